This is an optimization exercise on Yosys and OpenROAD, whose aim is small area, a short achievable clock period and few clock cycles, not a production implementation. Where RTL was checked, it was by simulation tests only, not by an equivalence proof against the original. Runs are listed by start time; runs that overlapped did not see each other's results, and the first one shown may already differ from the original design. Not every run is shown, and edits may drop behaviour that the tests do not exercise. Function not checked in runs 3 to 9: the RTL went through the layout flow alone. No activity file was given, so power comes from the tool's default toggle rates.

===== config.mk =====
export PLATFORM = sky130hd
export DESIGN_NAME = rvc_voice
export DESIGN_NICKNAME = rvc_voice
export VERILOG_FILES = /design/flow/design.v
export SDC_FILE = /design/flow/constraint.sdc
export NUM_CORES = 4
export LEC_CHECK = 0
export CAP_MARGIN = 20
export CORE_MARGIN = 2
export CORE_UTILIZATION = 40
export SLEW_MARGIN = 20

===== constraint.sdc =====
create_clock -name core_clock -period 55.0 [get_ports {clk}]
set_input_delay 11.0000 -clock core_clock [delete_from_list [all_inputs] [get_ports {clk}]]
set_output_delay 11.0000 -clock core_clock [all_outputs]
set_load 0.01 [all_outputs]

===== design.v =====
module fp32_round #(
    parameter W = 48
) (
    input  wire               sign,
    input  wire [W-1:0]       sig,
    input  wire signed [11:0] exp_in,
    output reg  [31:0]        result
);
    integer i;
    reg [6:0]         lz;
    reg               found;
    reg [W-1:0]       norm;
    reg signed [12:0] be;
    reg [12:0]        total_sh;
    reg [W-1:0]       shifted;
    reg [23:0]        keep;
    reg               guard;
    reg               sticky;
    reg               inc;
    reg [7:0]         be_field;
    reg [30:0]        pk;
    always @* begin
        lz = 7'd0;
        found = 1'b0;
        for (i = W - 1; i >= 0; i = i - 1) begin
            if (!found) begin
                if (sig[i]) found = 1'b1;
                else lz = lz + 7'd1;
            end
        end
        norm = sig << lz;
        be = $signed({exp_in[11], exp_in}) - $signed({6'd0, lz}) + (W - 1) + 127;
        if (be < 1)
            total_sh = (W - 24) + (1 - be);
        else
            total_sh = W - 24;
        if (total_sh > W + 1)
            total_sh = W + 1;
        shifted = norm >> total_sh;
        keep    = shifted[23:0];
        guard   = 1'b0;
        sticky  = 1'b0;
        for (i = 0; i < W; i = i + 1) begin
            if (i == total_sh - 1) guard = norm[i];
            if (i < total_sh - 1)  sticky = sticky | norm[i];
        end
        inc = guard & (sticky | keep[0]);
        be_field = (be < 1) ? 8'd0 : be[7:0];
        pk   = {be_field, keep[22:0]} + {30'd0, inc};
        if (sig == {W{1'b0}})
            result = {sign, 31'd0};
        else if (be > 254)
            result = {sign, 8'hFF, 23'd0};
        else
            result = {sign, pk};
    end
endmodule
module fp32_mul (
    input  wire [31:0] a,
    input  wire [31:0] b,
    output wire [31:0] y
);
    wire [7:0]  ea = a[30:23];
    wire [7:0]  eb = b[30:23];
    wire [23:0] ma = {ea != 8'd0, a[22:0]};
    wire [23:0] mb = {eb != 8'd0, b[22:0]};
    wire [8:0]  eae = (ea == 8'd0) ? 9'd1 : {1'b0, ea};
    wire [8:0]  ebe = (eb == 8'd0) ? 9'd1 : {1'b0, eb};
    wire [47:0]        prod   = ma * mb;
    wire signed [11:0] exp_in = $signed({3'd0, eae}) + $signed({3'd0, ebe}) - 12'sd300;
    fp32_round #(.W(48)) u_round (
        .sign   (a[31] ^ b[31]),
        .sig    (prod),
        .exp_in (exp_in),
        .result (y)
    );
endmodule
module fp32_add (
    input  wire [31:0] a,
    input  wire [31:0] b,
    output wire [31:0] y
);
    wire        swap  = b[30:0] > a[30:0];
    wire [31:0] big   = swap ? b : a;
    wire [31:0] sml = swap ? a : b;
    wire [7:0]  eb_raw = big[30:23];
    wire [7:0]  es_raw = sml[30:23];
    wire [7:0]  eb = (eb_raw == 8'd0) ? 8'd1 : eb_raw;
    wire [7:0]  es = (es_raw == 8'd0) ? 8'd1 : es_raw;
    wire [23:0] mb = {eb_raw != 8'd0, big[22:0]};
    wire [23:0] ms = {es_raw != 8'd0, sml[22:0]};
    wire [7:0]  d  = eb - es;
    reg  [26:0] ext;
    reg  [26:0] ms_al;
    reg         st;
    integer i;
    always @* begin
        ext   = {ms, 3'b000};
        ms_al = ext >> d;
        st = 1'b0;
        for (i = 0; i < 27; i = i + 1)
            if (i < d) st = st | ext[i];
        ms_al[0] = ms_al[0] | st;
    end
    wire        sub = big[31] ^ sml[31];
    wire [27:0] sum = sub ? ({1'b0, mb, 3'b000} - {1'b0, ms_al})
                          : ({1'b0, mb, 3'b000} + {1'b0, ms_al});
    wire signed [11:0] exp_in = $signed({4'd0, eb}) - 12'sd153;
    wire        sgn = (sum == 28'd0) ? (a[31] & b[31]) : big[31];
    fp32_round #(.W(28)) u_round (
        .sign   (sgn),
        .sig    (sum),
        .exp_in (exp_in),
        .result (y)
    );
endmodule
module rvc_voice (
    input  wire        clk,
    input  wire        rst,           
    input  wire        cmd_valid,
    output wire        cmd_ready,
    input  wire [3:0]  cmd_op,
    input  wire [2:0]  cmd_voice,
    input  wire [31:0] cmd_data,
    output wire [14:0] mem_addr,      
    input  wire [15:0] mem_rdata,     
    output reg         out_valid,
    output reg  [31:0] out_l,
    output reg  [31:0] out_r,
    output reg         rd_valid,
    output reg  [31:0] rd_data
);
    localparam [3:0] OP_WR_VCTRL = 4'd1,
                     OP_WR_VLEN  = 4'd2,
                     OP_WR_VGAIN = 4'd3,
                     OP_WR_VPAN  = 4'd4,
                     OP_TRIGGER  = 4'd5,
                     OP_SAMPLE   = 4'd6,
                     OP_READ     = 4'd7;
    localparam [12:0] MAX_SAMPLES  = 13'd4096;
    localparam [31:0] DECAY_FACTOR = 32'h3F7D70A4;    
    localparam [31:0] DECAY_FLOOR  = 32'h3A800000;    
    localparam [31:0] F_ONE        = 32'h3F800000;
    localparam [3:0] S_IDLE = 4'd0,
                     S_TRG0 = 4'd1,    
                     S_TRG1 = 4'd2,    
                     S_V0   = 4'd3,    
                     S_V1   = 4'd4,    
                     S_V2   = 4'd5,    
                     S_V3   = 4'd6,    
                     S_V4   = 4'd7,    
                     S_V5   = 4'd8,    
                     S_DONE = 4'd9;
    reg        enabled    [0:7];
    reg        playing    [0:7];
    reg        decay_on   [0:7];
    reg [12:0] length     [0:7];
    reg [11:0] pos        [0:7];
    reg [31:0] gain       [0:7];
    reg [4:0]  pan        [0:7];
    reg [31:0] decay_amp  [0:7];
    reg [3:0]  state;
    reg [2:0]  vi;           
    reg [31:0] acc;
    reg [31:0] prod;
    integer k;
    function [31:0] pan_l;
        input [4:0] p;
        case (p)
            5'd0:  pan_l = 32'h3F800000;
            5'd1:  pan_l = 32'h3F7F069E;
            5'd2:  pan_l = 32'h3F7C1C5C;
            5'd3:  pan_l = 32'h3F7746EA;
            5'd4:  pan_l = 32'h3F708FB2;
            5'd5:  pan_l = 32'h3F6803CA;
            5'd6:  pan_l = 32'h3F5DB3D7;
            5'd7:  pan_l = 32'h3F51B3F3;
            5'd8:  pan_l = 32'h3F441B7D;
            5'd9:  pan_l = 32'h3F3504F3;
            5'd10: pan_l = 32'h3F248DBB;
            5'd11: pan_l = 32'h3F12D5E8;
            5'd12: pan_l = 32'h3F000000;
            5'd13: pan_l = 32'h3ED8616C;
            5'd14: pan_l = 32'h3EAF1D44;
            5'd15: pan_l = 32'h3E8483EE;
            5'd16: pan_l = 32'h3E31D0D4;
            5'd17: pan_l = 32'h3DB27EB6;
            default: pan_l = 32'h00000000;
        endcase
    endfunction
    function [31:0] pan_r;
        input [4:0] p;
        pan_r = pan_l(5'd18 - p);
    endfunction
    function [31:0] sample_to_f32;
        input [15:0] s;
        reg   [15:0] mag;
        reg   [4:0]  msb;
        reg   [22:0] frac;
        integer j;
        begin
            mag = s[15] ? (~s + 16'd1) : s;
            msb = 5'd0;
            for (j = 0; j < 16; j = j + 1)
                if (mag[j]) msb = j[4:0];
            frac = {mag, 7'd0} << (5'd16 - msb);
            if (s == 16'd0)
                sample_to_f32 = 32'd0;
            else if (s == 16'h8000)
                sample_to_f32 = 32'hBF800000;
            else
                sample_to_f32 = {s[15], 8'd112 + {3'd0, msb}, frac};
        end
    endfunction
    function [31:0] clamp_gain;
        input [31:0] g;
        begin
            if ((g[30:23] == 8'hFF && g[22:0] != 23'd0) || g[31] || g[30:0] == 31'd0)
                clamp_gain = 32'd0;
            else if (g[30:0] >= F_ONE[30:0])
                clamp_gain = F_ONE;
            else
                clamp_gain = g;
        end
    endfunction
    reg  [31:0] mul_a, mul_b, add_a, add_b;
    wire [31:0] mul_y, add_y;
    fp32_mul u_mul (.a(mul_a), .b(mul_b), .y(mul_y));
    fp32_add u_add (.a(add_a), .b(add_b), .y(add_y));
    wire [31:0] sample_f = sample_to_f32(mem_rdata);
    always @* begin
        mul_a = acc;
        mul_b = gain[vi];
        add_a = acc;
        add_b = sample_f;
        case (state)
            S_TRG1: begin mul_a = sample_f;     mul_b = gain[vi];        end
            S_V0:   begin mul_a = decay_amp[vi]; mul_b = DECAY_FACTOR;   end
            S_V3:   begin mul_a = acc;          mul_b = pan_l(pan[vi]);  end
            S_V4:   begin mul_a = acc;          mul_b = pan_r(pan[vi]);
                          add_a = out_l;        add_b = prod;            end
            S_V5:   begin add_a = out_r;        add_b = prod;            end
            default: ;
        endcase
    end
    assign cmd_ready = (state == S_IDLE);
    assign mem_addr  = {vi, pos[vi]};
    wire decay_audible = decay_amp[vi][30:0] > DECAY_FLOOR[30:0];
    wire last_voice    = (vi == 3'd7);
    wire at_end        = ({1'b0, pos[vi]} + 13'd1) == length[vi];
    always @(posedge clk) begin
        if (rst) begin
            state     <= S_IDLE;
            vi        <= 3'd0;
            out_valid <= 1'b0;
            rd_valid  <= 1'b0;
            for (k = 0; k < 8; k = k + 1) begin
                enabled[k]   <= 1'b0;
                playing[k]   <= 1'b0;
                decay_on[k]  <= 1'b0;
                length[k]    <= 13'd0;
                pos[k]       <= 12'd0;
                gain[k]      <= F_ONE;
                pan[k]       <= 5'd9;
                decay_amp[k] <= 32'd0;
            end
        end else begin
            out_valid <= 1'b0;
            rd_valid  <= 1'b0;
            case (state)
                S_IDLE: if (cmd_valid) begin
                    vi <= cmd_voice;
                    case (cmd_op)
                        OP_WR_VCTRL:
                            if (cmd_data[0] && !enabled[cmd_voice] && length[cmd_voice] != 13'd0)
                                enabled[cmd_voice] <= 1'b1;
                        OP_WR_VLEN:
                            if (!enabled[cmd_voice])
                                length[cmd_voice] <= (cmd_data > {19'd0, MAX_SAMPLES}) ?
                                                     MAX_SAMPLES : cmd_data[12:0];
                        OP_WR_VGAIN:
                            gain[cmd_voice] <= clamp_gain(cmd_data);
                        OP_WR_VPAN:
                            pan[cmd_voice] <= (cmd_data > 32'd18) ? 5'd18 : cmd_data[4:0];
                        OP_TRIGGER:
                            if (enabled[cmd_voice]) begin
                                if (!playing[cmd_voice])
                                    playing[cmd_voice] <= 1'b1;
                                else
                                    state <= S_TRG0;
                            end
                        OP_SAMPLE: begin
                            vi    <= 3'd0;
                            out_l <= 32'd0;
                            out_r <= 32'd0;
                            state <= S_V0;
                        end
                        OP_READ: begin
                            rd_valid <= 1'b1;
                            case (cmd_data[2:0])
                                3'd0: rd_data <= {29'd0, decay_on[cmd_voice], playing[cmd_voice],
                                                  enabled[cmd_voice]};
                                3'd1: rd_data <= {19'd0, length[cmd_voice]};
                                3'd2: rd_data <= gain[cmd_voice];
                                3'd3: rd_data <= {27'd0, pan[cmd_voice]};
                                3'd4: rd_data <= {20'd0, pos[cmd_voice]};
                                3'd5: rd_data <= decay_amp[cmd_voice];
                                default: rd_data <= 32'd0;
                            endcase
                        end
                        default: ;
                    endcase
                end
                S_TRG0: state <= S_TRG1;
                S_TRG1: begin
                    decay_amp[vi] <= mul_y;
                    decay_on[vi]  <= 1'b1;
                    pos[vi]       <= 12'd0;
                    state         <= S_IDLE;
                end
                S_V0: begin
                    acc <= 32'd0;
                    if (!enabled[vi]) begin
                        if (last_voice) state <= S_DONE;
                        else vi <= vi + 3'd1;
                    end else begin
                        if (decay_on[vi]) begin
                            if (decay_audible) begin
                                decay_amp[vi] <= mul_y;
                                acc           <= mul_y;    
                            end else begin
                                decay_on[vi]  <= 1'b0;
                            end
                        end
                        state <= S_V1;
                    end
                end
                S_V1: begin
                    if (playing[vi]) begin
                        acc   <= add_y;
                        state <= S_V2;
                    end else begin
                        if (last_voice) state <= S_DONE;
                        else begin
                            vi    <= vi + 3'd1;
                            state <= S_V0;
                        end
                    end
                end
                S_V2: begin
                    acc <= mul_y;
                    if (at_end) begin
                        playing[vi]   <= 1'b0;
                        decay_amp[vi] <= mul_y;
                        decay_on[vi]  <= 1'b1;
                        pos[vi]       <= 12'd0;
                    end else begin
                        pos[vi]       <= pos[vi] + 12'd1;
                    end
                    state <= S_V3;
                end
                S_V3: begin
                    prod  <= mul_y;
                    state <= S_V4;
                end
                S_V4: begin
                    out_l <= add_y;
                    prod  <= mul_y;
                    state <= S_V5;
                end
                S_V5: begin
                    out_r <= add_y;
                    if (last_voice) state <= S_DONE;
                    else begin
                        vi    <= vi + 3'd1;
                        state <= S_V0;
                    end
                end
                S_DONE: begin
                    out_valid <= 1'b1;
                    state     <= S_IDLE;
                end
                default: state <= S_IDLE;
            endcase
        end
    end
endmodule

===== run.sh =====
#!/bin/bash
# synth_recipe.tcl (not shown) runs the flow's synth.tcl, then flattens the netlist and writes it again
# the make line also repeats each setting of config.mk as NAME=value (left out here)
make -C /OpenROAD-flow-scripts/flow DESIGN_CONFIG=/design/flow/config.mk WORK_HOME=/design/flow/orfs CLKGATE_MAP_FILE= SYNTH_SCRIPT=/design/flow/synth_recipe.tcl finish

==> metrics.csv, run 1 <==
metric,value,unit
status,timing/DRC/antenna clean,
ys_seq_area_frac,0.266,
nNetsFinal,13400,
fin_ws,2360,ps
io_pins,172,
synth_area,106000,um^2
max_freq,0.0190,GHz
path_clk_slew,60,ps
slew_headroom,0.0983,
netlist_instances,12500,
coreArea,265000,um^2
ant_nets,0,
cts_root_buffer,clkbuf_16,
path_max_fanout,39,
final_common_cell,nor2_1,
ys_seq_elements,948,
cts_tree,built,
vias_per_cell,6.42,
cpMostUsedCell,ha_1,
grt_antenna_before_repair,18,
drcViolationCount,0,
yosysWarnings,4,
overflow,0,
synth-main-ff-cell,edfxtp_1,
min_period,52640,ps
start_util,0.401,
gp_congestion,1.03,
mostFrequentLayoutCells,"nor2_1 (1,536), nand2_1 (1,453), edfxtp_1 (928), inv_1 (900), a21oi_1 (646)",
rrSetupSlack,12190,ps
synth_edf_count,928,
drt_iter0_markers,13400,
drt_first_pass_iters,7,
crit_start,mem_rdata[0],
grt_max_degree,139,
worstSkewPairLatency,750,ps
grt_pass1_vias,99400,
grt_util_all_layers,0.316,
pre_cts_ws,255,ps
fin_crit_sh,0.957,
skew,79.5,ps
hold_viol,0,
dieArea,270000,um^2
htree_levels,3,
layout-area-overhead-vs-synth,10.1,%
path_buf_inv,19,
netlist-cell-type-count,132,
die_x,519,um
critPathKind,input port to register,
io_buffers,171,
async_flop_share,0,
cp.required,55400,ps
worstHoldStart,enabled[1],
crit_slowest_cell,a2111oi_1,
wl_per_cell,27.6,um
drive_above_1_share,0.0974,
die_h,519,um
routed_wl,444000,um
syn_avg_cell_area,8.46,um^2
clock_tree.buffer_depth,3,
grt_pass1_wl,654000,um
vias,103000,
arrival,53040,ps
cpLargestDelayFamily,compound AO/OA/AOI/OAI gates,
setup.worst_path.end_class,register,
rsz0062_at_grt,yes,
ctsHoldBuffers,0,
hold_path.class,register to register,
dp_hpwl,330000,um
drv_slew,0,
maxCapViolations,0,
clock-sinks,948,
worst_pin_slew,1340,ps
critPathMaxStageDelay,910,ps
crit_path_start_kind,input port,
row_count,189,
cts_made_buffers,96,
finalSetupTns,0,ps
finalSetupViolations,0,
Yosys cell counts (43+ instances only):
cell / count / area share
o21bai_1: 43 / 0.0030
o211ai_1: 122 / 0.0086
inv_1: 902 / 0.032
mux2i_1: 268 / 0.025
fa_1: 487 / 0.092
or3_1: 79 / 0.0047
nor4_1: 88 / 0.0052
and2_1: 374 / 0.022
edfxtp_1: 928 / 0.26
nor3_1: 251 / 0.012
nand2b_1: 116 / 0.0068
nand4_1: 175 / 0.010
o31ai_1: 63 / 0.0045
a21oi_1: 658 / 0.031
nand2_1: 1460 / 0.052
a22oi_1: 341 / 0.024
xor2_1: 128 / 0.011
a21o_1: 100 / 0.0071
a211oi_1: 110 / 0.0078
o21a_1: 79 / 0.0056
buf_1: 87 / 0.0031
a31oi_1: 129 / 0.0076
or2_2: 99 / 0.0058
mux2_2: 73 / 0.0077
o21ai_0: 571 / 0.027
nor2b_1: 111 / 0.0065
and3_1: 101 / 0.0060
xnor2_1: 260 / 0.021
nor2_1: 1550 / 0.055
o21ai_1: 44 / 0.0021
o22ai_1: 90 / 0.0053
clkbuf_1: 673 / 0.024
ha_1: 412 / 0.049
a221oi_1: 77 / 0.0064
a22o_1: 96 / 0.0079
nand3_1: 336 / 0.016
mux4_2: 206 / 0.044
worst reg2reg max path: cells and delay by family, from the launching register on:
family	cells	cell delay (ps)
AOI/OAI and AO/OA	68	12300
adders and majority gates	34	11840
and+or+nand+nor	48	8060
buffers and inverters	22	3780
muxes	13	3260
xor gates and xnor gates	12	2500
DFF	1	710
state kept, by name, summed over array words and instances, names as in the netlist, named ones only:
signal,flops
acc,32
decay_amp,256
decay_on,8
enabled,8
gain,256
length,104
out_l,32
out_r,32
out_valid,1
pan,40
playing,8
pos,96
prod,32
rd_data,32
rd_valid,1
state,4
vi,3
routing by layer:
layer,global-route usage,part of all wire
met1,0.427,0.40
met2,0.497,0.45
met3,0.0540,0.10
met4,0.140,0.050
met5,0,0.00022
per-stage QoR:
step           area, um^2  cells   util  hold slack, ps
6_report           117000  16100  0.442             491
5_1_grt            117000  16100  0.442             506
4_1_cts            116000  16100  0.440             489
3_5_place_dp       113000  15900  0.428             476
3_3_place_gp       113000  15900  0.428             467
2_1_floorplan      106000  12600      -             449
cells by family after synthesis:
family                   synth area share
XOR/XNOR                           0.0416
AO/OA/AOI/OAI                       0.197
adder cells (fa/ha/maj)             0.141
other                           0.0000353
multiplexers                       0.0769
flip-flops                          0.266
buffers and inverters              0.0616
AND/OR/NAND/NOR                     0.216
cell type report:
class	count	area, um^2
Clock buffer	112	2460
Multi-Input combinational cell	9898	72300
Antenna cell	12	30.0
Timing Repair Buffer	605	5180
Inverter	916	3440
Clock inverter	67	808
Fill cell	25900	148000
Sequential cell	948	28300
Tap cell	3533	4420
repair_timing:
item | 4_1_cts | 5_1_grt
setup buffers | 0 | 12
gates resized for setup | 0 | 73
endpoints found under the setup margin | 0 | 370
final timing paths:
check / cells after the start / endpoint
worst min register to register: 1 / enabled[1]
worst max register to register: 197 / acc[12]
worst max-delay path: 197 / acc[12]
worst min-delay path: 1 / enabled[1]
Testbench counts, summed over its fixed seeds: cycles 499,776.
Power of run 1 is left out: the tool's default activity adds up to more than one toggle a clock period on the data nets, which glitch-free logic cannot reach.
==> inputs of run 2 (changes only) <==
==> design.v (replaced) <==
module lzc16 (
    input  wire [15:0] x,
    output reg  [3:0]  n           
);
    integer i;
    always @* begin
        n = 4'd0;
        for (i = 0; i < 16; i = i + 1)
            if (x[i]) n = 4'd15 - i[3:0];
    end
endmodule
module lzc28 (
    input  wire [27:0] x,
    output reg  [4:0]  n           
);
    integer i;
    always @* begin
        n = 5'd28;
        for (i = 0; i < 28; i = i + 1)
            if (x[i]) n = 5'd27 - i[4:0];
    end
endmodule
module lzc48 (
    input  wire [47:0] x,
    output reg  [5:0]  n           
);
    integer i;
    always @* begin
        n = 6'd48;
        for (i = 0; i < 48; i = i + 1)
            if (x[i]) n = 6'd47 - i[5:0];
    end
endmodule
module fp32_mul (
    input  wire        sa,
    input  wire [23:0] ma,
    input  wire [8:0]  ea,
    input  wire        sb,
    input  wire [23:0] mb,
    input  wire [8:0]  eb,
    output wire [31:0] y
);
    wire [47:0] prod = ma * mb;
    wire [9:0]  esum = {1'b0, ea} + {1'b0, eb};
    wire        sign = sa ^ sb;
    wire [5:0] lz;
    lzc48 u_lz (.x(prod), .n(lz));
    wire signed [11:0] t   = $signed({2'b0, esum}) - 12'sd127;
    wire               neg = t[11];
    wire        lim   = !neg && ($signed({6'd0, lz}) > t);       
    wire [5:0]  shl   = neg ? 6'd0 : (lim ? t[5:0] : lz);
    wire [11:0] nt    = -t;
    wire [5:0]  shr   = (!neg) ? 6'd0 : ((nt > 12'd49) ? 6'd49 : nt[5:0]);
    wire [47:0] wl    = prod << shl;
    reg  [47:0] wr;
    reg         st_r;
    integer i;
    always @* begin
        wr = prod >> shr;
        st_r = 1'b0;
        for (i = 0; i < 48; i = i + 1)
            if (i < shr) st_r = st_r | prod[i];
    end
    wire [47:0] w      = neg ? wr : wl;
    wire        sub    = neg || lim;                  
    wire [10:0] be     = {1'b0, esum} - 11'd126 - {5'd0, lz};
    wire [7:0]  ef     = sub ? 8'd0 : be[7:0];
    wire        guard  = w[23];
    wire        sticky = (|w[22:0]) | (neg & st_r);
    wire        inc    = guard & (sticky | w[24]);
    wire [30:0] pk     = {ef, w[46:24]} + {30'd0, inc};
    assign y = (prod == 48'd0) ? {sign, 31'd0} : {sign, pk};
endmodule
module fp32_add (
    input  wire [31:0] a,
    input  wire [31:0] b,
    output wire [31:0] y
);
    wire        swap = b[30:0] > a[30:0];
    wire [31:0] big  = swap ? b : a;
    wire [31:0] sml  = swap ? a : b;
    wire [7:0]  ebr  = big[30:23];
    wire [7:0]  esr  = sml[30:23];
    wire [7:0]  eb   = (ebr == 8'd0) ? 8'd1 : ebr;
    wire [7:0]  es   = (esr == 8'd0) ? 8'd1 : esr;
    wire [23:0] mb   = {ebr != 8'd0, big[22:0]};
    wire [23:0] ms   = {esr != 8'd0, sml[22:0]};
    wire [7:0]  d    = eb - es;
    reg  [26:0] al;
    reg         st;
    integer i;
    always @* begin
        al = {ms, 3'b000} >> d;
        st = 1'b0;
        for (i = 0; i < 24; i = i + 1)
            if (i + 3 < d) st = st | ms[i];
        al[0] = al[0] | st;
    end
    wire        sub = big[31] ^ sml[31];
    wire [27:0] sum = sub ? ({1'b0, mb, 3'b000} - {1'b0, al})
                          : ({1'b0, mb, 3'b000} + {1'b0, al});
    wire [4:0]  lz;
    lzc28 u_lz (.x(sum), .n(lz));
    wire        ovf = sum[27];
    wire [8:0]  lzm  = {4'd0, lz} - 9'd1;                  
    wire        lim  = !ovf && (lzm >= {1'b0, eb});         
    wire [4:0]  shl  = ovf ? 5'd0 : (lim ? (eb[4:0] - 5'd1) : lzm[4:0]);
    wire [27:0] wl   = sum << shl;
    wire [26:0] n    = ovf ? {sum[27:2], sum[1] | sum[0]} : wl[26:0];
    wire [8:0]  be   = ovf ? ({1'b0, eb} + 9'd1) : ({1'b0, eb} - lzm);
    wire [7:0]  ef   = lim ? 8'd0 : be[7:0];
    wire        inc  = n[2] & ((|n[1:0]) | n[3]);
    wire [30:0] pk   = {ef, n[25:3]} + {30'd0, inc};
    wire        sgn  = (sum == 28'd0) ? (a[31] & b[31]) : big[31];
    assign y = {sgn, (sum == 28'd0) ? 31'd0 : pk};
endmodule
module rvc_voice (
    input  wire        clk,
    input  wire        rst,           
    input  wire        cmd_valid,
    output wire        cmd_ready,
    input  wire [3:0]  cmd_op,
    input  wire [2:0]  cmd_voice,
    input  wire [31:0] cmd_data,
    output wire [14:0] mem_addr,      
    input  wire [15:0] mem_rdata,     
    output reg         out_valid,
    output reg  [31:0] out_l,
    output reg  [31:0] out_r,
    output reg         rd_valid,
    output reg  [31:0] rd_data
);
    localparam [3:0] OP_WR_VCTRL = 4'd1,
                     OP_WR_VLEN  = 4'd2,
                     OP_WR_VGAIN = 4'd3,
                     OP_WR_VPAN  = 4'd4,
                     OP_TRIGGER  = 4'd5,
                     OP_SAMPLE   = 4'd6,
                     OP_READ     = 4'd7;
    localparam [12:0] MAX_SAMPLES  = 13'd4096;
    localparam [31:0] DECAY_FACTOR = 32'h3F7D70A4;    
    localparam [31:0] DECAY_FLOOR  = 32'h3A800000;    
    localparam [31:0] F_ONE        = 32'h3F800000;
    localparam [3:0] S_IDLE = 4'd0,
                     S_TRG0 = 4'd1,    
                     S_TRG1 = 4'd2,    
                     S_V0   = 4'd3,    
                     S_V1   = 4'd4,    
                     S_V2   = 4'd5,    
                     S_V3   = 4'd6,    
                     S_V4   = 4'd7,    
                     S_V5   = 4'd8,    
                     S_DONE = 4'd9;
    reg  [7:0]  enabled, playing, decay_on;
    reg  [12:0] length    [0:7];
    reg  [11:0] pos       [0:7];
    reg  [30:0] gain      [0:7];      
    reg  [4:0]  pan       [0:7];
    reg  [31:0] decay_amp [0:7];
    reg  [3:0]  state;
    reg  [2:0]  vi;
    reg         rdy;
    reg  [31:0] acc;
    reg  [31:0] prod;
    reg  [14:0] maddr;
    reg  [15:0] x_raw;        
    reg         pend_r;       
    reg         rt_pend;      
    integer k;
    function [31:0] pan_l;
        input [4:0] p;
        case (p)
            5'd0:  pan_l = 32'h3F800000;
            5'd1:  pan_l = 32'h3F7F069E;
            5'd2:  pan_l = 32'h3F7C1C5C;
            5'd3:  pan_l = 32'h3F7746EA;
            5'd4:  pan_l = 32'h3F708FB2;
            5'd5:  pan_l = 32'h3F6803CA;
            5'd6:  pan_l = 32'h3F5DB3D7;
            5'd7:  pan_l = 32'h3F51B3F3;
            5'd8:  pan_l = 32'h3F441B7D;
            5'd9:  pan_l = 32'h3F3504F3;
            5'd10: pan_l = 32'h3F248DBB;
            5'd11: pan_l = 32'h3F12D5E8;
            5'd12: pan_l = 32'h3F000000;
            5'd13: pan_l = 32'h3ED8616C;
            5'd14: pan_l = 32'h3EAF1D44;
            5'd15: pan_l = 32'h3E8483EE;
            5'd16: pan_l = 32'h3E31D0D4;
            5'd17: pan_l = 32'h3DB27EB6;
            default: pan_l = 32'h00000000;
        endcase
    endfunction
    function [30:0] clamp_gain;
        input [31:0] g;
        begin
            if ((g[30:23] == 8'hFF && g[22:0] != 23'd0) || g[31] || g[30:0] == 31'd0)
                clamp_gain = 31'd0;
            else if (g[30:0] >= F_ONE[30:0])
                clamp_gain = F_ONE[30:0];
            else
                clamp_gain = g[30:0];
        end
    endfunction
    wire [31:0] da_v   = decay_amp[vi];
    wire [30:0] gain_v = gain[vi];
    wire [4:0]  pan_v  = pan[vi];
    wire [15:0] x_mag = x_raw[15] ? (~x_raw + 16'd1) : x_raw;
    reg         ma_s;
    reg  [23:0] ma_m;
    reg  [8:0]  ma_e;
    reg  [31:0] mb_f;
    always @* begin
        if (state == S_V0) begin
            ma_s = da_v[31]; ma_m = {da_v[30:23] != 8'd0, da_v[22:0]};
            ma_e = (da_v[30:23] == 8'd0) ? 9'd1 : {1'b0, da_v[30:23]};
        end else if (state == S_IDLE) begin
            ma_s = x_raw[15]; ma_m = {x_mag, 8'd0}; ma_e = 9'd127;
        end else begin
            ma_s = acc[31]; ma_m = {acc[30:23] != 8'd0, acc[22:0]};
            ma_e = (acc[30:23] == 8'd0) ? 9'd1 : {1'b0, acc[30:23]};
        end
        case (state)
            S_V0:    mb_f = DECAY_FACTOR;
            S_V4:    mb_f = pan_l(pan_v);
            S_V5:    mb_f = pan_l(5'd18 - pan_v);
            default: mb_f = {1'b0, gain_v};
        endcase
    end
    wire [31:0] mul_y;
    fp32_mul u_mul (
        .sa(ma_s), .ma(ma_m), .ea(ma_e),
        .sb(mb_f[31]), .mb({mb_f[30:23] != 8'd0, mb_f[22:0]}),
        .eb((mb_f[30:23] == 8'd0) ? 9'd1 : {1'b0, mb_f[30:23]}),
        .y(mul_y)
    );
    wire [3:0]  x_lz;
    lzc16 u_xlz (.x(x_mag), .n(x_lz));
    wire [15:0] x_nrm = x_mag << x_lz;
    wire [31:0] x_f   = (x_raw == 16'd0) ? 32'd0 :
                        {x_raw[15], 8'd127 - {4'd0, x_lz}, x_nrm[14:0], 8'd0};
    reg  [31:0] add_a, add_b;
    always @* begin
        add_a = acc;
        add_b = x_f;
        if (state == S_V5) begin
            add_a = out_l; add_b = prod;
        end else if (pend_r) begin
            add_a = out_r; add_b = prod;
        end
    end
    wire [31:0] add_y;
    fp32_add u_add (.a(add_a), .b(add_b), .y(add_y));
    assign cmd_ready = rdy;
    assign mem_addr  = maddr;
    wire decay_audible = da_v[30:0] > DECAY_FLOOR[30:0];
    wire last_voice    = (vi == 3'd7);
    wire at_end        = ({1'b0, pos[vi]} + 13'd1) == length[vi];
    wire [2:0] vn      = vi + 3'd1;
    wire take          = (state == S_IDLE) && cmd_valid;
    always @(posedge clk) begin
        x_raw <= mem_rdata;
        if (rst) begin
            state     <= S_IDLE;
            rdy       <= 1'b1;
            vi        <= 3'd0;
            out_valid <= 1'b0;
            rd_valid  <= 1'b0;
            pend_r    <= 1'b0;
            rt_pend   <= 1'b0;
            enabled   <= 8'd0;
            playing   <= 8'd0;
            decay_on  <= 8'd0;
            for (k = 0; k < 8; k = k + 1) begin
                length[k]    <= 13'd0;
                pos[k]       <= 12'd0;
                gain[k]      <= F_ONE[30:0];
                pan[k]       <= 5'd9;
                decay_amp[k] <= 32'd0;
            end
        end else begin
            out_valid <= 1'b0;
            rd_valid  <= 1'b0;
            rt_pend   <= 1'b0;
            if (pend_r) begin
                out_r  <= add_y;
                pend_r <= 1'b0;
            end
            case (state)
                S_IDLE: begin
                    if (rt_pend) decay_amp[vi] <= mul_y;
                    maddr <= (cmd_op == OP_SAMPLE) ? {3'd0, pos[0]} : {cmd_voice, pos[cmd_voice]};
                    if (cmd_valid) begin
                        vi <= cmd_voice;
                        case (cmd_op)
                            OP_WR_VCTRL:
                                if (cmd_data[0] && !enabled[cmd_voice] && length[cmd_voice] != 13'd0)
                                    enabled[cmd_voice] <= 1'b1;
                            OP_WR_VLEN:
                                if (!enabled[cmd_voice])
                                    length[cmd_voice] <= (cmd_data > {19'd0, MAX_SAMPLES}) ?
                                                         MAX_SAMPLES : cmd_data[12:0];
                            OP_WR_VGAIN:
                                gain[cmd_voice] <= clamp_gain(cmd_data);
                            OP_WR_VPAN:
                                pan[cmd_voice] <= (cmd_data > 32'd18) ? 5'd18 : cmd_data[4:0];
                            OP_TRIGGER:
                                if (enabled[cmd_voice]) begin
                                    if (!playing[cmd_voice])
                                        playing[cmd_voice] <= 1'b1;
                                    else begin
                                        state <= S_TRG0;
                                        rdy   <= 1'b0;
                                        decay_on[cmd_voice] <= 1'b1;
                                        pos[cmd_voice]      <= 12'd0;
                                    end
                                end
                            OP_SAMPLE: begin
                                vi    <= 3'd0;
                                out_l <= 32'd0;
                                out_r <= 32'd0;
                                state <= S_V0;
                                rdy   <= 1'b0;
                            end
                            OP_READ: begin
                                rd_valid <= 1'b1;
                                case (cmd_data[2:0])
                                    3'd0: rd_data <= {29'd0, decay_on[cmd_voice], playing[cmd_voice],
                                                      enabled[cmd_voice]};
                                    3'd1: rd_data <= {19'd0, length[cmd_voice]};
                                    3'd2: rd_data <= {1'b0, gain[cmd_voice]};
                                    3'd3: rd_data <= {27'd0, pan[cmd_voice]};
                                    3'd4: rd_data <= {20'd0, pos[cmd_voice]};
                                    3'd5: rd_data <= (rt_pend && cmd_voice == vi) ? mul_y
                                                                                  : decay_amp[cmd_voice];
                                    default: rd_data <= 32'd0;
                                endcase
                            end
                            default: ;
                        endcase
                    end
                end
                S_TRG0: state <= S_TRG1;
                S_TRG1: begin
                    rt_pend <= 1'b1;
                    state   <= S_IDLE;
                    rdy     <= 1'b1;
                end
                S_V0: begin
                    acc <= 32'd0;
                    if (!enabled[vi]) begin
                        if (last_voice) state <= S_DONE;
                        else begin
                            vi    <= vn;
                            maddr <= {vn, pos[vn]};
                        end
                    end else begin
                        if (decay_on[vi]) begin
                            if (decay_audible) begin
                                decay_amp[vi] <= mul_y;
                                acc           <= mul_y;    
                            end else begin
                                decay_on[vi]  <= 1'b0;
                            end
                        end
                        state <= S_V1;
                    end
                end
                S_V1: begin
                    if (playing[vi]) state <= S_V2;
                    else if (last_voice) state <= S_DONE;
                    else begin
                        vi    <= vn;
                        maddr <= {vn, pos[vn]};
                        state <= S_V0;
                    end
                end
                S_V2: begin
                    acc   <= add_y;
                    state <= S_V3;
                end
                S_V3: begin
                    acc <= mul_y;
                    if (at_end) begin
                        playing[vi]   <= 1'b0;
                        decay_amp[vi] <= mul_y;
                        decay_on[vi]  <= 1'b1;
                        pos[vi]       <= 12'd0;
                    end else begin
                        pos[vi]       <= pos[vi] + 12'd1;
                    end
                    state <= S_V4;
                end
                S_V4: begin
                    prod  <= mul_y;
                    state <= S_V5;
                end
                S_V5: begin
                    out_l  <= add_y;
                    prod   <= mul_y;
                    pend_r <= 1'b1;
                    if (last_voice) state <= S_DONE;
                    else begin
                        vi    <= vn;
                        maddr <= {vn, pos[vn]};
                        state <= S_V0;
                    end
                end
                S_DONE: begin
                    out_valid <= 1'b1;
                    state     <= S_IDLE;
                    rdy       <= 1'b1;
                end
                default: begin
                    state <= S_IDLE;
                    rdy   <= 1'b1;
                end
            endcase
        end
    end
endmodule
==> run 2 against run 1 <==
Effect of this change: still clean on timing, DRC and antenna; critical path depth is 112 lower; synthesized cell count decreased by 23%; via count fell by 20%; largest cell class unchanged; critical path type is now register to register; register-to-register slack better by 20000 ps; die area down 15%; utilization grew 0.38 points; critical endpoint is now acc[28]; global-route usage is 0.80 points higher; highest routed layer unchanged; design area is 15% lower; synthesized area down 16%.
==> metrics.csv, run 2 <==
metric,value,unit
status,timing/DRC/antenna clean,
fin_crit_sh,0.420,
synth_edf_count,919,
dieArea,228000,um^2
cts_root_buffer,clkbuf_16,
cts_setup_buffers,0,
cts_tree,built,
setup.worst_path.end_class,register,
syn_avg_cell_area,9.26,um^2
die_h,478,um
yosys.area.top_type,edfxtp_1,
ctsHoldBuffers,0,
htree_levels,3,
finalSetupViolations,0,
synth_area,89700,um^2
routed_wl,381000,um
ant_nets,0,
synth_top_area_frac,0.308,
gp_congestion,1.04,
synth-main-ff-cell,edfxtp_1,
place_area,95300,um^2
pre_cts_ws,32440,ps
yosysWarnings,6,
worstSkewPairLatency,760,ps
drive_above_1_share,0.102,
path_max_fanout,74,
reg.largest.list,"decay_amp (256), gain (248), length (104)",
wl_met1,143000,um
crit_start,x_raw[0],
wl_met2,168000,um
path_clk_slew,60,ps
netlist_instances,9688,
grt_max_degree,98,
synth.area.top_cells,"edfxtp_1 (31%), fa_1 (11%), mux4_2 (6.0%)",
grt_util_all_layers,0.324,
min_period,23120,ps
start_util,0.403,
drcViolationCount,0,
skew,41.4,ps
top_layer,met5,
path_buf_inv,8,
ys_seq_area_frac,0.320,
wl_per_cell,30.2,um
slew_headroom,0.169,
regMostFlops,decay_amp,
hold_viol,0,
io_buffers,171,
drt_first_pass_iters,9,
critPathMaxStageDelay,800,ps
vias,82700,
row_count,173,
async_flop_share,0,
die_x,478,um
fin_ws,31880,ps
n_fill_cell,21400,
ctsResizeCount,0,
clock_tree.buffer_depth,3,
max_freq,0.0433,GHz
clock-sinks,974,
maxCapViolations,0,
largest_register_ffs,256,
layout-area-overhead-vs-synth,10.5,%
worst_pin_slew,1220,ps
cpLargestDelayFamily,compound AO/OA/AOI/OAI gates,
rsz0062_at_grt,no,
coreArea,223000,um^2
grt_pass1_wl,554000,um
vias_per_cell,6.56,
arrival,23580,ps
synth.most_common_cell,nand2_1,
overflow,0,
nNetsFinal,10400,
dp_hpwl,271000,um
crit_slowest_cell,o31a_1,
grt_antenna_before_repair,15,
finalSetupTns,0,ps
r2r_start,x_raw[0],
io_pins,172,
wl_met3,43100,um
mostFrequentLayoutCells,"nand2_1 (1,206), nor2_1 (1,096), edfxtp_1 (919), inv_1 (531), fa_1 (487)",
netlist-cell-type-count,121,
critPathKind,register to register,
crit_path_start_kind,register,
final_common_cell,nand2_1,
final_cell_area,99100,um^2
cp.required,55460,ps
ys_seq_elements,974,
worstHoldStart,enabled[4],
drv_slew,0,
drt_iter0_markers,11500,
cts_made_buffers,107,
yosys-top-cells-count,"nand2_1 (1,221), nor2_1 (1,108), edfxtp_1 (919), clkbuf_1 (571), inv_1 (531)",
fin_util,0.446,
grt_pass1_vias,81100,
hold_path.class,register to register,
[run 2: changes by cell type in the layout (fill, tap and decap cells not counted), moves of 91 or more]
cell     previous run  this run
a21oi_1           646       452
and2_1            371       280
buf_4             415       256
inv_1             900       531
nand2_1          1453      1206
nand3_1           335       168
nor2_1           1536      1096
o21ai_0           556       370
o22ai_1            87       212
xnor2_1           253       120
[run 2: final timing paths]
path,to,slack [ps],cells after the start
setup / recovery,acc[28],31880,85
hold / removal,enabled[4],500,2
setup reg to reg,acc[28],31880,85
hold reg to reg,enabled[4],500,2
[run 2: cell families after synthesis]
| family | Yosys count | synth area share |
|---|---|---|
| other cells | 1 | 0.0000418 |
| simple gates | 3608 | 0.185 |
| flops | 974 | 0.320 |
| xor+xnor | 220 | 0.0216 |
| compound gates | 2251 | 0.167 |
| mux | 575 | 0.0983 |
| buf+inv | 1241 | 0.0530 |
| fa+ha+maj | 818 | 0.155 |
[run 2: layer usage]
metal	track usage	vias to the layer above
met4	0.194	16
li1	-	34900
met5	0	-
met3	0.0699	1118
met1	0.419	41000
met2	0.499	5643
[run 2: cell type report]
type                    count  area (um^2)  share of cell area
clock inverters            79         1040              0.0105
flip-flops and latches    974        28700               0.290
inverters                 538         2020              0.0204
diodes                      3         7.51           0.0000757
well taps                2975         3720              0.0375
multi-input cells        7480        57200               0.577
repair buffers            429         3660              0.0370
clock buffers             124         2800              0.0283
[run 2: worst reg2reg max path: cells and delay by family, from the launching register on]
family                   cells  cell delay, ps
adder cells (fa/ha/maj)      8            2500
XOR/XNOR                     1             350
flip-flops                   1             770
multiplexers                 2             510
AND/OR/NAND/NOR             24            6300
AO/OA/AOI/OAI               42           10810
buffers and inverters        8            1570
[run 2: per-stage QoR]
stage	hold WS, ps	instances
after global placement	480	12400
after detailed placement	490	12400
after floorplan	458	9695
after global routing	526	12600
after CTS	500	12600
final	503	12600
Testbench counts for the RTL of run 2, summed over its fixed seeds: cycles 499,776.
Power of run 2 is left out for the same reason.
==> inputs of run 3 (changes only) <==
--- a/design.v
+++ b/design.v
@@ -31,6 +31,17 @@
             if (x[i]) n = 6'd47 - i[5:0];
     end
 endmodule
+module lzc24 (
+    input  wire [23:0] x,
+    output reg  [4:0]  n           
+);
+    integer i;
+    always @* begin
+        n = 5'd24;
+        for (i = 0; i < 24; i = i + 1)
+            if (x[i]) n = 5'd23 - i[4:0];
+    end
+endmodule
 module fp32_mul (
     input  wire        sa,
     input  wire [23:0] ma,
@@ -41,17 +52,20 @@
     output wire [31:0] y
 );
     wire [47:0] prod = ma * mb;
-    wire [9:0]  esum = {1'b0, ea} + {1'b0, eb};
     wire        sign = sa ^ sb;
-    wire [5:0] lz;
-    lzc48 u_lz (.x(prod), .n(lz));
-    wire signed [11:0] t   = $signed({2'b0, esum}) - 12'sd127;
+    wire [4:0] lza, lzb;
+    lzc24 u_lza (.x(ma), .n(lza));
+    lzc24 u_lzb (.x(mb), .n(lzb));
+    wire        zero = lza[4] & lza[3] | lzb[4] & lzb[3];    
+    wire [5:0]  l    = {1'b0, lza} + {1'b0, lzb};
+    wire signed [11:0] t   = $signed({2'b0, ea} + {2'b0, eb}) - 12'sd127;
     wire               neg = t[11];
-    wire        lim   = !neg && ($signed({6'd0, lz}) > t);       
-    wire [5:0]  shl   = neg ? 6'd0 : (lim ? t[5:0] : lz);
-    wire [11:0] nt    = -t;
-    wire [5:0]  shr   = (!neg) ? 6'd0 : ((nt > 12'd49) ? 6'd49 : nt[5:0]);
-    wire [47:0] wl    = prod << shl;
+    wire               tge = !neg && (t >= $signed({6'd0, l}));   
+    wire               tgt = !neg && (t >  $signed({6'd0, l}));   
+    wire [5:0]  shl = tge ? l : t[5:0];
+    wire [11:0] nt  = -t;
+    wire [5:0]  shr = (nt > 12'd49) ? 6'd49 : nt[5:0];
+    wire [47:0] wl = prod << shl;
     reg  [47:0] wr;
     reg         st_r;
     integer i;
@@ -61,15 +75,17 @@
         for (i = 0; i < 48; i = i + 1)
             if (i < shr) st_r = st_r | prod[i];
     end
-    wire [47:0] w      = neg ? wr : wl;
-    wire        sub    = neg || lim;                  
-    wire [10:0] be     = {1'b0, esum} - 11'd126 - {5'd0, lz};
-    wire [7:0]  ef     = sub ? 8'd0 : be[7:0];
+    wire [47:0] w1    = neg ? wr : wl;
+    wire        extra = tgt & ~w1[47];                   
+    wire [47:0] w     = extra ? {w1[46:0], 1'b0} : w1;
+    wire        nrm   = tgt | (tge & w1[47]);            
+    wire [9:0]  be    = {1'b0, ea} + {1'b0, eb} - 10'd126 - {4'd0, l} - {9'd0, extra};
+    wire [7:0]  ef    = nrm ? be[7:0] : 8'd0;
     wire        guard  = w[23];
     wire        sticky = (|w[22:0]) | (neg & st_r);
     wire        inc    = guard & (sticky | w[24]);
     wire [30:0] pk     = {ef, w[46:24]} + {30'd0, inc};
-    assign y = (prod == 48'd0) ? {sign, 31'd0} : {sign, pk};
+    assign y = zero ? {sign, 31'd0} : {sign, pk};
 endmodule
 module fp32_add (
     input  wire [31:0] a,
@@ -159,13 +175,19 @@
     reg  [31:0] decay_amp [0:7];
     reg  [3:0]  state;
     reg  [2:0]  vi;
-    reg         rdy;
+    reg         rdy;          
+    reg         in_v0;        
     reg  [31:0] acc;
     reg  [31:0] prod;
+    reg  [30:0] bop;          
     reg  [14:0] maddr;
     reg  [15:0] x_raw;        
+    reg  [31:0] x_fr;         
     reg         pend_r;       
     reg         rt_pend;      
+    reg         c_en, c_pl, c_dc, c_aud, c_end;
+    reg  [11:0] c_posn;
+    reg  [4:0]  c_pan;
     integer k;
     function [31:0] pan_l;
         input [4:0] p;
@@ -202,35 +224,27 @@
                 clamp_gain = g[30:0];
         end
     endfunction
-    wire [31:0] da_v   = decay_amp[vi];
-    wire [30:0] gain_v = gain[vi];
-    wire [4:0]  pan_v  = pan[vi];
+    wire [2:0]  vn    = vi + 3'd1;
+    wire [2:0]  idx   = rdy ? cmd_voice : vn;
+    wire        r_en  = enabled[idx];
+    wire        r_pl  = playing[idx];
+    wire        r_dc  = decay_on[idx];
+    wire [12:0] r_len = length[idx];
+    wire [11:0] r_pos = pos[idx];
+    wire [30:0] r_gn  = gain[idx];
+    wire [4:0]  r_pan = pan[idx];
+    wire [31:0] r_da  = decay_amp[idx];
+    wire [2:0]  vnn   = vi + 3'd2;
+    wire [11:0] r_pnn = pos[vnn];         
     wire [15:0] x_mag = x_raw[15] ? (~x_raw + 16'd1) : x_raw;
-    reg         ma_s;
-    reg  [23:0] ma_m;
-    reg  [8:0]  ma_e;
-    reg  [31:0] mb_f;
-    always @* begin
-        if (state == S_V0) begin
-            ma_s = da_v[31]; ma_m = {da_v[30:23] != 8'd0, da_v[22:0]};
-            ma_e = (da_v[30:23] == 8'd0) ? 9'd1 : {1'b0, da_v[30:23]};
-        end else if (state == S_IDLE) begin
-            ma_s = x_raw[15]; ma_m = {x_mag, 8'd0}; ma_e = 9'd127;
-        end else begin
-            ma_s = acc[31]; ma_m = {acc[30:23] != 8'd0, acc[22:0]};
-            ma_e = (acc[30:23] == 8'd0) ? 9'd1 : {1'b0, acc[30:23]};
-        end
-        case (state)
-            S_V0:    mb_f = DECAY_FACTOR;
-            S_V4:    mb_f = pan_l(pan_v);
-            S_V5:    mb_f = pan_l(5'd18 - pan_v);
-            default: mb_f = {1'b0, gain_v};
-        endcase
-    end
+    wire        ma_s  = rt_pend ? x_raw[15] : acc[31];
+    wire [23:0] ma_m  = rt_pend ? {x_mag, 8'd0} : {acc[30:23] != 8'd0, acc[22:0]};
+    wire [8:0]  ma_e  = rt_pend ? 9'd127 : ((acc[30:23] == 8'd0) ? 9'd1 : {1'b0, acc[30:23]});
+    wire [30:0] mb_f  = in_v0 ? DECAY_FACTOR[30:0] : bop;
     wire [31:0] mul_y;
     fp32_mul u_mul (
         .sa(ma_s), .ma(ma_m), .ea(ma_e),
-        .sb(mb_f[31]), .mb({mb_f[30:23] != 8'd0, mb_f[22:0]}),
+        .sb(1'b0), .mb({mb_f[30:23] != 8'd0, mb_f[22:0]}),
         .eb((mb_f[30:23] == 8'd0) ? 9'd1 : {1'b0, mb_f[30:23]}),
         .y(mul_y)
     );
@@ -242,7 +256,7 @@
     reg  [31:0] add_a, add_b;
     always @* begin
         add_a = acc;
-        add_b = x_f;
+        add_b = x_fr;
         if (state == S_V5) begin
             add_a = out_l; add_b = prod;
         end else if (pend_r) begin
@@ -253,16 +267,33 @@
     fp32_add u_add (.a(add_a), .b(add_b), .y(add_y));
     assign cmd_ready = rdy;
     assign mem_addr  = maddr;
-    wire decay_audible = da_v[30:0] > DECAY_FLOOR[30:0];
-    wire last_voice    = (vi == 3'd7);
-    wire at_end        = ({1'b0, pos[vi]} + 13'd1) == length[vi];
-    wire [2:0] vn      = vi + 3'd1;
-    wire take          = (state == S_IDLE) && cmd_valid;
+    wire last_voice = (vi == 3'd7);
+    wire [31:0] da0 = (rt_pend && vi == 3'd0) ? mul_y : decay_amp[0];
+    wire [11:0] r_posn = r_pos + 12'd1;
+    task next_voice;
+        begin
+            vi     <= vn;
+            maddr  <= {vnn, r_pnn};
+            acc    <= r_da;
+            bop    <= r_gn;
+            c_en   <= r_en;
+            c_pl   <= r_pl;
+            c_dc   <= r_dc;
+            c_aud  <= r_da[30:0] > DECAY_FLOOR[30:0];
+            c_end  <= {1'b0, r_posn} == r_len;
+            c_posn <= r_posn;
+            c_pan  <= r_pan;
+            state  <= S_V0;
+            in_v0  <= 1'b1;
+        end
+    endtask
     always @(posedge clk) begin
         x_raw <= mem_rdata;
         if (rst) begin
             state     <= S_IDLE;
             rdy       <= 1'b1;
+            in_v0     <= 1'b0;
+            maddr     <= 15'd0;
             vi        <= 3'd0;
             out_valid <= 1'b0;
             rd_valid  <= 1'b0;
@@ -282,6 +313,7 @@
             out_valid <= 1'b0;
             rd_valid  <= 1'b0;
             rt_pend   <= 1'b0;
+            in_v0     <= 1'b0;
             if (pend_r) begin
                 out_r  <= add_y;
                 pend_r <= 1'b0;
@@ -289,15 +321,16 @@
             case (state)
                 S_IDLE: begin
                     if (rt_pend) decay_amp[vi] <= mul_y;
-                    maddr <= (cmd_op == OP_SAMPLE) ? {3'd0, pos[0]} : {cmd_voice, pos[cmd_voice]};
+                    maddr <= (cmd_valid && cmd_op == OP_TRIGGER && r_en && r_pl) ? {cmd_voice, r_pos} : {3'd0, pos[0]};
+                    bop   <= r_gn;
                     if (cmd_valid) begin
                         vi <= cmd_voice;
                         case (cmd_op)
                             OP_WR_VCTRL:
-                                if (cmd_data[0] && !enabled[cmd_voice] && length[cmd_voice] != 13'd0)
+                                if (cmd_data[0] && !r_en && r_len != 13'd0)
                                     enabled[cmd_voice] <= 1'b1;
                             OP_WR_VLEN:
-                                if (!enabled[cmd_voice])
+                                if (!r_en)
                                     length[cmd_voice] <= (cmd_data > {19'd0, MAX_SAMPLES}) ?
                                                          MAX_SAMPLES : cmd_data[12:0];
                             OP_WR_VGAIN:
@@ -305,8 +338,8 @@
                             OP_WR_VPAN:
                                 pan[cmd_voice] <= (cmd_data > 32'd18) ? 5'd18 : cmd_data[4:0];
                             OP_TRIGGER:
-                                if (enabled[cmd_voice]) begin
-                                    if (!playing[cmd_voice])
+                                if (r_en) begin
+                                    if (!r_pl)
                                         playing[cmd_voice] <= 1'b1;
                                     else begin
                                         state <= S_TRG0;
@@ -316,23 +349,32 @@
                                     end
                                 end
                             OP_SAMPLE: begin
-                                vi    <= 3'd0;
-                                out_l <= 32'd0;
-                                out_r <= 32'd0;
-                                state <= S_V0;
-                                rdy   <= 1'b0;
+                                out_l  <= 32'd0;
+                                out_r  <= 32'd0;
+                                rdy    <= 1'b0;
+                                vi     <= 3'd0;
+                                maddr  <= {3'd1, pos[1]};
+                                acc    <= da0;
+                                bop    <= gain[0];
+                                c_en   <= enabled[0];
+                                c_pl   <= playing[0];
+                                c_dc   <= decay_on[0];
+                                c_aud  <= da0[30:0] > DECAY_FLOOR[30:0];
+                                c_end  <= {1'b0, pos[0] + 12'd1} == length[0];
+                                c_posn <= pos[0] + 12'd1;
+                                c_pan  <= pan[0];
+                                state  <= S_V0;
+                                in_v0  <= 1'b1;
                             end
                             OP_READ: begin
                                 rd_valid <= 1'b1;
                                 case (cmd_data[2:0])
-                                    3'd0: rd_data <= {29'd0, decay_on[cmd_voice], playing[cmd_voice],
-                                                      enabled[cmd_voice]};
-                                    3'd1: rd_data <= {19'd0, length[cmd_voice]};
-                                    3'd2: rd_data <= {1'b0, gain[cmd_voice]};
-                                    3'd3: rd_data <= {27'd0, pan[cmd_voice]};
-                                    3'd4: rd_data <= {20'd0, pos[cmd_voice]};
-                                    3'd5: rd_data <= (rt_pend && cmd_voice == vi) ? mul_y
-                                                                                  : decay_amp[cmd_voice];
+                                    3'd0: rd_data <= {29'd0, r_dc, r_pl, r_en};
+                                    3'd1: rd_data <= {19'd0, r_len};
+                                    3'd2: rd_data <= {1'b0, r_gn};
+                                    3'd3: rd_data <= {27'd0, r_pan};
+                                    3'd4: rd_data <= {20'd0, r_pos};
+                                    3'd5: rd_data <= (rt_pend && cmd_voice == vi) ? mul_y : r_da;
                                     default: rd_data <= 32'd0;
                                 endcase
                             end
@@ -342,21 +384,19 @@
                 end
                 S_TRG0: state <= S_TRG1;
                 S_TRG1: begin
+                    maddr   <= {3'd0, pos[0]};
                     rt_pend <= 1'b1;
                     state   <= S_IDLE;
                     rdy     <= 1'b1;
                 end
                 S_V0: begin
                     acc <= 32'd0;
-                    if (!enabled[vi]) begin
+                    if (!c_en) begin
                         if (last_voice) state <= S_DONE;
-                        else begin
-                            vi    <= vn;
-                            maddr <= {vn, pos[vn]};
-                        end
+                        else next_voice;
                     end else begin
-                        if (decay_on[vi]) begin
-                            if (decay_audible) begin
+                        if (c_dc) begin
+                            if (c_aud) begin
                                 decay_amp[vi] <= mul_y;
                                 acc           <= mul_y;    
                             end else begin
@@ -367,13 +407,10 @@
                     end
                 end
                 S_V1: begin
-                    if (playing[vi]) state <= S_V2;
+                    x_fr <= x_f;
+                    if (c_pl) state <= S_V2;
                     else if (last_voice) state <= S_DONE;
-                    else begin
-                        vi    <= vn;
-                        maddr <= {vn, pos[vn]};
-                        state <= S_V0;
-                    end
+                    else next_voice;
                 end
                 S_V2: begin
                     acc   <= add_y;
@@ -381,18 +418,20 @@
                 end
                 S_V3: begin
                     acc <= mul_y;
-                    if (at_end) begin
+                    bop <= pan_l(c_pan);
+                    if (c_end) begin
                         playing[vi]   <= 1'b0;
                         decay_amp[vi] <= mul_y;
                         decay_on[vi]  <= 1'b1;
                         pos[vi]       <= 12'd0;
                     end else begin
-                        pos[vi]       <= pos[vi] + 12'd1;
+                        pos[vi]       <= c_posn;
                     end
                     state <= S_V4;
                 end
                 S_V4: begin
                     prod  <= mul_y;
+                    bop   <= pan_l(5'd18 - c_pan);
                     state <= S_V5;
                 end
                 S_V5: begin
@@ -400,13 +439,10 @@
                     prod   <= mul_y;
                     pend_r <= 1'b1;
                     if (last_voice) state <= S_DONE;
-                    else begin
-                        vi    <= vn;
-                        maddr <= {vn, pos[vn]};
-                        state <= S_V0;
-                    end
+                    else next_voice;
                 end
                 S_DONE: begin
+                    maddr     <= {3'd0, pos[0]};
                     out_valid <= 1'b1;
                     state     <= S_IDLE;
                     rdy       <= 1'b1;
--- a/config.mk
+++ b/config.mk
@@ -5,6 +5,7 @@
 export SDC_FILE = /design/flow/constraint.sdc
 export NUM_CORES = 4
 export LEC_CHECK = 0
+export ABC_AREA = 1
 export CAP_MARGIN = 20
 export CORE_MARGIN = 2
 export CORE_UTILIZATION = 40
==> run 3 against run 2 <==
Effect of this change: critical endpoint is now acc[16]; flip-flop and latch count increased by 99; critical path depth increased by 4; first-iteration DRC count decreased by 8.6%; sequential share of layout area increased by 2.5 points; synthesized cell count increased by 22%; non-clock buffer count decreased by 41; synthesized area increased by 1.0%; largest cell class unchanged; worst setup slack improved by 3900 ps.
==> metrics.csv, run 3 <==
metric,value,unit
cts_tree,built,
io_buffers,171,
dp_hpwl,294000,um
worstSkewPairLatency,830,ps
gr-max-usage-layer,met2,
vias,86200,
r2r_start,state[3],
ys_seq_elements,1073,
skew,109,ps
path_max_fanout,47,
regMostFlops,decay_amp,
ys_seq_area_frac,0.345,
crit_start,state[3],
htree_levels,3,
maxCapViolations,0,
synth_area,90600,um^2
nNetsFinal,12600,
netlist_instances,11900,
drcViolationCount,0,
slew_headroom,0.172,
crit_slowest_cell,o21ai_0,
grt_antenna_before_repair,24,
netlist-cell-type-count,90,
fin_util,0.442,
synth_simple_gate_area_frac,0.239,
cpMostUsedCell,nand2_1,
vias_per_cell,5.82,
status,timing/DRC/antenna clean,
hold_path.class,register to register,
overflow,0,
ctsHoldBuffers,0,
critPathMaxStageDelay,1030,ps
setup.worst_path.end_class,register,
ant_nets,0,
synth_xor_area_frac,0.0150,
drv_slew,0,
synth.area.top_cells,"edfxtp_1 (32%), fa_1 (11%), nand2_1 (10%)",
drt_first_pass_iters,9,
die_h,480,um
start_util,0.403,
die_x,480,um
async_flop_share,0,
use_met1,0.442,
grt_pass1_wl,562000,um
routed_wl,386000,um
yosys.area.top_type,edfxtp_1,
regToRegEndpoint,acc[16],
rrSetupSlack,35820,ps
yosysWarnings,6,
worst_pin_slew,1240,ps
cp.required,55540,ps
mostFrequentLayoutCells,"nand2_1 (2,462), nor2_1 (1,871), inv_1 (1,443), o21ai_0 (1,118), edfxtp_1 (978)",
cts_root_buffer,clkbuf_16,
clock-sinks,1073,
use_met3,0.0575,
grt_max_degree,172,
cts_made_buffers,116,
critPathKind,register to register,
use_met2,0.510,
dieArea,230000,um^2
drt_iter0_markers,10500,
hold_viol,0,
yosys-top-cells-count,"nand2_1 (2,464), nor2_1 (1,897), inv_1 (1,447), o21ai_0 (1,127), edfxtp_1 (978)",
io_pins,172,
wl_per_cell,26.0,um
synth_edf_count,978,
layout-area-overhead-vs-synth,9.72,%
fin_ws,35820,ps
synthMuxAreaShare,0.00387,
finalSetupViolations,0,
synthAdderAreaFrac,0.158,
r2r_cells,89,
grt_pass1_vias,82800,
clock_tree.buffer_depth,3,
synth-main-ff-cell,edfxtp_1,
pre_cts_ws,35970,ps
drive_above_1_share,0.0517,
gp_congestion,1.01,
ctsResizeCount,0,
coreArea,225000,um^2
cts_setup_buffers,0,
path_clk_slew,70,ps
row_count,174,
largest_register_ffs,256,
finalSetupTns,0,ps
synth_top_area_frac,0.324,
synth.most_common_cell,nand2_1,
crit_path_start_kind,register,
endpoint,acc[16],
finalHoldWorstSlack,447,ps
min_period,19180,ps
syn_avg_cell_area,7.65,um^2
arrival,19720,ps
grt_util_all_layers,0.327,
synth_comb_area_leader,simple AND/OR/NAND/NOR gates,
final_common_cell,nand2_1,
synth-compound-area-share,0.146,
fin_crit_sh,0.349,
max_freq,0.0521,GHz
reg.largest.list,"decay_amp (256), gain (248), length (104)",
rsz0062_at_grt,no,
run 3: logic make-up (layout without fill, tap and decap cells):
family,count (synthesis),count (layout)
and+or+nand+nor,5315,5315
AOI/OAI and AO/OA,2286,2286
buffers and inverters,2141,2105
DFF,1073,1073
adders and majority gates,849,849
xor gates and xnor gates,151,151
muxes,35,35
other,1,18
run 3: area by class of cell:
class,instances,area [um^2]
Tap cell,2992,3740
Clock inverter,87,1160
Clock buffer,133,2980
Multi-Input combinational cell,8645,51200
Antenna cell,9,22.5
Inverter,1497,5640
Sequential cell,1073,31300
Timing Repair Buffer,388,3430
Fill cell,22800,126000
run 3: metrics by stage:
stage	area, um^2	instances
CTS	99400	14800
finish	99400	14800
floorplan	90700	11900
global route	99400	14800
global placement	95100	14600
detailed placement	95200	14600
run 3: worst min path at each step:
stage,cells past startpoint,endpoint,from
2_1_floorplan,2,enabled[2],enabled[2]
3_3_place_gp,2,enabled[6],enabled[6]
3_5_place_dp,2,enabled[4],enabled[4]
4_1_cts,2,enabled[4],enabled[4]
5_1_grt,2,enabled[2],enabled[2]
6_report,2,enabled[6],enabled[6]
run 3: layer usage:
metal | up-vias | part of all wire
met2 | 4583 | 0.44
met5 | - | 0.00047
li1 | 38900 | -
met3 | 717 | 0.094
met1 | 42000 | 0.41
met4 | 26 | 0.053
run 3: critical path: cells and delay by family (launching register included):
family          cells  cell delay (ps)
fa+ha+maj           7             2160
simple gates       42             7910
buf+inv            14             2000
xor+xnor            3              680
flops               1              400
compound gates     23             5690
Power of run 3 is left out for the same reason.
==> inputs of run 4 (changes only) <==
--- a/design.v
+++ b/design.v
@@ -1,46 +1,44 @@
-module lzc16 (
-    input  wire [15:0] x,
-    output reg  [3:0]  n           
-);
-    integer i;
-    always @* begin
-        n = 4'd0;
-        for (i = 0; i < 16; i = i + 1)
-            if (x[i]) n = 4'd15 - i[3:0];
-    end
-endmodule
-module lzc28 (
-    input  wire [27:0] x,
-    output reg  [4:0]  n           
+module lzc_r #(
+    parameter N = 5
+) (
+    input  wire [(1<<N)-1:0] x,
+    output wire              z,
+    output wire [N-1:0]      n
 );
-    integer i;
-    always @* begin
-        n = 5'd28;
-        for (i = 0; i < 28; i = i + 1)
-            if (x[i]) n = 5'd27 - i[4:0];
-    end
+    generate
+        if (N == 1) begin : g_leaf
+            assign z = ~x[1] & ~x[0];
+            assign n = ~x[1];
+        end else begin : g_node
+            wire         zh, zl;
+            wire [N-2:0] nh, nl;
+            lzc_r #(.N(N-1)) u_h (.x(x[(1<<N)-1:(1<<(N-1))]), .z(zh), .n(nh));
+            lzc_r #(.N(N-1)) u_l (.x(x[(1<<(N-1))-1:0]),      .z(zl), .n(nl));
+            assign z = zh & zl;
+            assign n = zh ? {1'b1, nl} : {1'b0, nh};
+        end
+    endgenerate
 endmodule
-module lzc48 (
-    input  wire [47:0] x,
-    output reg  [5:0]  n           
+module lzc16 (
+    input  wire [15:0] x,
+    output wire [3:0]  n           
 );
-    integer i;
-    always @* begin
-        n = 6'd48;
-        for (i = 0; i < 48; i = i + 1)
-            if (x[i]) n = 6'd47 - i[5:0];
-    end
+    wire z;
+    lzc_r #(.N(4)) u (.x(x), .z(z), .n(n));
 endmodule
 module lzc24 (
     input  wire [23:0] x,
-    output reg  [4:0]  n           
+    output wire [4:0]  n           
 );
-    integer i;
-    always @* begin
-        n = 5'd24;
-        for (i = 0; i < 24; i = i + 1)
-            if (x[i]) n = 5'd23 - i[4:0];
-    end
+    wire z;
+    lzc_r #(.N(5)) u (.x({x, 8'hFF}), .z(z), .n(n));
+endmodule
+module lzc28 (
+    input  wire [27:0] x,
+    output wire [4:0]  n           
+);
+    wire z;
+    lzc_r #(.N(5)) u (.x({x, 4'hF}), .z(z), .n(n));
 endmodule
 module fp32_mul (
     input  wire        sa,
@@ -51,7 +49,37 @@
     input  wire [8:0]  eb,
     output wire [31:0] y
 );
-    wire [47:0] prod = ma * mb;
+    wire [26:0] bx = {2'b00, mb, 1'b0};
+    reg  [47:0] rows [0:12];
+    reg  [12:0] negs;
+    integer i, j;
+    always @* begin
+        for (i = 0; i < 13; i = i + 1) begin : booth
+            reg b2, b1, b0, one, two, ng;
+            reg [24:0] sel;
+            b2 = bx[2*i+2]; b1 = bx[2*i+1]; b0 = bx[2*i];
+            one = b1 ^ b0;
+            two = (b2 & ~b1 & ~b0) | (~b2 & b1 & b0);
+            ng  = b2;
+            for (j = 0; j < 25; j = j + 1)
+                sel[j] = (one & (j < 24 ? ma[j] : 1'b0)) | (two & (j > 0 ? ma[j-1] : 1'b0));
+            if (i == 0)
+                rows[i] = {20'd0, ~ng, ng, ng, sel ^ {25{ng}}};
+            else if (i <= 10)
+                rows[i] = {21'd0, 1'b1, ~ng, sel ^ {25{ng}}} << (2 * i);
+            else
+                rows[i] = {22'd0, ~ng, sel ^ {25{ng}}} << (2 * i);
+            negs[i] = ng;
+        end
+    end
+    reg [47:0] negrow;
+    always @* begin
+        negrow = 48'd0;
+        for (i = 0; i < 13; i = i + 1) negrow[2*i] = negs[i];
+    end
+    wire [47:0] prod = rows[0] + rows[1] + rows[2] + rows[3] + rows[4] + rows[5] + rows[6] +
+                       rows[7] + rows[8] + rows[9] + rows[10] + rows[11] + rows[12] +
+                       negrow;
     wire        sign = sa ^ sb;
     wire [4:0] lza, lzb;
     lzc24 u_lza (.x(ma), .n(lza));
@@ -64,27 +92,22 @@
     wire               tgt = !neg && (t >  $signed({6'd0, l}));   
     wire [5:0]  shl = tge ? l : t[5:0];
     wire [11:0] nt  = -t;
-    wire [5:0]  shr = (nt > 12'd49) ? 6'd49 : nt[5:0];
-    wire [47:0] wl = prod << shl;
-    reg  [47:0] wr;
-    reg         st_r;
-    integer i;
-    always @* begin
-        wr = prod >> shr;
-        st_r = 1'b0;
-        for (i = 0; i < 48; i = i + 1)
-            if (i < shr) st_r = st_r | prod[i];
-    end
-    wire [47:0] w1    = neg ? wr : wl;
-    wire        extra = tgt & ~w1[47];                   
-    wire [47:0] w     = extra ? {w1[46:0], 1'b0} : w1;
-    wire        nrm   = tgt | (tge & w1[47]);            
+    wire [5:0]  shr = (nt > 12'd26) ? 6'd26 : nt[5:0];
+    wire [25:0] wl  = (prod << shl) >> 22;
+    wire [25:0] wr  = prod[47:22] >> shr;
+    wire [6:0]  m   = neg ? (7'd22 + {1'b0, shr}) : ((shl > 6'd22) ? 7'd0 : (7'd22 - {1'b0, shl}));
+    wire [47:0] msk = ~({48{1'b1}} << m);
+    wire        s21 = |(prod & msk);
+    wire [25:0] w1    = neg ? wr : wl;                   
+    wire        extra = tgt & ~w1[25];                   
+    wire [24:0] w     = extra ? w1[24:0] : w1[25:1];     
+    wire        guard  = w[0];
+    wire        sticky = s21 | (~extra & w1[0]);
+    wire        nrm   = tgt | (tge & w1[25]);            
     wire [9:0]  be    = {1'b0, ea} + {1'b0, eb} - 10'd126 - {4'd0, l} - {9'd0, extra};
     wire [7:0]  ef    = nrm ? be[7:0] : 8'd0;
-    wire        guard  = w[23];
-    wire        sticky = (|w[22:0]) | (neg & st_r);
-    wire        inc    = guard & (sticky | w[24]);
-    wire [30:0] pk     = {ef, w[46:24]} + {30'd0, inc};
+    wire        inc   = guard & (sticky | w[1]);
+    wire [30:0] pk    = {ef, w[23:1]} + {30'd0, inc};
     assign y = zero ? {sign, 31'd0} : {sign, pk};
 endmodule
 module fp32_add (
@@ -92,43 +115,45 @@
     input  wire [31:0] b,
     output wire [31:0] y
 );
+    wire [7:0]  ear = a[30:23];
+    wire [7:0]  ebr = b[30:23];
+    wire [7:0]  ea  = (ear == 8'd0) ? 8'd1 : ear;
+    wire [7:0]  eb  = (ebr == 8'd0) ? 8'd1 : ebr;
+    wire [23:0] ma  = {ear != 8'd0, a[22:0]};
+    wire [23:0] mb  = {ebr != 8'd0, b[22:0]};
     wire        swap = b[30:0] > a[30:0];
-    wire [31:0] big  = swap ? b : a;
-    wire [31:0] sml  = swap ? a : b;
-    wire [7:0]  ebr  = big[30:23];
-    wire [7:0]  esr  = sml[30:23];
-    wire [7:0]  eb   = (ebr == 8'd0) ? 8'd1 : ebr;
-    wire [7:0]  es   = (esr == 8'd0) ? 8'd1 : esr;
-    wire [23:0] mb   = {ebr != 8'd0, big[22:0]};
-    wire [23:0] ms   = {esr != 8'd0, sml[22:0]};
-    wire [7:0]  d    = eb - es;
-    reg  [26:0] al;
-    reg         st;
-    integer i;
-    always @* begin
-        al = {ms, 3'b000} >> d;
-        st = 1'b0;
-        for (i = 0; i < 24; i = i + 1)
-            if (i + 3 < d) st = st | ms[i];
-        al[0] = al[0] | st;
-    end
-    wire        sub = big[31] ^ sml[31];
-    wire [27:0] sum = sub ? ({1'b0, mb, 3'b000} - {1'b0, al})
-                          : ({1'b0, mb, 3'b000} + {1'b0, al});
+    wire [7:0]  dab  = ea - eb;
+    wire [7:0]  dba  = eb - ea;
+    wire [7:0]  d    = swap ? dba : dab;
+    wire [7:0]  ex   = swap ? eb : ea;
+    wire [23:0] mx   = swap ? mb : ma;
+    wire [23:0] my   = swap ? ma : mb;
+    wire        sx   = swap ? b[31] : a[31];
+    wire        sub  = a[31] ^ b[31];
+    wire        far  = d > 8'd26;
+    wire [4:0]  d5   = d[4:0];
+    wire [26:0] ext  = {my, 3'b000};
+    wire [26:0] sh   = far ? 27'd0 : (ext >> d5);
+    wire [26:0] msk  = far ? {27{1'b1}} : ~({27{1'b1}} << d5);
+    wire        st   = |(ext & msk);
+    wire [26:0] al   = {sh[26:1], sh[0] | st};
+    wire [27:0] sum = sub ? ({1'b0, mx, 3'b000} - {1'b0, al})
+                          : ({1'b0, mx, 3'b000} + {1'b0, al});
     wire [4:0]  lz;
     lzc28 u_lz (.x(sum), .n(lz));
-    wire        ovf = sum[27];
-    wire [8:0]  lzm  = {4'd0, lz} - 9'd1;                  
-    wire        lim  = !ovf && (lzm >= {1'b0, eb});         
-    wire [4:0]  shl  = ovf ? 5'd0 : (lim ? (eb[4:0] - 5'd1) : lzm[4:0]);
+    wire        zero = (sum == 28'd0);
+    wire        ovf  = sum[27];
+    wire [4:0]  lzm  = lz - 5'd1;                           
+    wire        lim  = !ovf && ({3'd0, lzm} >= ex);          
+    wire [4:0]  shl  = ovf ? 5'd0 : (lim ? (ex[4:0] - 5'd1) : lzm);
     wire [27:0] wl   = sum << shl;
     wire [26:0] n    = ovf ? {sum[27:2], sum[1] | sum[0]} : wl[26:0];
-    wire [8:0]  be   = ovf ? ({1'b0, eb} + 9'd1) : ({1'b0, eb} - lzm);
+    wire [8:0]  be   = ovf ? ({1'b0, ex} + 9'd1) : ({1'b0, ex} - {4'd0, lzm});
     wire [7:0]  ef   = lim ? 8'd0 : be[7:0];
     wire        inc  = n[2] & ((|n[1:0]) | n[3]);
     wire [30:0] pk   = {ef, n[25:3]} + {30'd0, inc};
-    wire        sgn  = (sum == 28'd0) ? (a[31] & b[31]) : big[31];
-    assign y = {sgn, (sum == 28'd0) ? 31'd0 : pk};
+    wire        sgn  = zero ? (a[31] & b[31]) : sx;
+    assign y = {sgn, zero ? 31'd0 : pk};
 endmodule
 module rvc_voice (
     input  wire        clk,
@@ -182,7 +207,6 @@
     reg  [30:0] bop;          
     reg  [14:0] maddr;
     reg  [15:0] x_raw;        
-    reg  [31:0] x_fr;         
     reg         pend_r;       
     reg         rt_pend;      
     reg         c_en, c_pl, c_dc, c_aud, c_end;
@@ -253,16 +277,13 @@
     wire [15:0] x_nrm = x_mag << x_lz;
     wire [31:0] x_f   = (x_raw == 16'd0) ? 32'd0 :
                         {x_raw[15], 8'd127 - {4'd0, x_lz}, x_nrm[14:0], 8'd0};
-    reg  [31:0] add_a, add_b;
+    reg  [31:0] add_a;
     always @* begin
         add_a = acc;
-        add_b = x_fr;
-        if (state == S_V5) begin
-            add_a = out_l; add_b = prod;
-        end else if (pend_r) begin
-            add_a = out_r; add_b = prod;
-        end
+        if (state == S_V5) add_a = out_l;
+        else if (pend_r)   add_a = out_r;
     end
+    wire [31:0] add_b = prod;
     wire [31:0] add_y;
     fp32_add u_add (.a(add_a), .b(add_b), .y(add_y));
     assign cmd_ready = rdy;
@@ -407,7 +428,7 @@
                     end
                 end
                 S_V1: begin
-                    x_fr <= x_f;
+                    prod <= x_f;
                     if (c_pl) state <= S_V2;
                     else if (last_voice) state <= S_DONE;
                     else next_voice;
==> run 4 against run 3 <==
Effect of this change: still clean on timing, DRC and antenna; maximum frequency grew 13%; global-route usage shrank 1.3 points; via count is 1.7% lower; worst setup slack improved by 2200 ps; critical path depth is 70 lower; wire length decreased by 6.2%; register-to-register slack better by 2900 ps; clock-buffer cell count rose by 3; first-iteration DRC count is 12% higher; hold slack improved by 3.9 ps; synthesized area fell by 3.6%; highest routed layer unchanged.
==> metrics.csv, run 4 <==
metric,value,unit
grt_max_degree,199,
overflow,0,
setup.worst_path.end_class,register,
dp_hpwl,267000,um
slew_headroom,0.169,
r2r_start,state[0],
critPathMaxStageDelay,790,ps
worstSkewPairLatency,810,ps
drv_slew,0,
drt_iter0_markers,11700,
die_h,471,um
synth.area.top_cells,"edfxtp_1 (33%), nand2_1 (9.1%), nor2_1 (7.3%)",
cts_setup_buffers,0,
async_flop_share,0,
yosys.area.top_type,edfxtp_1,
netlist_instances,11600,
synth-main-ff-cell,edfxtp_1,
yosys-top-cells-count,"nand2_1 (2,119), nor2_1 (1,697), inv_1 (1,261), o21ai_0 (1,077), edfxtp_1 (957)",
layout-area-overhead-vs-synth,8.97,%
routed_wl,362000,um
io_pins,172,
crit_chain,"clkdlybuf4s50_1, nand2_1, nand2_4, inv_8, buf_4, buf_4, buf_4, o21ai_0, o22ai_1, o21ai_0, o221ai_1, or2_2, o21ai_1, buf_4, nor2_1, nand3_1, nand2_1, inv_1, a31oi_1",
ys_seq_area_frac,0.351,
clock-sinks,1052,
path_max_fanout,114,
hold_path.class,register to register,
gp_congestion,0.978,
regMostFlops,decay_amp,
dp.cells,14100,
n_fill_cell,21900,
path_clk_slew,70,ps
drive_above_1_share,0.0597,
reg.largest.list,"decay_amp (256), gain (248), length (104)",
htree_levels,3,
r2r_cells,83,
drcViolationCount,0,
grt_pass1_vias,79700,
start_util,0.402,
vias,84700,
critPathKind,input port to register,
synth_area,87400,um^2
final_cells,14300,
fin_crit_sh,0.308,
max_freq,0.0590,GHz
clock_tree.buffer_depth,3,
crit_path_start_kind,input port,
worst_pin_slew,1230,ps
finalSetupViolations,0,
whs_path_depth,2,
status,timing/DRC/antenna clean,
netlist-cell-type-count,93,
ys_seq_elements,1052,
crit_slowest_cell,buf_4,
drt_first_pass_iters,7,
fin_ws,38040,ps
io_buffers,171,
cts_made_buffers,113,
ctsResizeCount,0,
min_to,enabled[2],
finalSetupTns,0,ps
worstHoldStart,enabled[2],
cts_root_buffer,clkbuf_16,
final_common_cell,nand2_1,
final_cell_area,95200,um^2
nNetsFinal,12000,
synth_edf_count,957,
cp.required,55720,ps
pre_cts_ws,37400,ps
ant_nets,0,
grt_antenna_before_repair,12,
cpMostUsedCell,buf_4,
synth_top_area_frac,0.329,
mostFrequentLayoutCells,"nand2_1 (2,116), nor2_1 (1,679), inv_1 (1,255), o21ai_0 (1,072), edfxtp_1 (957)",
dieArea,222000,um^2
row_count,171,
arrival,17680,ps
hold_viol,0,
largest_register_ffs,256,
synth.most_common_cell,nand2_1,
ctsHoldBuffers,0,
min_period,16960,ps
grt_pass1_wl,527000,um
rrSetupSlack,38710,ps
vias_per_cell,5.92,
maxCapViolations,0,
die_x,471,um
regToRegEndpoint,acc[14],
rsz0062_at_grt,no,
wl_per_cell,25.3,um
coreArea,217000,um^2
cts_tree,built,
yosysWarnings,3,
syn_avg_cell_area,7.55,um^2
skew,109,ps
grt_util_all_layers,0.314,
place_area,91400,um^2
==> run 4: changes by cell type after synthesis, sizes merged, moves of 21 or more <==
cell	previous run	this run
nand2	2491	2187
xor2	106	390
o22ai	107	387
fa	495	259
nor2	1915	1747
inv	1467	1309
nand3	595	725
o21ai	1234	1176
a21oi	432	486
nand4	114	69
clkbuf	479	518
ha	354	318
edfxtp	978	957
==> run 4: per-layer routing <==
| metal | vias up | share of wire | wire length (um) | global-route usage |
|---|---|---|---|---|
| met5 | - | 0.00028 | 103 | 0 |
| met4 | 16 | 0.048 | 17300 | 0.134 |
| met3 | 795 | 0.10 | 36800 | 0.0596 |
| met2 | 4743 | 0.44 | 159000 | 0.486 |
| met1 | 40700 | 0.41 | 148000 | 0.427 |
| li1 | 38500 | - | - | - |
==> run 4: through the flow <==
stage | utilization | hold WS [ps]
global placement | 0.421 | 441
detailed placement | 0.421 | 439
global route | 0.438 | 467
floorplan | - | 427
finish | 0.438 | 451
CTS | 0.438 | 449
==> run 4: layout make-up <==
type / count / area [um^2] / area share
antenna: 4 / 10.0 / 0.000105
clock buffer: 136 / 2940 / 0.0309
clock inverter: 76 / 847 / 0.00890
inverter: 1332 / 5040 / 0.0530
multi-input combinational: 8523 / 49100 / 0.516
sequential: 1052 / 30600 / 0.322
tap: 2854 / 3570 / 0.0375
timing repair buffer: 340 / 3030 / 0.0318
==> run 4: worst max-delay path by stage <==
stage / start / end / slack, ps / cells past startpoint
5_1_grt: state[0] / acc[28] / 37420 / 83
3_3_place_gp: cmd_voice[0] / register / 37390 / 19
3_5_place_dp: cmd_voice[0] / register / 37400 / 19
6_report: cmd_voice[0] / register / 38040 / 19
4_1_cts: cmd_voice[0] / register / 38250 / 19
2_1_floorplan: cmd_op[2] / out_l[0] / 40150 / 10
==> run 4: logic make-up (layout without fill, tap and decap cells) <==
kind of cell | after synthesis | in the layout | synth area share
XOR/XNOR | 433 | 433 | 0.0435
adder cells (fa/ha/maj) | 577 | 577 | 0.105
multiplexers | 16 | 16 | 0.00185
AND/OR/NAND/NOR | 4939 | 4939 | 0.238
other | 1 | 12 | 0.0000429
AO/OA/AOI/OAI | 2550 | 2550 | 0.170
flip-flops | 1052 | 1052 | 0.351
buffers and inverters | 2006 | 1884 | 0.0911
==> run 4: worst max-delay path, delay by kind of cell <==
family          cells  cell delay, ps
simple gates        6            1420
compound gates      6            1020
buf+inv             7            3850
Power of run 4 is left out for the same reason.
==> inputs of run 5 (changes only) <==
--- a/design.v
+++ b/design.v
@@ -204,6 +204,7 @@
     reg         in_v0;        
     reg  [31:0] acc;
     reg  [31:0] prod;
+    reg  [31:0] aop;          
     reg  [30:0] bop;          
     reg  [14:0] maddr;
     reg  [15:0] x_raw;        
@@ -277,18 +278,14 @@
     wire [15:0] x_nrm = x_mag << x_lz;
     wire [31:0] x_f   = (x_raw == 16'd0) ? 32'd0 :
                         {x_raw[15], 8'd127 - {4'd0, x_lz}, x_nrm[14:0], 8'd0};
-    reg  [31:0] add_a;
-    always @* begin
-        add_a = acc;
-        if (state == S_V5) add_a = out_l;
-        else if (pend_r)   add_a = out_r;
-    end
+    wire [31:0] add_a = aop;
     wire [31:0] add_b = prod;
     wire [31:0] add_y;
     fp32_add u_add (.a(add_a), .b(add_b), .y(add_y));
     assign cmd_ready = rdy;
     assign mem_addr  = maddr;
     wire last_voice = (vi == 3'd7);
+    wire [31:0] pan_v = pan_l((state == S_V3) ? c_pan : 5'd18 - c_pan);
     wire [31:0] da0 = (rt_pend && vi == 3'd0) ? mul_y : decay_amp[0];
     wire [11:0] r_posn = r_pos + 12'd1;
     task next_voice;
@@ -429,6 +426,7 @@
                 end
                 S_V1: begin
                     prod <= x_f;
+                    aop  <= acc;
                     if (c_pl) state <= S_V2;
                     else if (last_voice) state <= S_DONE;
                     else next_voice;
@@ -439,7 +437,7 @@
                 end
                 S_V3: begin
                     acc <= mul_y;
-                    bop <= pan_l(c_pan);
+                    bop <= pan_v;
                     if (c_end) begin
                         playing[vi]   <= 1'b0;
                         decay_amp[vi] <= mul_y;
@@ -452,12 +450,14 @@
                 end
                 S_V4: begin
                     prod  <= mul_y;
-                    bop   <= pan_l(5'd18 - c_pan);
+                    aop   <= out_l;
+                    bop   <= pan_v;
                     state <= S_V5;
                 end
                 S_V5: begin
                     out_l  <= add_y;
                     prod   <= mul_y;
+                    aop    <= out_r;
                     pend_r <= 1'b1;
                     if (last_voice) state <= S_DONE;
                     else next_voice;
==> run 5 against run 4 <==
Effect of this change: maximum frequency shrank 0.39%; clock-buffer cell count grew 9; global-route usage is 0.24 points lower; design area decreased by 1.3%; flip-flop and latch count is 5 higher; critical path depth fell by 4; wire length shrank 2.8%; sequential share of layout area grew 0.87 points; non-clock buffer count rose by 43; utilization grew 0.38 points; critical path type unchanged.
==> metrics.csv, run 5 <==
metric,value,unit
status,timing/DRC/antenna clean,
ys_seq_area_frac,0.362,
overflow,0,
netlist-cell-type-count,81,
fin_crit_sh,0.310,
synth_edf_count,989,
cts_root_buffer,clkbuf_16,
synth_top_area_frac,0.346,
path_max_fanout,196,
fin_ws,37970,ps
die_x,467,um
grt_pass1_vias,78200,
netlist_instances,11300,
htree_levels,3,
yosys-top-cells-count,"nand2_1 (2,113), nor2_1 (1,685), inv_1 (1,178), o21ai_0 (1,054), edfxtp_1 (989)",
wl_per_cell,25.1,um
syn_avg_cell_area,7.61,um^2
dieArea,218000,um^2
cts_tree,built,
path_buf_inv,4,
grt_max_degree,208,
synth-main-ff-cell,edfxtp_1,
ctsResizeCount,0,
mostFrequentLayoutCells,"nand2_1 (2,111), nor2_1 (1,670), inv_1 (1,174), o21ai_0 (1,052), edfxtp_1 (989)",
drv_slew,0,
gr-max-usage-layer,met2,
worstSkewPairLatency,820,ps
nNetsFinal,11700,
crit_path_start_kind,input port,
critPathKind,input port to register,
drt_iter0_markers,11300,
synth.most_common_cell,nand2_1,
grt_pass1_wl,513000,um
drcViolationCount,0,
row_count,169,
dp_hpwl,257000,um
critPathMaxStageDelay,910,ps
largest_register_ffs,256,
final_common_cell,nand2_1,
cpLargestDelayFamily,buffers and inverters,
slew_headroom,0.220,
setup.worst_path.end_class,register,
die_h,467,um
cp.required,55380,ps
io_buffers,171,
worst_pin_slew,1150,ps
clock-sinks,1057,
maxCapViolations,0,
cpMostUsedCell,nand2_1,
crit_chain,"clkdlybuf4s50_1, nand2_1, nand2_4, buf_4, buf_12, o21ai_0, o221ai_1, o21ai_0, nor2_1, clkinv_1, nor3_2, a31oi_1, nor3_1, nand2_1, nand2_1",
min_period,17030,ps
cts_setup_buffers,0,
ctsHoldBuffers,0,
pre_cts_ws,37360,ps
use_met3,0.0661,
use_met2,0.477,
path_clk_slew,60,ps
max_freq,0.0587,GHz
synth_area,85800,um^2
skew,137,ps
layout-area-overhead-vs-synth,9.56,%
grt_antenna_before_repair,16,
cts_made_buffers,112,
coreArea,213000,um^2
io_pins,172,
start_util,0.404,
reg.largest.list,"decay_amp (256), gain (248), length (104)",
drt_first_pass_iters,9,
routed_wl,352000,um
drive_above_1_share,0.0561,
vias_per_cell,5.94,
gp_congestion,0.986,
regMostFlops,decay_amp,
hold_viol,0,
arrival,17410,ps
vias,83300,
clock_tree.buffer_depth,3,
synth.area.top_cells,"edfxtp_1 (35%), nand2_1 (9.2%), nor2_1 (7.4%)",
crit_slowest_cell,buf_4,
ant_nets,0,
grt_util_all_layers,0.311,
use_met1,0.430,
yosysWarnings,3,
rsz0062_at_grt,no,
ys_seq_elements,1057,
yosys.area.top_type,edfxtp_1,
async_flop_share,0,
finalSetupTns,0,ps
finalSetupViolations,0,
hold_path.class,register to register,
[run 5: worst reg2reg max path: cells and delay by family, from the launching register on]
kind	cells	cell delay, ps
simple gates	43	7070
flops	1	470
buf+inv	13	3190
xor+xnor	2	910
compound gates	13	2740
fa+ha+maj	5	1630
[run 5: logic make-up after synthesis]
kind of cell,after synthesis,synth area share
simple gates,4805,0.232
fa+ha+maj,570,0.106
buf+inv,1913,0.0873
flops,1057,0.362
mux,11,0.00128
other cells,1,0.0000437
compound gates,2485,0.168
xor+xnor,432,0.0441
[run 5: metal layers]
| layer | share of wire | vias up |
|---|---|---|
| met3 | 0.11 | 746 |
| li1 | - | 37700 |
| met2 | 0.44 | 4770 |
| met5 | 0.00026 | - |
| met1 | 0.41 | 40100 |
| met4 | 0.043 | 18 |
[run 5: layout make-up]
class                      count  area, um^2
fill                       21400      119000
multi-input combinational   8311       47500
sequential                  1057       31100
inverter                    1245        4690
tap                         2821        3530
timing repair buffer         383        3390
clock buffer                 145        3010
clock inverter                63         743
antenna                        1        2.50
[run 5: worst paths after layout]
path              cells after the start  slack [ps]          from    endpoint
hold / removal                        2         460    enabled[2]  enabled[2]
setup reg to reg                     76       38710      prod[22]     acc[14]
hold reg to reg                       2         460    enabled[2]  enabled[2]
setup / recovery                     15       37970  cmd_voice[0]   pos[0][1]
[run 5: metrics by stage]
stage / instances / hold slack [ps] / instance area, um^2 / util
after global placement: 13800 / 443 / 90100 / 0.424
after detailed placement: 13800 / 447 / 90100 / 0.424
after global routing: 14000 / 482 / 94000 / 0.442
after CTS: 14000 / 457 / 93900 / 0.442
final: 14000 / 456 / 94000 / 0.442
after floorplan: 11300 / 427 / 85800 / -
Power of run 5 is left out for the same reason.
==> inputs of run 6 (changes only) <==
--- a/config.mk
+++ b/config.mk
@@ -8,5 +8,5 @@
 export ABC_AREA = 1
 export CAP_MARGIN = 20
 export CORE_MARGIN = 2
-export CORE_UTILIZATION = 40
+export CORE_UTILIZATION = 60
 export SLEW_MARGIN = 20
==> run 6 against run 5 <==
Effect of this change: via count is 4.0% higher; global-route usage up 14 points; design area is 1.7% lower; utilization rose by 21 points; final cell count shrank 6.9%; largest cell class unchanged; non-clock buffer count fell by 33; critical endpoint is now pos[5][3]; still clean; maximum frequency grew 6.2%.
==> metrics.csv, run 6 <==
metric,value,unit
cts_made_buffers,109,
grt_antenna_before_repair,15,
hold_viol,0,
io_pins,172,
final_common_cell,nand2_1,
path_buf_inv,6,
yosys.area.top_type,edfxtp_1,
grt_pass1_vias,81900,
vias,86600,
row_count,138,
critPathMaxStageDelay,650,ps
dp_hpwl,248000,um
arrival,16390,ps
ctsHoldBuffers,0,
grt_util_all_layers,0.456,
cts_root_buffer,clkbuf_16,
synth_area,85800,um^2
worstSkewPairLatency,810,ps
overflow,0,
nNetsFinal,11700,
final_cell_area,92400,um^2
rsz0062_at_grt,no,
start_util,0.605,
crit_chain,"clkdlybuf4s50_1, buf_4, nand2_1, o21ai_4, buf_4, buf_4, o21ai_0, o221ai_1, o21ai_0, nor2_1, clkinv_1, nor3_2, buf_4, a31oi_1, nor3_1, nand2_1, nand2_1",
fin_crit_sh,0.292,
cpLargestDelayFamily,buffers and inverters,
gp_congestion,1.04,
ys_seq_area_frac,0.362,
skew,105,ps
die_x,382,um
finalSetupViolations,0,
maxCapViolations,0,
ctsResizeCount,0,
io_buffers,171,
critPathKind,input port to register,
status,timing/DRC/antenna clean,
regMostFlops,decay_amp,
drcViolationCount,0,
max_freq,0.0624,GHz
ff_latch_area,31100,um^2
clock_tree.buffer_depth,3,
synth_top_area_frac,0.346,
coreArea,142000,um^2
largest_register_ffs,256,
htree_levels,3,
grt_pass1_wl,507000,um
place_area,88700,um^2
syn_avg_cell_area,7.61,um^2
ant_nets,0,
multi_input_area,47500,um^2
finalHoldWorstSlack,456,ps
cts_tree,built,
wl_per_cell,26.3,um
netlist-cell-type-count,81,
cts_setup_buffers,0,
dp.cells,12900,
reg.largest.list,"decay_amp (256), gain (248), length (104)",
grt_max_degree,221,
clock-sinks,1057,
synth.area.top_cells,"edfxtp_1 (35%), nand2_1 (9.2%), nor2_1 (7.4%)",
slew_headroom,0.132,
routed_wl,343000,um
min_period,16040,ps
ys_seq_elements,1057,
drive_above_1_share,0.0526,
synth.most_common_cell,nand2_1,
drv_slew,0,
dieArea,146000,um^2
hold_path.class,register to register,
die_h,382,um
yosysWarnings,3,
vias_per_cell,6.63,
finalSetupTns,0,ps
setup.worst_path.end_class,register,
final_cells,13100,
crit_slowest_cell,buf_4,
async_flop_share,0,
path_clk_slew,60,ps
crit_path_start_kind,input port,
mostFrequentLayoutCells,"nand2_1 (2,111), nor2_1 (1,672), inv_1 (1,175), o21ai_0 (1,051), edfxtp_1 (989)",
yosys-top-cells-count,"nand2_1 (2,113), nor2_1 (1,685), inv_1 (1,178), o21ai_0 (1,054), edfxtp_1 (989)",
n_fill_cell,11700,
drt_iter0_markers,15300,
cp.required,55350,ps
drt_first_pass_iters,15,
synth-main-ff-cell,edfxtp_1,
synth_edf_count,989,
layout-area-overhead-vs-synth,7.73,%
worst_pin_slew,1300,ps
cpMostUsedCell,buf_4,
path_max_fanout,62,
netlist_instances,11300,
## run 6: cell count changes in the layout (fill, tap and decap cells not counted), moves of 5 or more
cell | previous run | this run
diode_2 | 1 | 12
clkbuf_8 | 8 | 2
clkinv_2 | 18 | 12
buf_4 | 206 | 176
clkinv_1 | 39 | 44
clkbuf_1 | 25 | 18
## run 6: worst register-to-register path, delay by kind of cell, from the launching register on
family / cells / cell delay (ps)
AND/OR/NAND/NOR: 29 / 4620
AO/OA/AOI/OAI: 12 / 2610
XOR/XNOR: 3 / 810
buffers and inverters: 8 / 1750
flip-flops: 1 / 510
adder cells (fa/ha/maj): 11 / 5050
## run 6: per-layer routing
layer  routed length (um)  global-route usage  vias up
li1                     -                   -    37600
met3                49400               0.132     1726
met4                26900               0.274        8
met2               148000               0.698     7366
met1               118000               0.572    39900
met5                   53                   0        -
## run 6: final cells by class
class	count	area share
Tap cell	1890	0.0256
Inverter	1245	0.0508
Clock inverter	70	0.00898
Sequential cell	1057	0.336
Timing Repair Buffer	350	0.0334
Multi-Input combinational cell	8311	0.514
Antenna cell	12	0.000325
Clock buffer	129	0.0305
## run 6: path summary, 6_finish.rpt
path                     start          to  slack [ps]  depth (start not counted)
hold reg to reg     enabled[6]  enabled[6]         460                          2
setup reg to reg        bop[5]       c_aud       39290                         63
setup / recovery  cmd_voice[1]   pos[5][3]       38960                         17
hold / removal      enabled[6]  enabled[6]         460                          2
## run 6: stage by stage
step,worst slack [ps],util
floorplan,40430,-
CTS,39270,0.651
finish,38960,0.652
global route,38230,0.652
global placement,38630,0.626
detailed placement,38540,0.626
## run 6: logic make-up (layout without fill, tap and decap cells)
kind of cell             count (synthesis)  count (layout)  synth area share
flip-flops                            1057            1057             0.362
AO/OA/AOI/OAI                         2485            2485             0.168
adder cells (fa/ha/maj)                570             570             0.106
buffers and inverters                 1913            1794            0.0873
AND/OR/NAND/NOR                       4805            4805             0.232
XOR/XNOR                               432             432            0.0441
multiplexers                            11              11           0.00128
other                                    1              20         0.0000437
Power of run 6 is left out for the same reason.
==> inputs of run 7 (changes only) <==
--- a/config.mk
+++ b/config.mk
@@ -6,7 +6,7 @@
 export NUM_CORES = 4
 export LEC_CHECK = 0
 export ABC_AREA = 1
-export CAP_MARGIN = 20
+export CAP_MARGIN = 50
 export CORE_MARGIN = 2
-export CORE_UTILIZATION = 60
-export SLEW_MARGIN = 20
+export CORE_UTILIZATION = 40
+export SLEW_MARGIN = 70
==> run 7 against run 6 <==
Effect of this change: still clean; utilization decreased by 20 points; worst setup slack improved by 830 ps; clock skew decreased by 1.3 ps; die area increased by 49%; via count decreased by 3.3%; synthesized area unchanged; hold slack got worse by 2.1 ps; clock-buffer cell count increased by 11; wire length increased by 3.1%; largest cell class unchanged.
==> metrics.csv, run 7 <==
metric,value,unit
fin_crit_sh,0.276,
vias_per_cell,5.94,
cts_made_buffers,112,
yosys.area.top_type,edfxtp_1,
netlist-cell-type-count,81,
critPathKind,input port to register,
mostFrequentLayoutCells,"nand2_1 (2,039), nor2_1 (1,641), inv_1 (1,149), edfxtp_1 (989), o21ai_0 (929)",
worstSkewPairLatency,800,ps
drcViolationCount,0,
path_max_fanout,86,
min_period,15200,ps
syn_avg_cell_area,7.61,um^2
drive_above_1_share,0.0917,
grt_pass1_vias,78500,
vias,83700,
yosys-top-cells-count,"nand2_1 (2,113), nor2_1 (1,685), inv_1 (1,178), o21ai_0 (1,054), edfxtp_1 (989)",
n_fill_cell,21100,
cp.required,55420,ps
cts_tree,built,
finalHoldWorstSlack,453,ps
dp_hpwl,262000,um
final_common_cell,nand2_1,
grt_pass1_wl,517000,um
crit_path_start_kind,input port,
hold_viol,0,
reg.largest.list,"decay_amp (256), gain (248), length (104)",
drt_iter0_markers,11000,
synth_top_area_frac,0.346,
regToRegEndpoint,c_aud,
skew,104,ps
gp_congestion,0.986,
finalSetupViolations,0,
grt_antenna_before_repair,11,
coreArea,213000,um^2
ys_seq_area_frac,0.362,
htree_levels,3,
yosysWarnings,3,
ctsHoldBuffers,0,
synth.area.top_cells,"edfxtp_1 (35%), nand2_1 (9.2%), nor2_1 (7.4%)",
hold_path.class,register to register,
status,timing/DRC/antenna clean,
die_h,467,um
drv_slew,0,
overflow,0,
dieArea,218000,um^2
arrival,15630,ps
row_count,169,
whs_path_depth,2,
crit_chain,"clkdlybuf4s50_1, buf_4, nand2_1, o21ai_4, buf_4, inv_12, buf_8, buf_8, a21oi_1, o21ai_0, nand3_1, o21ai_2, nor2_1, clkinv_1, nor3_2, a31oi_2, nor3_1, nand2_1, nand2_2",
ys_seq_elements,1057,
start_util,0.404,
wl_per_cell,25.1,um
synth.most_common_cell,nand2_1,
ctsResizeCount,0,
synth_edf_count,989,
path_buf_inv,7,
cts_root_buffer,clkbuf_16,
final_cell_area,96900,um^2
routed_wl,354000,um
finalSetupTns,0,ps
io_buffers,171,
r2r_cells,81,
grt_max_degree,87,
largest_register_ffs,256,
regMostFlops,decay_amp,
async_flop_share,0,
crit_start,cmd_voice[1],
layout-area-overhead-vs-synth,13.0,%
setup.worst_path.end_class,register,
path_clk_slew,60,ps
synth_area,85800,um^2
synth-main-ff-cell,edfxtp_1,
r2r_start,x_raw[0],
die_x,467,um
min_to,enabled[2],
critPathMaxStageDelay,460,ps
clock_tree.buffer_depth,3,
maxCapViolations,0,
max_freq,0.0658,GHz
io_pins,172,
ant_nets,0,
clock-sinks,1057,
place_area,92900,um^2
crit_slowest_cell,clkdlybuf4s50_1,
worstHoldStart,enabled[2],
drt_first_pass_iters,9,
nNetsFinal,11800,
cpLargestDelayFamily,buffers and inverters,
rrSetupSlack,40210,ps
cts_setup_buffers,0,
grt_util_all_layers,0.314,
netlist_instances,11300,
rsz0062_at_grt,no,
## run 7: worst max path at each step
stage / endpoint / cells after the start / slack [ps]
final: pos[2][9] / 19 / 39800
after global routing: c_aud / 82 / 39190
after CTS: pos[0][2] / 19 / 39650
after detailed placement: pos[0][5] / 19 / 38860
after global placement: pos[0][0] / 15 / 37470
after floorplan: pos[2][0] / 17 / 40430
## run 7: cell type report
class / count / area, um^2 / area share
multi-input combinational: 8311 / 49500 / 0.511
sequential: 1057 / 31100 / 0.321
inverter: 1245 / 4800 / 0.0495
timing repair buffer: 453 / 4410 / 0.0455
tap: 2821 / 3530 / 0.0364
clock buffer: 140 / 2930 / 0.0302
clock inverter: 65 / 693 / 0.00715
antenna: 3 / 7.51 / 0.0000775
## run 7: stage by stage
step	cells	setup slack, ps	utilization
floorplan	11300	40430	-
global placement	13800	37470	0.424
detailed placement	13900	38860	0.437
CTS	14100	39650	0.454
global route	14100	39190	0.456
finish	14100	39800	0.456
## run 7: worst min-delay path: cells and delay by family (launching register included)
kind / cells / cell delay, ps
flip-flops: 1 / 310
buffers and inverters: 1 / 50
AO/OA/AOI/OAI: 1 / 50
## run 7: routing by layer
| metal | wire, um | track usage |
|---|---|---|
| met2 | 155000 | 0.484 |
| met5 | 83 | 0.00242 |
| met4 | 15200 | 0.118 |
| met3 | 38600 | 0.0700 |
| met1 | 145000 | 0.429 |
## run 7: logic make-up (layout without fill, tap and decap cells)
kind of cell    count (synthesis)  in the layout  share of synthesized area
simple gates                 4805           4805                      0.232
compound gates               2485           2485                      0.168
buf+inv                      1913           1903                     0.0873
flops                        1057           1057                      0.362
fa+ha+maj                     570            570                      0.106
xor+xnor                      432            432                     0.0441
mux                            11             11                    0.00128
other cells                     1             11                  0.0000437
Power of run 7 is left out for the same reason.
==> inputs of run 8 (changes only) <==
--- a/design.v
+++ b/design.v
@@ -139,17 +139,16 @@
     wire [26:0] al   = {sh[26:1], sh[0] | st};
     wire [27:0] sum = sub ? ({1'b0, mx, 3'b000} - {1'b0, al})
                           : ({1'b0, mx, 3'b000} + {1'b0, al});
-    wire [4:0]  lz;
-    lzc28 u_lz (.x(sum), .n(lz));
     wire        zero = (sum == 28'd0);
     wire        ovf  = sum[27];
-    wire [4:0]  lzm  = lz - 5'd1;                           
-    wire        lim  = !ovf && ({3'd0, lzm} >= ex);          
-    wire [4:0]  shl  = ovf ? 5'd0 : (lim ? (ex[4:0] - 5'd1) : lzm);
+    wire [27:0] mrk  = (ex > 8'd27) ? 28'd0 : (28'd1 << (5'd27 - ex[4:0]));
+    wire [4:0]  lz;
+    lzc28 u_lz (.x(sum | mrk), .n(lz));
+    wire [4:0]  shl  = ovf ? 5'd0 : (lz - 5'd1);            
     wire [27:0] wl   = sum << shl;
     wire [26:0] n    = ovf ? {sum[27:2], sum[1] | sum[0]} : wl[26:0];
-    wire [8:0]  be   = ovf ? ({1'b0, ex} + 9'd1) : ({1'b0, ex} - {4'd0, lzm});
-    wire [7:0]  ef   = lim ? 8'd0 : be[7:0];
+    wire [8:0]  be   = ovf ? ({1'b0, ex} + 9'd1) : ({1'b0, ex} - {4'd0, shl});
+    wire [7:0]  ef   = (ovf | n[26]) ? be[7:0] : 8'd0;
     wire        inc  = n[2] & ((|n[1:0]) | n[3]);
     wire [30:0] pk   = {ef, n[25:3]} + {30'd0, inc};
     wire        sgn  = zero ? (a[31] & b[31]) : sx;
@@ -191,7 +190,8 @@
                      S_V3   = 4'd6,    
                      S_V4   = 4'd7,    
                      S_V5   = 4'd8,    
-                     S_DONE = 4'd9;
+                     S_DONE = 4'd9,
+                     S_TRG2 = 4'd10;   
     reg  [7:0]  enabled, playing, decay_on;
     reg  [12:0] length    [0:7];
     reg  [11:0] pos       [0:7];
@@ -210,7 +210,7 @@
     reg  [15:0] x_raw;        
     reg         pend_r;       
     reg         rt_pend;      
-    reg         c_en, c_pl, c_dc, c_aud, c_end;
+    reg         c_en, c_pl, c_dc, c_end;
     reg  [11:0] c_posn;
     reg  [4:0]  c_pan;
     integer k;
@@ -240,20 +240,30 @@
     endfunction
     function [30:0] clamp_gain;
         input [31:0] g;
+        reg nan, zero, ge1;
         begin
-            if ((g[30:23] == 8'hFF && g[22:0] != 23'd0) || g[31] || g[30:0] == 31'd0)
+            nan  = (&g[30:23]) & (|g[22:0]);
+            zero = ~(|g[30:0]);
+            ge1  = g[30] | (&g[29:23]);
+            if (nan || g[31] || zero)
                 clamp_gain = 31'd0;
-            else if (g[30:0] >= F_ONE[30:0])
+            else if (ge1)
                 clamp_gain = F_ONE[30:0];
             else
                 clamp_gain = g[30:0];
         end
     endfunction
     wire [2:0]  vn    = vi + 3'd1;
-    wire [2:0]  idx   = rdy ? cmd_voice : vn;
+    wire [2:0]  idx   = rdy ? cmd_voice : ((state == S_TRG0) ? vi : vn);
     wire        r_en  = enabled[idx];
     wire        r_pl  = playing[idx];
     wire        r_dc  = decay_on[idx];
+    reg  [7:0]  len_nz;
+    always @* for (k = 0; k < 8; k = k + 1) len_nz[k] = length[k] != 13'd0;
+    wire        cv_en = enabled[cmd_voice];
+    wire        cv_pl = playing[cmd_voice];
+    wire        cv_nz = len_nz[cmd_voice];
+    wire        cv_rt = cv_en & cv_pl;        
     wire [12:0] r_len = length[idx];
     wire [11:0] r_pos = pos[idx];
     wire [30:0] r_gn  = gain[idx];
@@ -285,6 +295,7 @@
     assign cmd_ready = rdy;
     assign mem_addr  = maddr;
     wire last_voice = (vi == 3'd7);
+    wire aud = acc[30:0] > DECAY_FLOOR[30:0];
     wire [31:0] pan_v = pan_l((state == S_V3) ? c_pan : 5'd18 - c_pan);
     wire [31:0] da0 = (rt_pend && vi == 3'd0) ? mul_y : decay_amp[0];
     wire [11:0] r_posn = r_pos + 12'd1;
@@ -297,7 +308,6 @@
             c_en   <= r_en;
             c_pl   <= r_pl;
             c_dc   <= r_dc;
-            c_aud  <= r_da[30:0] > DECAY_FLOOR[30:0];
             c_end  <= {1'b0, r_posn} == r_len;
             c_posn <= r_posn;
             c_pan  <= r_pan;
@@ -305,8 +315,21 @@
             in_v0  <= 1'b1;
         end
     endtask
+    reg [31:0] rd_mux;
+    always @* begin
+        case (cmd_data[2:0])
+            3'd0: rd_mux = {29'd0, r_dc, r_pl, r_en};
+            3'd1: rd_mux = {19'd0, r_len};
+            3'd2: rd_mux = {1'b0, r_gn};
+            3'd3: rd_mux = {27'd0, r_pan};
+            3'd4: rd_mux = {20'd0, r_pos};
+            3'd5: rd_mux = (rt_pend && cmd_voice == vi) ? mul_y : r_da;
+            default: rd_mux = 32'd0;
+        endcase
+    end
     always @(posedge clk) begin
-        x_raw <= mem_rdata;
+        x_raw   <= mem_rdata;
+        rd_data <= rd_mux;
         if (rst) begin
             state     <= S_IDLE;
             rdy       <= 1'b1;
@@ -339,16 +362,15 @@
             case (state)
                 S_IDLE: begin
                     if (rt_pend) decay_amp[vi] <= mul_y;
-                    maddr <= (cmd_valid && cmd_op == OP_TRIGGER && r_en && r_pl) ? {cmd_voice, r_pos} : {3'd0, pos[0]};
-                    bop   <= r_gn;
+                    maddr <= {3'd0, pos[0]};
                     if (cmd_valid) begin
                         vi <= cmd_voice;
                         case (cmd_op)
                             OP_WR_VCTRL:
-                                if (cmd_data[0] && !r_en && r_len != 13'd0)
+                                if (cmd_data[0] && !cv_en && cv_nz)
                                     enabled[cmd_voice] <= 1'b1;
                             OP_WR_VLEN:
-                                if (!r_en)
+                                if (!cv_en)
                                     length[cmd_voice] <= (cmd_data > {19'd0, MAX_SAMPLES}) ?
                                                          MAX_SAMPLES : cmd_data[12:0];
                             OP_WR_VGAIN:
@@ -356,14 +378,12 @@
                             OP_WR_VPAN:
                                 pan[cmd_voice] <= (cmd_data > 32'd18) ? 5'd18 : cmd_data[4:0];
                             OP_TRIGGER:
-                                if (r_en) begin
-                                    if (!r_pl)
+                                if (cv_en) begin
+                                    if (!cv_pl)
                                         playing[cmd_voice] <= 1'b1;
                                     else begin
                                         state <= S_TRG0;
                                         rdy   <= 1'b0;
-                                        decay_on[cmd_voice] <= 1'b1;
-                                        pos[cmd_voice]      <= 12'd0;
                                     end
                                 end
                             OP_SAMPLE: begin
@@ -377,31 +397,29 @@
                                 c_en   <= enabled[0];
                                 c_pl   <= playing[0];
                                 c_dc   <= decay_on[0];
-                                c_aud  <= da0[30:0] > DECAY_FLOOR[30:0];
                                 c_end  <= {1'b0, pos[0] + 12'd1} == length[0];
                                 c_posn <= pos[0] + 12'd1;
                                 c_pan  <= pan[0];
                                 state  <= S_V0;
                                 in_v0  <= 1'b1;
                             end
-                            OP_READ: begin
+                            OP_READ:
                                 rd_valid <= 1'b1;
-                                case (cmd_data[2:0])
-                                    3'd0: rd_data <= {29'd0, r_dc, r_pl, r_en};
-                                    3'd1: rd_data <= {19'd0, r_len};
-                                    3'd2: rd_data <= {1'b0, r_gn};
-                                    3'd3: rd_data <= {27'd0, r_pan};
-                                    3'd4: rd_data <= {20'd0, r_pos};
-                                    3'd5: rd_data <= (rt_pend && cmd_voice == vi) ? mul_y : r_da;
-                                    default: rd_data <= 32'd0;
-                                endcase
-                            end
                             default: ;
                         endcase
                     end
                 end
-                S_TRG0: state <= S_TRG1;
+                S_TRG0: begin
+                    maddr <= {vi, r_pos};
+                    bop   <= r_gn;
+                    state <= S_TRG1;
+                end
                 S_TRG1: begin
+                    decay_on[vi] <= 1'b1;
+                    pos[vi]      <= 12'd0;
+                    state        <= S_TRG2;
+                end
+                S_TRG2: begin
                     maddr   <= {3'd0, pos[0]};
                     rt_pend <= 1'b1;
                     state   <= S_IDLE;
@@ -414,7 +432,7 @@
                         else next_voice;
                     end else begin
                         if (c_dc) begin
-                            if (c_aud) begin
+                            if (aud) begin
                                 decay_amp[vi] <= mul_y;
                                 acc           <= mul_y;    
                             end else begin
--- a/config.mk
+++ b/config.mk
@@ -8,5 +8,5 @@
 export ABC_AREA = 1
 export CAP_MARGIN = 50
 export CORE_MARGIN = 2
-export CORE_UTILIZATION = 40
+export CORE_UTILIZATION = 65
 export SLEW_MARGIN = 70
==> run 8 against run 7 <==
Effect of this change: still clean on timing, DRC and antenna; sequential share of layout area down 0.28 points; global-route usage increased by 19 points; flip-flop and latch count fell by 1; synthesized cell count increased by 1.8%; via count increased by 7.2%; clock skew increased by 14 ps; design area is 0.28% lower; hold slack improved by 7.1 ps; utilization up 27 points; wire length rose by 0.49%; clock-buffer cell count fell by 4; worst setup slack gained 930 ps; highest routed layer unchanged.
==> metrics.csv, run 8 <==
metric,value,unit
gr-max-usage-layer,met2,
place_area,92300,um^2
final_cells,13200,
synth_area,87000,um^2
ys_seq_area_frac,0.353,
fin_crit_sh,0.260,
use_met2,0.747,
synth_edf_count,956,
slew_headroom,0.645,
worst_pin_slew,532,ps
setup.worst_path.end_class,register,
async_flop_share,0,
finalSetupTns,0,ps
htree_levels,3,
nNetsFinal,12000,
coreArea,133000,um^2
drt_iter0_markers,16200,
gp_congestion,1.10,
netlist-cell-type-count,85,
die_h,370,um
cts_made_buffers,107,
drt_first_pass_iters,12,
hold_viol,0,
min_period,14280,ps
synth.most_common_cell,nand2_1,
cts_setup_buffers,0,
layout-area-overhead-vs-synth,11.1,%
wl_per_cell,26.9,um
grt_pass1_wl,520000,um
dp.cells,13000,
fin_util,0.726,
ctsResizeCount,0,
dieArea,137000,um^2
die_x,370,um
grt_max_degree,99,
io_pins,172,
regMostFlops,decay_amp,
synth.area.top_cells,"edfxtp_1 (33%), nand2_1 (10%), inv_1 (6.2%)",
mostFrequentLayoutCells,"nand2_1 (2,285), inv_1 (1,390), nor2_1 (1,380), edfxtp_1 (956), o21ai_0 (682)",
clock_tree.buffer_depth,3,
use_met1,0.603,
crit_path_start_kind,input port,
r2r_cells,71,
final_common_cell,nand2_1,
maxCapViolations,0,
vias_per_cell,6.78,
drv_slew,0,
reg.largest.list,"decay_amp (256), gain (248), length (104)",
whs_path_depth,2,
path_max_fanout,75,
cts_root_buffer,clkbuf_16,
io_buffers,171,
largest_register_ffs,256,
worstSkewPairLatency,800,ps
row_count,134,
skew,118,ps
ant_nets,0,
cp.required,55510,ps
yosysWarnings,3,
clock-sinks,1056,
yosys.area.top_type,edfxtp_1,
syn_avg_cell_area,7.58,um^2
r2r_start,bop[5],
grt_util_all_layers,0.501,
n_fill_cell,9689,
dp_hpwl,254000,um
synth_top_area_frac,0.330,
cts_tree,built,
critPathKind,input port to register,
yosys-top-cells-count,"nand2_1 (2,355), inv_1 (1,439), nor2_1 (1,436), edfxtp_1 (956), o21ai_0 (764)",
rrSetupSlack,41200,ps
hold_path.class,register to register,
drive_above_1_share,0.0939,
overflow,0,
routed_wl,356000,um
drcViolationCount,0,
max_freq,0.0700,GHz
ctsHoldBuffers,0,
finalSetupViolations,0,
vias,89700,
start_util,0.654,
netlist_instances,11500,
status,timing/DRC/antenna clean,
path_clk_slew,60,ps
ys_seq_elements,1056,
regToRegEndpoint,acc[30],
arrival,14780,ps
grt_pass1_vias,85100,
grt_antenna_before_repair,16,
final_cell_area,96600,um^2
use_met3,0.169,
synth-main-ff-cell,edfxtp_1,
rsz0062_at_grt,no,
-- run 8: changes by cell type in the layout (fill, tap and decap cells not counted), sizes merged, moves of 33 or more --
cell    change
edfxtp     -33
o22ai      -42
o211ai    +228
o21ai     -309
o221ai     -71
a21oi      +57
buf        -48
nand2     +251
nor2      -239
mux2       +73
inv       +245
-- run 8: kinds of logic (layout without fill, tap and decap cells) --
| family | count (synthesis) | in the layout | share of synthesized area |
|---|---|---|---|
| flip-flops | 1056 | 1056 | 0.353 |
| other | 1 | 19 | 0.0000431 |
| AND/OR/NAND/NOR | 4869 | 4869 | 0.235 |
| adder cells (fa/ha/maj) | 575 | 575 | 0.105 |
| multiplexers | 96 | 96 | 0.0121 |
| XOR/XNOR | 425 | 425 | 0.0428 |
| AO/OA/AOI/OAI | 2319 | 2319 | 0.157 |
| buffers and inverters | 2141 | 2103 | 0.0952 |
-- run 8: worst max path at each step --
| stage | from | to | slack (ps) | depth (start not counted) |
|---|---|---|---|---|
| final | cmd_voice[0] | c_end | 40720 | 21 |
| after detailed placement | cmd_voice[0] | c_end | 39960 | 21 |
| after floorplan | cmd_op[2] | acc[0] | 40070 | 8 |
| after global routing | bop[5] | acc[29] | 40420 | 70 |
| after global placement | cmd_voice[1] | acc[1] | 39130 | 11 |
| after CTS | cmd_voice[0] | c_end | 40660 | 21 |
-- run 8: per-layer routing --
metal,up-vias,share of wire,wire length (um)
met2,8267,0.42,150000
met1,41000,0.32,115000
li1,38200,-,-
met5,-,0.00020,71
met4,12,0.097,34300
met3,2276,0.16,55800
-- run 8: layout make-up --
class | count | area (um^2) | area share
Tap cell | 1768 | 2210 | 0.0229
Inverter | 1493 | 5740 | 0.0594
Clock inverter | 65 | 782 | 0.00809
Sequential cell | 1056 | 30700 | 0.318
Multi-Input combinational cell | 8292 | 50200 | 0.520
Antenna cell | 11 | 27.5 | 0.000285
Timing Repair Buffer | 409 | 4110 | 0.0426
Clock buffer | 136 | 2840 | 0.0293
-- run 8: metrics by stage --
| step | setup slack, ps | hold WS, ps |
|---|---|---|
| finish | 40720 | 460 |
| global route | 40420 | 489 |
| floorplan | 40070 | 425 |
| detailed placement | 39960 | 448 |
| CTS | 40660 | 457 |
| global placement | 39130 | 437 |
-- run 8: critical path, stage by stage --
cell       delay, ps
buf_2            290
nand2_1          160
o21ai_4          140
buf_12           140
buf_16           260
buf_16           320
o21ai_0          140
o211ai_1         220
nand2_1          180
nor2_1           170
inv_1             90
nor3_1           270
nand2_1          110
nor2_1           210
nand2_1           90
xor2_1           160
inv_1             90
a21oi_1           40
a2111oi_0        390
nand3b_1         130
o32ai_1          150
Power of run 8 is not shown: the default activity estimate is doubtful for this run.
==> inputs of run 9 (changes only) <==
--- a/design.v
+++ b/design.v
@@ -93,12 +93,12 @@
     wire [5:0]  shl = tge ? l : t[5:0];
     wire [11:0] nt  = -t;
     wire [5:0]  shr = (nt > 12'd26) ? 6'd26 : nt[5:0];
-    wire [25:0] wl  = (prod << shl) >> 22;
-    wire [25:0] wr  = prod[47:22] >> shr;
+    wire [6:0]  sa7 = neg ? (7'd47 + {1'b0, shr}) : (7'd47 - {1'b0, shl});
+    wire [94:0] xw  = {prod, 47'd0} >> sa7;
     wire [6:0]  m   = neg ? (7'd22 + {1'b0, shr}) : ((shl > 6'd22) ? 7'd0 : (7'd22 - {1'b0, shl}));
     wire [47:0] msk = ~({48{1'b1}} << m);
     wire        s21 = |(prod & msk);
-    wire [25:0] w1    = neg ? wr : wl;                   
+    wire [25:0] w1    = xw[47:22];                       
     wire        extra = tgt & ~w1[25];                   
     wire [24:0] w     = extra ? w1[24:0] : w1[25:1];     
     wire        guard  = w[0];
@@ -207,7 +207,8 @@
     reg  [31:0] aop;          
     reg  [30:0] bop;          
     reg  [14:0] maddr;
-    reg  [15:0] x_raw;        
+    reg         x_sgn;        
+    reg  [15:0] x_mag;        
     reg         pend_r;       
     reg         rt_pend;      
     reg         c_en, c_pl, c_dc, c_end;
@@ -254,25 +255,36 @@
         end
     endfunction
     wire [2:0]  vn    = vi + 3'd1;
-    wire [2:0]  idx   = rdy ? cmd_voice : ((state == S_TRG0) ? vi : vn);
-    wire        r_en  = enabled[idx];
-    wire        r_pl  = playing[idx];
-    wire        r_dc  = decay_on[idx];
+    wire [7:0]  oh    = rdy ? (8'd1 << cmd_voice) : ((state == S_TRG0) ? (8'd1 << vi) : (8'd1 << vn));
+    reg         r_en, r_pl, r_dc;
+    reg  [12:0] r_len;
+    reg  [11:0] r_pos;
+    reg  [30:0] r_gn;
+    reg  [4:0]  r_pan;
+    reg  [31:0] r_da;
+    always @* begin
+        r_en = 1'b0; r_pl = 1'b0; r_dc = 1'b0;
+        r_len = 13'd0; r_pos = 12'd0; r_gn = 31'd0; r_pan = 5'd0; r_da = 32'd0;
+        for (k = 0; k < 8; k = k + 1) begin
+            r_en  = r_en  | (oh[k] & enabled[k]);
+            r_pl  = r_pl  | (oh[k] & playing[k]);
+            r_dc  = r_dc  | (oh[k] & decay_on[k]);
+            r_len = r_len | ({13{oh[k]}} & length[k]);
+            r_pos = r_pos | ({12{oh[k]}} & pos[k]);
+            r_gn  = r_gn  | ({31{oh[k]}} & gain[k]);
+            r_pan = r_pan | ({5{oh[k]}}  & pan[k]);
+            r_da  = r_da  | ({32{oh[k]}} & decay_amp[k]);
+        end
+    end
     reg  [7:0]  len_nz;
     always @* for (k = 0; k < 8; k = k + 1) len_nz[k] = length[k] != 13'd0;
     wire        cv_en = enabled[cmd_voice];
     wire        cv_pl = playing[cmd_voice];
     wire        cv_nz = len_nz[cmd_voice];
     wire        cv_rt = cv_en & cv_pl;        
-    wire [12:0] r_len = length[idx];
-    wire [11:0] r_pos = pos[idx];
-    wire [30:0] r_gn  = gain[idx];
-    wire [4:0]  r_pan = pan[idx];
-    wire [31:0] r_da  = decay_amp[idx];
     wire [2:0]  vnn   = vi + 3'd2;
     wire [11:0] r_pnn = pos[vnn];         
-    wire [15:0] x_mag = x_raw[15] ? (~x_raw + 16'd1) : x_raw;
-    wire        ma_s  = rt_pend ? x_raw[15] : acc[31];
+    wire        ma_s  = rt_pend ? x_sgn : acc[31];
     wire [23:0] ma_m  = rt_pend ? {x_mag, 8'd0} : {acc[30:23] != 8'd0, acc[22:0]};
     wire [8:0]  ma_e  = rt_pend ? 9'd127 : ((acc[30:23] == 8'd0) ? 9'd1 : {1'b0, acc[30:23]});
     wire [30:0] mb_f  = in_v0 ? DECAY_FACTOR[30:0] : bop;
@@ -286,8 +298,8 @@
     wire [3:0]  x_lz;
     lzc16 u_xlz (.x(x_mag), .n(x_lz));
     wire [15:0] x_nrm = x_mag << x_lz;
-    wire [31:0] x_f   = (x_raw == 16'd0) ? 32'd0 :
-                        {x_raw[15], 8'd127 - {4'd0, x_lz}, x_nrm[14:0], 8'd0};
+    wire [31:0] x_f   = (x_mag == 16'd0) ? 32'd0 :
+                        {x_sgn, 8'd127 - {4'd0, x_lz}, x_nrm[14:0], 8'd0};
     wire [31:0] add_a = aop;
     wire [31:0] add_b = prod;
     wire [31:0] add_y;
@@ -328,7 +340,8 @@
         endcase
     end
     always @(posedge clk) begin
-        x_raw   <= mem_rdata;
+        x_sgn   <= mem_rdata[15];
+        x_mag   <= mem_rdata[15] ? (~mem_rdata + 16'd1) : mem_rdata;
         rd_data <= rd_mux;
         if (rst) begin
             state     <= S_IDLE;
==> run 9 against run 8 <==
Effect of this change: die area decreased by 4.6%; final cell count decreased by 6.3%; still clean; global-route usage decreased by 0.24 points; synthesized area decreased by 4.7%; clock-buffer cell count decreased by 8; via count decreased by 5.6%.
==> metrics.csv, run 9 <==
metric,value,unit
crit_chain,"clkdlybuf4s50_1, nor2_1, a31oi_4, inv_1, nor3_4, buf_2, nand2_1, nand2_1, a221oi_1, clkdlybuf4s50_1, o2111ai_4, nand2_1, nor2_1, inv_1, nor2_1, inv_1, nand2_1, xnor2_1, nor2_1, nand2_1, a2111oi_1, nand3_1, o21ai_0",
synth-main-ff-cell,edfxtp_1,
grt_pass1_wl,492000,um
die_x,361,um
r2r_start,in_v0,
vias_per_cell,6.84,
crit_path_start_kind,input port,
drive_above_1_share,0.0839,
slew_headroom,0.575,
use_met1,0.613,
io_buffers,171,
gp_congestion,1.09,
use_met2,0.738,
multi_input_area,47400,um^2
n_fill_cell,9551,
vdd_drop_max,0.0902,mV
synth.area.top_cells,"edfxtp_1 (35%), nand2_1 (11%), nor2_1 (6.6%)",
clock-sinks,1057,
drt_first_pass_iters,10,
cts_setup_buffers,0,
netlist_instances,10700,
grt_antenna_before_repair,16,
crit_slowest_cell,clkdlybuf4s50_1,
layout-area-overhead-vs-synth,10.9,%
cpMostUsedCell,nand2_1,
nNetsFinal,11300,
vias,84700,
path_clk_slew,70,ps
maxCapViolations,0,
rrSetupSlack,41640,ps
hold_path.class,register to register,
fin_crit_sh,0.269,
clock_tree.buffer_depth,3,
regMostFlops,decay_amp,
worst_pin_slew,638,ps
drcViolationCount,0,
overflow,0,
synth_edf_count,956,
grt_pass1_vias,79400,
yosys.area.top_type,edfxtp_1,
cpLargestDelayFamily,buffers and inverters,
r2r_cells,62,
rsz0062_at_grt,no,
final_cell_area,92000,um^2
min_period,14780,ps
whs_path_depth,2,
arrival,15420,ps
finalSetupTns,0,ps
ant_nets,0,
cellLeakagePower,0.0379,uW
cts_made_buffers,106,
mostFrequentLayoutCells,"nand2_1 (2,296), nor2_1 (1,395), inv_1 (1,071), edfxtp_1 (956), nand3_1 (777)",
drt_iter0_markers,16000,
synth.most_common_cell,nand2_1,
use_met3,0.172,
row_count,131,
yosysWarnings,3,
async_flop_share,0,
ys_seq_area_frac,0.370,
cts_tree,built,
place_area,87800,um^2
fin_ws,40220,ps
wl_per_cell,27.1,um
reg.largest.list,"decay_amp (256), gain (248), length (104)",
ff_latch_area,30700,um^2
final_common_cell,nand2_1,
htree_levels,3,
start_util,0.652,
cts_root_buffer,clkbuf_16,
p_total,4750,uW
gr-max-usage-layer,met2,
critPathKind,input port to register,
path_max_fanout,10,
cellPowerDensity,51.7,nW/um^2
routed_wl,336000,um
hold_viol,0,
max_freq,0.0676,GHz
ctsResizeCount,0,
setup.worst_path.end_class,register,
regToRegEndpoint,rd_data[30],
cp.required,55640,ps
synth_area,83000,um^2
synth_top_area_frac,0.346,
netlist-cell-type-count,80,
coreArea,127000,um^2
grt_max_degree,73,
syn_avg_cell_area,7.74,um^2
status,timing/DRC/antenna clean,
finalSetupViolations,0,
worstSkewPairLatency,800,ps
path_buf_inv,6,
grt_util_all_layers,0.499,
ctsHoldBuffers,0,
critPathMaxStageDelay,710,ps
skew,101,ps
ys_seq_elements,1057,
yosys-top-cells-count,"nand2_1 (2,362), nor2_1 (1,462), inv_1 (1,109), edfxtp_1 (956), nand3_1 (818)",
largest_register_ffs,256,
fin_util,0.723,
io_pins,172,
pre_cts_ws,39600,ps
die_h,361,um
dieArea,131000,um^2
dp_hpwl,241000,um
drv_slew,0,
-- run 9: area by class of cell --
cell class              instances  share of cell area
flip-flops and latches       1057               0.334
diodes                          6            0.000163
well taps                    1662              0.0226
clock inverters                71             0.00792
repair buffers                393              0.0413
clock buffers                 128              0.0305
inverters                    1156              0.0482
multi-input cells            7921               0.515
-- run 9: per-layer routing --
layer / vias up / wire length [um]
li1: 35900 / -
met1: 38800 / 110000
met2: 7845 / 140000
met3: 2132 / 54300
met4: 22 / 31300
met5: - / 236
-- run 9: kinds of logic (layout without fill, tap and decap cells) --
| kind of cell | count (synthesis) | count (layout) | share of synthesized area |
|---|---|---|---|
| AOI/OAI and AO/OA | 1807 | 1807 | 0.133 |
| buffers and inverters | 1742 | 1748 | 0.0812 |
| adders and majority gates | 579 | 579 | 0.111 |
| and+or+nand+nor | 5074 | 5074 | 0.256 |
| DFF | 1057 | 1057 | 0.370 |
| other | 1 | 14 | 0.0000452 |
| xor gates and xnor gates | 439 | 439 | 0.0464 |
| muxes | 14 | 14 | 0.00170 |
-- run 9: through the flow --
step           std cells  hold WS (ps)
2_1_floorplan      10700           439
3_3_place_gp       12100           449
3_5_place_dp       12200           464
4_1_cts            12400           475
5_1_grt            12400           495
6_report           12400           477
-- run 9: how the worst max path moves through the flow --
| stage | startpoint | endpoint | slack, ps | depth (start not counted) |
|---|---|---|---|---|
| after floorplan | cmd_op[2] | bop[0] | 40340 | 8 |
| after global placement | cmd_voice[2] | c_end | 38620 | 12 |
| after detailed placement | cmd_voice[1] | c_end | 39600 | 20 |
| after CTS | cmd_voice[1] | c_end | 40410 | 20 |
| after global routing | cmd_voice[1] | c_end | 39940 | 20 |
| final | cmd_voice[2] | c_end | 40220 | 23 |
-- run 9: where the power goes --
part | total, uW | internal [uW] | switching (uW)
Clock | 746 | 403 | 343
Combinational | 3080 | 945 | 2140
Sequential | 923 | 899 | 24.4
Total | 4750 | 2250 | 2510
-- run 9: tightest hold or removal path, delay by kind of cell, from the launching register on --
kind | cells | cell delay, ps
compound gates | 1 | 50
simple gates | 1 | 60
flops | 1 | 320

-- afterwards: timing with drivers on the ports --
The results above use ideal ports. As a check the final layouts listed here were re-extracted and re-timed, cells and wires unchanged. Step 1 (the two cells are an assumption about what drives the block):
set clk [get_ports {clk}]
set_driving_cell -lib_cell sky130_fd_sc_hd__clkbuf_16 $clk
set_driving_cell -lib_cell sky130_fd_sc_hd__buf_2 [delete_from_list [all_inputs] $clk]
Step 2 adds t to the input delays and takes it off the output delays; t is the mean of the earliest and latest rising clock arrival at the registers after step 1. Input paths then give back, and output paths get back, about the clock's delay inside the block. Slacks: ideal / step 1 / step 2; pairs: ideal / step 1.
run | t (ns) | slack for setup (ns) | latest minus earliest clock arrival (ns)
run 1 | 0.784 | 2.361 / 2.415 / 1.630 | 0.080 / 0.079
run 2 | 0.819 | 31.880 / 31.880 / 31.880 | 0.042 / 0.041
run 3 | 0.869 | 35.819 / 35.819 / 35.819 | 0.114 / 0.113
run 4 | 0.853 | 38.041 / 38.069 / 37.216 | 0.118 / 0.118
run 5 | 0.833 | 37.974 / 37.989 / 37.156 | 0.138 / 0.138
run 6 | 0.852 | 38.963 / 39.031 / 38.179 | 0.111 / 0.112
run 7 | 0.836 | 39.796 / 39.860 / 39.024 | 0.108 / 0.108
run 8 | 0.835 | 40.721 / 40.721 / 39.886 | 0.121 / 0.121
run 9 | 0.843 | 40.216 / 40.233 / 39.391 | 0.109 / 0.109
After both steps every run listed still meets setup and hold. The setup slack of run 8, which loses most, moves by 0.000 ns with the drivers and by -0.835 ns with both steps.
